What follows belongs to an exercise in optimizing a design on an open flow for small area; a production flow would make more cautious choices. Function was checked by simulation only, so behaviour that the tests miss may differ from the original. The runs stand in the order in which they began. Some may have run side by side, so a run need not build on the results above it, and the first need not be the original design. Some runs may be left out. An edit can pass the tests and still lose a function that they never use. The flow treats the clock pin as an ideal source, which a real chip does not have. Power figures rest on the tool's default switching activity, not on a simulated workload.

$ cat design/flow/run.sh
#!/bin/bash
# synth_recipe.tcl (not shown) runs the flow's synth.tcl, then flattens the netlist and writes it again
# the make line also repeats each setting of config.mk as NAME=value (left out here)
make -C /OpenROAD-flow-scripts/flow DESIGN_CONFIG=/design/flow/config.mk WORK_HOME=/design/flow/orfs CLKGATE_MAP_FILE= SYNTH_SCRIPT=/design/flow/synth_recipe.tcl finish
$ cat design/flow/config.mk
export PLATFORM = sky130hd
export DESIGN_NAME = jbang_seq
export DESIGN_NICKNAME = jbang_seq
export VERILOG_FILES = /design/flow/design.v
export SDC_FILE = /design/flow/constraint.sdc
export NUM_CORES = 4
export LEC_CHECK = 0
export CAP_MARGIN = 20
export CORE_MARGIN = 2
export CORE_UTILIZATION = 40
export PLACE_DENSITY = 0.6
export SLEW_MARGIN = 20
export SYNTH_MEMORY_MAX_BITS = 16384
$ cat design/flow/constraint.sdc
create_clock -name core_clock -period 8.0 [get_ports {clk}]
set_input_delay 1.6000 -clock core_clock [delete_from_list [all_inputs] [get_ports {clk}]]
set_output_delay 1.6000 -clock core_clock [all_outputs]
set_load 0.01 [all_outputs]
$ cat design/flow/design.v
module jbang_seq (
    input  wire        clk,
    input  wire        rst,           
    input  wire [2:0]  bus_addr,      
    input  wire        bus_we,
    input  wire [31:0] bus_wdata,
    output reg  [31:0] bus_rdata,
    output reg         jtag_trst_n,
    output reg         jtag_tck,
    output reg         jtag_tms,
    output reg         jtag_tdi,
    input  wire        jtag_tdo
);
    localparam [2:0] PS_RESET = 3'b000, PS_IDLE = 3'b001, PS_SHIFT = 3'b010,
                     PS_EXIT1 = 3'b110, PS_UPD = 3'b100, PS_SELDR = 3'b101,
                     PS_SELIR = 3'b011, PS_CAP = 3'b111;
    localparam [2:0] P_PRE = 3'd0, P_NAVI = 3'd1, P_WALK = 3'd2, P_SH = 3'd3,
                     P_AL = 3'd4, P_NAV2 = 3'd5, P_FIN = 3'd6;
    localparam [1:0] G_NONE = 2'd0, G_PULSE = 2'd1, G_F = 2'd2, G_RI = 2'd3;
    localparam [1:0] L_K = 2'd0, L_NB = 2'd1, L_RI = 2'd2;
    localparam [1:0] A_KEEP = 2'd0, A_ZERO = 2'd1, A_D = 2'd2, A_K = 2'd3;
    localparam [2:0] C_NONE = 3'd0, C_TAPID = 3'd1, C_CONN = 3'd2, C_R60 = 3'd3,
                     C_R2C = 3'd4, C_DAPID = 3'd5, C_CSW = 3'd6;
    reg [31:0] arg0, arg1, result, fval, dreg;
    reg [2:0]  o3;
    reg [3:0]  fcode;
    reg        overrun, pid, irv, ic3, ic1, ic0;
    reg [2:0]  pos;
    reg [5:0]  pc;
    reg [2:0]  ph;
    reg        txdr;
    reg [5:0]  cnt;
    reg        bor;
    wire busy  = |pc;
    wire fault = |fcode;
    reg        s_tx, s_sel, c1, c0;
    reg [2:0]  s_op3;
    reg [1:0]  s_arg;
    reg        s_trst, s_navi, s_walk, s_wir, s_ptms, s_lastcmd, s_nav2, s_ldk, s_ldd, s_shchk;
    reg [1:0]  s_kind, s_lsrc;
    reg [5:0]  s_len;
    reg [2:0]  s_chk;
    reg        s_res, s_save, s_end, s_jmp;
    reg [5:0]  s_next;
    reg [1:0]  s_flt;
    reg [31:0] kval;
    always @* begin
        s_tx = 1'b0; s_sel = 1'b0; c1 = 1'b1; c0 = 1'b0;
        s_op3 = 3'b111; s_arg = A_ZERO;
        s_trst = 1'b0; s_navi = 1'b1; s_walk = 1'b0; s_wir = 1'b0; s_ptms = 1'b0;
        s_lastcmd = 1'b0; s_nav2 = 1'b0; s_ldk = 1'b0; s_ldd = 1'b0; s_shchk = 1'b0;
        s_kind = G_NONE; s_lsrc = L_K; s_len = 6'd0;
        s_chk = C_NONE; s_res = 1'b0; s_save = 1'b0; s_end = 1'b0; s_jmp = 1'b0; s_next = 6'd0;
        s_flt = 2'd0; kval = 32'd0;
        case (pc)
            6'h01: begin s_trst = 1'b1; s_navi = 1'b0; s_kind = G_PULSE; s_len = 6'd5; s_ptms = 1'b1; s_end = 1'b1; end
            6'h02: begin s_end = 1'b1; end
            6'h03: begin s_kind = G_RI; s_lsrc = L_RI; s_end = 1'b1; end
            6'h04: begin s_walk = 1'b1; s_wir = 1'b1; s_end = 1'b1; end
            6'h05: begin s_walk = 1'b1; s_end = 1'b1; end
            6'h06: begin s_navi = 1'b0; s_shchk = 1'b1; s_kind = G_F; s_lsrc = L_NB; s_lastcmd = 1'b1;
                         s_res = 1'b1; s_end = 1'b1; end
            6'h07: begin s_walk = 1'b1; s_wir = 1'b1; s_kind = G_F; s_lsrc = L_NB; s_nav2 = 1'b1;
                         s_res = 1'b1; s_end = 1'b1; end
            6'h08: begin s_walk = 1'b1; s_kind = G_F; s_lsrc = L_NB; s_nav2 = 1'b1;
                         s_res = 1'b1; s_end = 1'b1; end
            6'h09: begin s_tx = 1'b1; s_sel = 1'b1; c1 = dreg[12]; c0 = dreg[11]; s_end = 1'b1; end
            6'h0A: begin s_tx = 1'b1; c1 = dreg[12]; c0 = dreg[11]; s_op3 = dreg[17:15]; s_arg = A_KEEP;
                         s_res = 1'b1; s_end = 1'b1; end
            6'h0B: begin s_tx = 1'b1; c1 = 1'b0; s_op3 = 3'b000; s_arg = A_K; kval = 32'h00000001; s_res = 1'b1; s_end = 1'b1; end
            6'h0C: begin s_tx = 1'b1; s_op3 = 3'b010; s_arg = A_KEEP; s_res = 1'b1; s_end = 1'b1; end
            6'h0D: begin s_tx = 1'b1; s_op3 = 3'b011; s_res = 1'b1; s_end = 1'b1; end
            6'h0E: begin s_tx = 1'b1; s_op3 = 3'b100; s_arg = A_KEEP; s_res = 1'b1; s_end = 1'b1; end
            6'h0F: begin s_tx = 1'b1; s_op3 = 3'b111; s_res = 1'b1; s_end = 1'b1; end
            6'h10: begin s_tx = 1'b1; c0 = 1'b1; s_op3 = 3'b000; s_arg = A_KEEP; s_res = 1'b1; s_end = 1'b1; end
            6'h11: begin s_tx = 1'b1; c0 = 1'b1; s_op3 = 3'b001; s_res = 1'b1; s_end = 1'b1; end
            6'h12: begin s_tx = 1'b1; c0 = 1'b1; s_op3 = 3'b010; s_arg = A_KEEP; s_res = 1'b1; s_end = 1'b1; end
            6'h13: begin s_tx = 1'b1; c0 = 1'b1; s_op3 = 3'b011; s_res = 1'b1; s_end = 1'b1; end
            6'h14: begin s_tx = 1'b1; c0 = 1'b1; s_op3 = 3'b110; s_arg = A_KEEP; s_res = 1'b1; s_end = 1'b1; end
            6'h15: begin s_tx = 1'b1; c0 = 1'b1; s_op3 = 3'b111; s_res = 1'b1; s_end = 1'b1; end
            6'h16: begin s_tx = 1'b1; s_op3 = 3'b111; s_save = 1'b1; s_jmp = 1'b1; s_next = 6'h1F; end
            6'h1F: begin s_tx = 1'b1; s_op3 = 3'b011; end
            6'h20: begin s_tx = 1'b1; s_op3 = 3'b111; s_chk = C_CSW; end
            6'h21: begin s_navi = 1'b0; s_ldd = 1'b1; s_res = 1'b1; s_end = 1'b1; end
            6'h17: begin s_walk = 1'b1; s_kind = G_F; s_len = 6'd32; s_nav2 = 1'b1; s_ldk = 1'b1;
                         s_chk = C_TAPID; s_jmp = 1'b1; s_next = 6'h22; end
            6'h22: begin s_walk = 1'b1; s_wir = 1'b1; s_kind = G_F; s_len = 6'd6; s_nav2 = 1'b1; s_ldk = 1'b1;
                         kval = 32'h07; end
            6'h23: begin s_walk = 1'b1; s_kind = G_F; s_len = 6'd8; s_nav2 = 1'b1; s_ldk = 1'b1;
                         kval = 32'h89; end
            6'h24: begin s_walk = 1'b1; s_kind = G_F; s_len = 6'd8; s_nav2 = 1'b1; s_ldk = 1'b1;
                         s_chk = C_CONN; end
            6'h25: begin s_walk = 1'b1; s_wir = 1'b1; s_kind = G_F; s_len = 6'd6; s_nav2 = 1'b1; s_ldk = 1'b1;
                         kval = 32'h02; end
            6'h26: begin s_walk = 1'b1; s_kind = G_F; s_len = 6'd32; s_nav2 = 1'b1; s_ldk = 1'b1;
                         kval = 32'hE0002000; end
            6'h27: begin s_walk = 1'b1; s_kind = G_F; s_len = 6'd32; s_nav2 = 1'b1; s_ldk = 1'b1;
                         kval = 32'h60000000; s_chk = C_R60; end
            6'h28: begin s_kind = G_PULSE; s_len = 6'd10; end
            6'h29: begin s_walk = 1'b1; s_kind = G_F; s_len = 6'd32; s_nav2 = 1'b1; s_ldk = 1'b1;
                         kval = 32'hAC002100; end
            6'h2A: begin s_walk = 1'b1; s_kind = G_F; s_len = 6'd32; s_nav2 = 1'b1; s_ldk = 1'b1;
                         kval = 32'h2C000000; s_chk = C_R2C; end
            6'h2B: begin s_kind = G_PULSE; s_len = 6'd10; end
            6'h2C: begin s_walk = 1'b1; s_wir = 1'b1; s_kind = G_F; s_len = 6'd6; s_nav2 = 1'b1; s_ldk = 1'b1;
                         kval = 32'h3F; end
            6'h2D: begin s_kind = G_PULSE; s_len = 6'd10; s_end = 1'b1; end
            6'h18: begin s_walk = 1'b1; s_wir = 1'b1; s_kind = G_F; s_len = 6'd10; s_nav2 = 1'b1; s_ldk = 1'b1;
                         kval = 32'h3FE; s_jmp = 1'b1; s_next = 6'h2E; end
            6'h2E: begin s_walk = 1'b1; s_kind = G_F; s_len = 6'd32; s_nav2 = 1'b1; s_ldk = 1'b1;
                         s_chk = C_DAPID; end
            6'h2F: begin s_tx = 1'b1; s_op3 = 3'b010; s_arg = A_K; kval = 32'h50000032; end
            6'h30: begin s_tx = 1'b1; s_op3 = 3'b111; end
            6'h31: begin s_tx = 1'b1; s_op3 = 3'b011; end
            6'h32: begin s_tx = 1'b1; s_op3 = 3'b111; s_chk = C_CSW; end
            6'h33: begin s_tx = 1'b1; s_op3 = 3'b100; end
            6'h34: begin s_tx = 1'b1; c0 = 1'b1; s_op3 = 3'b000; s_arg = A_K; kval = 32'h00000012; s_end = 1'b1; end
            6'h19: begin s_tx = 1'b1; c0 = 1'b1; s_op3 = 3'b010; s_arg = A_KEEP; s_jmp = 1'b1; s_next = 6'h35; end
            6'h35: begin s_tx = 1'b1; c0 = 1'b1; s_op3 = 3'b111; s_jmp = 1'b1; s_next = 6'h16; end
            6'h1A: begin s_tx = 1'b1; c0 = 1'b1; s_op3 = 3'b010; s_arg = A_KEEP; end
            6'h1B: begin s_tx = 1'b1; c0 = 1'b1; s_op3 = 3'b110; s_arg = A_D; end
            6'h1C: begin s_tx = 1'b1; s_op3 = 3'b111; end
            6'h1D: begin s_tx = 1'b1; s_op3 = 3'b011; end
            6'h1E: begin s_tx = 1'b1; s_op3 = 3'b111; s_chk = C_CSW; s_end = 1'b1; end
            6'h3D: begin s_flt = 2'd1; end
            6'h3E: begin s_flt = 2'd2; end
            6'h3F: begin s_flt = 2'd3; end
            default: ;
        endcase
    end
    wire [4:0] w_opc   = bus_wdata[4:0];
    wire       w_ill   = (|bus_wdata[31:19]) || (w_opc == 5'h00) || (w_opc > 5'h1A);
    wire       w_nb    = (w_opc == 5'h06 || w_opc == 5'h07 || w_opc == 5'h08) &&
                         bus_wdata[10] && (|bus_wdata[9:5]);
    wire [3:0] w_ir    = bus_wdata[14:11];
    wire       w_bir   = (w_opc == 5'h09 || w_opc == 5'h0A) &&
                         !(w_ir == 4'b1000 || w_ir == 4'b1010 || w_ir == 4'b1011);
    wire       w_aw    = !w_ill && (w_opc == 5'h1A);
    wire [5:0] w_entry = w_ill ? 6'h3F : w_nb ? 6'h3D : w_bir ? 6'h3E : {1'b0, w_opc};
    wire cmd_we = bus_we && (bus_addr == 3'd0);
    wire acc    = cmd_we && !busy && !fault;
    wire       hit = irv && (ic1 == c1) && (ic0 == c0);
    reg  [5:0] len;
    always @* begin
        if (s_tx)                len = txdr ? 6'd36 : 6'd10;
        else if (s_lsrc == L_NB) len = dreg[10:5];
        else if (s_lsrc == L_RI) len = {1'b0, fval[4:0]};
        else                     len = s_len;
    end
    wire at_idle  = (pos == PS_IDLE);
    wire at_shift = (pos == PS_SHIFT);
    wire nav_tms  = pos[1];
    wire wir      = s_wir || (s_tx && !txdr);
    wire walk_tms = (pos == PS_IDLE) || (pos == PS_SELDR && wir);
    wire cnt_one  = (cnt == 6'd1);
    wire cnt_zero = (cnt == 6'd0);
    wire last     = s_lastcmd ? dreg[18] : 1'b1;
    wire is_ri    = !s_tx && (s_kind == G_RI);
    wire navi_en  = s_navi || s_tx;
    wire walk_en  = s_walk || s_tx;
    wire nav2_en  = s_nav2 || s_tx;
    wire post_pulse = !(nav2_en && !at_idle);
    reg  sh_tdi, sh_tms;
    always @* begin
        sh_tms = last && cnt_one;
        if (s_tx) begin
            if (!txdr) begin
                case (cnt)
                    6'd10:   sh_tdi = c0;
                    6'd9:    sh_tdi = c1;
                    6'd8:    sh_tdi = 1'b0;
                    default: sh_tdi = 1'b1;
                endcase
            end else begin
                sh_tdi = cnt_one ? 1'b0 : o3[0];
            end
        end else if (s_kind == G_F) begin
            sh_tdi = fval[0];
        end else begin
            sh_tdi = 1'b0;
            sh_tms = s_ptms;
        end
    end
    wire sh_shift = (s_tx ? (txdr && !cnt_one) : (s_kind == G_F));
    wire aligning = !s_tx && (s_kind == G_F || s_kind == G_RI);
    reg [2:0] pos_nx;
    always @* begin
        case (pos)
            PS_RESET: pos_nx = jtag_tms ? PS_RESET : PS_IDLE;
            PS_IDLE:  pos_nx = jtag_tms ? PS_SELDR : PS_IDLE;
            PS_SELDR: pos_nx = jtag_tms ? PS_SELIR : PS_CAP;
            PS_SELIR: pos_nx = PS_CAP;
            PS_CAP:   pos_nx = PS_SHIFT;
            PS_SHIFT: pos_nx = jtag_tms ? PS_EXIT1 : PS_SHIFT;
            PS_EXIT1: pos_nx = PS_UPD;
            default:  pos_nx = PS_IDLE;
        endcase
    end
    reg       chk_bad;
    reg [3:0] chk_code;
    always @* begin
        case (s_chk)
            C_TAPID: begin chk_bad = (fval[27:0] != 28'hB94402F); chk_code = 4'h1; end
            C_CONN:  begin chk_bad = (fval[3:0] != 4'b1001);      chk_code = 4'h2; end
            C_R60:   begin chk_bad = (fval[31:24] != 8'h60);      chk_code = 4'h3; end
            C_R2C:   begin chk_bad = (fval[31:24] != 8'h2C);      chk_code = 4'h3; end
            C_DAPID: begin chk_bad = (fval != 32'h3BA00477);      chk_code = 4'h4; end
            C_CSW:   begin chk_bad = (fval != 32'hF0000000);      chk_code = 4'h6; end
            default: begin chk_bad = 1'b0;                        chk_code = 4'h6; end
        endcase
    end
    wire ack_bad = (fval[31:29] != 3'b010);
    reg [5:0] n_pc, n_cnt;
    reg [2:0] n_ph, n_pos;
    reg       n_txdr, n_bor, n_tck, n_tms, n_tdi, n_trst;
    reg [3:0] n_fcode;
    reg       n_irv, n_setir;
    reg       f_hold, f_lo0, f_a0, f_d, f_k, f_sh, f_top, f_nb, f_ir, f_ack, f_pos;
    reg       r_ld, d_save, o_ld;
    always @* begin
        n_pc = pc; n_ph = ph; n_txdr = txdr; n_cnt = cnt; n_bor = bor; n_pos = pos;
        n_tck = jtag_tck; n_tms = jtag_tms; n_tdi = jtag_tdi; n_trst = jtag_trst_n;
        n_fcode = fcode; n_irv = irv; n_setir = 1'b0;
        f_hold = 1'b1; f_lo0 = 1'b0; f_a0 = 1'b0; f_d = 1'b0; f_k = 1'b0; f_sh = 1'b0; f_top = 1'b0;
        f_nb = 1'b0; f_ir = 1'b0; f_ack = 1'b0; f_pos = 1'b0;
        r_ld = 1'b0; d_save = 1'b0; o_ld = 1'b0;
        if (acc) begin
            n_pc = w_entry; n_ph = P_PRE;
            f_hold = 1'b0; f_a0 = 1'b1;
        end
        if (busy) begin
            if (jtag_tck) begin
                n_tck = 1'b0;
                n_pos = pos_nx;
                if (ph == P_SH) begin
                    n_cnt = cnt - 6'd1;
                    if (sh_shift) begin f_hold = 1'b0; f_sh = 1'b1; f_top = jtag_tdo; end
                end else if (ph == P_NAV2 && post_pulse) begin
                    n_cnt = cnt - 6'd1;
                end
            end else if (!jtag_trst_n) begin
                n_trst = 1'b1;
            end else begin
                case (ph)
                    P_PRE: begin
                        n_ph = P_NAVI;
                        if (s_flt != 2'd0) begin
                            n_pc = 6'd0; n_ph = P_PRE; f_hold = 1'b0;
                            case (s_flt)
                                2'd1:    begin f_nb = 1'b1; n_fcode = 4'hB; end
                                2'd2:    begin f_ir = 1'b1; n_fcode = 4'h9; end
                                default: begin f_d  = 1'b1; n_fcode = 4'hA; end
                            endcase
                        end else if (s_shchk && !pos[1]) begin
                            n_pc = 6'd0; n_ph = P_PRE; f_hold = 1'b0; f_pos = 1'b1; n_fcode = 4'h7;
                        end else if (s_shchk && pos[2]) begin
                            n_pc = 6'd0; n_ph = P_PRE; f_hold = 1'b0; n_fcode = 4'h8;
                        end else if (s_tx && !txdr) begin
                            if (hit) begin
                                n_ph = P_PRE;
                                if (s_sel) begin n_pc = 6'd0; f_hold = 1'b0; end
                                else n_txdr = 1'b1;
                            end
                        end else if (s_tx) begin
                            o_ld = 1'b1;
                            case (s_arg)
                                A_ZERO: f_hold = 1'b0;
                                A_D:    begin f_hold = 1'b0; f_d = 1'b1; end
                                A_K:    begin f_hold = 1'b0; f_k = 1'b1; end
                                default: ;
                            endcase
                        end else begin
                            if (s_ldk) begin f_hold = 1'b0; f_k = 1'b1; end
                            if (s_ldd) begin f_hold = 1'b0; f_d = 1'b1; end
                            if (s_trst) begin
                                n_trst = 1'b0; n_pos = PS_RESET; n_irv = 1'b0;
                            end
                        end
                    end
                    P_NAVI: begin
                        if (navi_en && !at_idle) begin
                            n_tck = 1'b1; n_tms = nav_tms; n_tdi = 1'b0;
                        end else n_ph = P_WALK;
                    end
                    P_WALK: begin
                        if (walk_en && !at_shift) begin
                            n_tck = 1'b1; n_tms = walk_tms; n_tdi = 1'b0;
                        end else begin
                            n_ph  = P_SH;
                            n_cnt = len;
                            if (is_ri) f_lo0 = 1'b1;
                            if (wir) n_irv = 1'b0;
                        end
                    end
                    P_SH: begin
                        if (!cnt_zero) begin
                            if (s_tx && txdr && cnt == 6'd33 && ack_bad) begin
                                n_pc = 6'd0; n_ph = P_PRE; n_txdr = 1'b0;
                                f_hold = 1'b0; f_ack = 1'b1; n_fcode = 4'h5;
                            end else begin
                                n_tck = 1'b1; n_tms = sh_tms; n_tdi = sh_tdi;
                            end
                        end else begin
                            n_ph  = P_AL;
                            n_cnt = ~len;
                            n_bor = 1'b1;
                        end
                    end
                    P_AL: begin
                        if (aligning && cnt != 6'd31) begin
                            n_cnt = cnt - 6'd1;
                            f_hold = 1'b0; f_sh = 1'b1;
                            if (is_ri) begin
                                f_top = fval[0] ^ bor;
                                n_bor = bor & ~fval[0];
                            end
                        end else begin
                            n_ph  = P_NAV2;
                            n_cnt = (s_tx && txdr) ? 6'd1 : is_ri ? {5'd0, ~bor} : 6'd0;
                        end
                    end
                    P_NAV2: begin
                        if (!post_pulse) begin
                            n_tck = 1'b1; n_tms = nav_tms; n_tdi = 1'b0;
                        end else if (!cnt_zero) begin
                            n_tck = 1'b1; n_tms = 1'b0; n_tdi = 1'b0;
                        end else if (is_ri && !bor) begin
                            n_ph = P_WALK;
                        end else begin
                            n_ph = P_FIN;
                        end
                    end
                    default: begin  
                        n_ph = P_PRE;
                        if (s_tx && !txdr) begin
                            n_setir = 1'b1;
                            if (s_sel) begin n_pc = 6'd0; f_hold = 1'b0; end
                            else n_txdr = 1'b1;
                        end else if (chk_bad) begin
                            n_pc = 6'd0; n_txdr = 1'b0; n_fcode = chk_code;
                        end else begin
                            n_txdr = 1'b0;
                            d_save = s_save;
                            r_ld   = s_res;
                            if (s_end) begin n_pc = 6'd0; f_hold = 1'b0; end
                            else if (s_jmp) n_pc = s_next;
                            else n_pc = pc + 6'd1;
                        end
                    end
                endcase
            end
        end
    end
    wire [31:0] f_next =
          ({32{f_hold}} & {fval[31:5], fval[4:0] & {5{~f_lo0}}})
        | ({32{f_a0}} & arg0)
        | ({32{f_d}}  & dreg)
        | ({32{f_k}}  & kval)
        | ({32{f_sh}} & {f_top, fval[31:1]})
        | ({32{f_nb}} & {26'd0, dreg[10:5]})
        | ({32{f_ir}} & {28'd0, dreg[14:11]})
        | ({32{f_ack}} & {29'd0, fval[31:29]})
        | {31'd0, f_pos & pos[0]};
    always @(posedge clk) begin
        if (rst) begin
            arg0 <= 32'd0; arg1 <= 32'd0; result <= 32'd0; fval <= 32'd0;
            fcode <= 4'd0; overrun <= 1'b0; pid <= 1'b0;
            irv <= 1'b0; ic3 <= 1'b0; ic1 <= 1'b0; ic0 <= 1'b0;
            pos <= PS_RESET; pc <= 6'd0; ph <= P_PRE; txdr <= 1'b0; cnt <= 6'd0;
            jtag_trst_n <= 1'b1; jtag_tck <= 1'b0; jtag_tms <= 1'b1; jtag_tdi <= 1'b0;
        end else begin
            if (bus_we && bus_addr == 3'd1) arg0 <= bus_wdata;
            if (bus_we && bus_addr == 3'd2) arg1 <= bus_wdata;
            if (cmd_we && busy) overrun <= 1'b1;
            if (acc && !(w_ill || w_nb || w_bir)) pid <= 1'b1;
            if (r_ld) result <= fval;
            fval <= f_next;
            pc <= n_pc; ph <= n_ph; txdr <= n_txdr; cnt <= n_cnt; pos <= n_pos;
            fcode <= n_fcode; irv <= n_irv | n_setir;
            if (n_setir) begin ic3 <= 1'b1; ic1 <= c1; ic0 <= c0; end
            jtag_tck <= n_tck; jtag_tms <= n_tms; jtag_tdi <= n_tdi; jtag_trst_n <= n_trst;
        end
        bor <= n_bor;
        if (acc) dreg <= w_aw ? arg1 : bus_wdata;
        else if (d_save) dreg <= fval;
        if (o_ld) o3 <= s_op3;
        else if (f_sh && ph == P_SH) o3 <= {fval[0], o3[2:1]};
    end
    wire [31:0] status = {8'd0, 4'd0, fcode, 4'd0, ic3, 1'b0, ic1, ic0, irv, pos,
                          pid, overrun, fault, busy};
    always @* begin
        case (bus_addr)
            3'd1:    bus_rdata = arg0;
            3'd2:    bus_rdata = arg1;
            3'd3:    bus_rdata = result;
            3'd4:    bus_rdata = status;
            3'd5:    bus_rdata = fval;
            default: bus_rdata = 32'd0;
        endcase
    end
endmodule
==> results.sh, run 1 <==
export IMPL_synth_most_common_cell="nand2_1"
export IMPL_ant_nets=0
export IMPL_synth_area_leaders="dfxtp_1, edfxtp_1, nand2_1, mux2i_1, a21oi_1"
export IMPL_ios=75
export IMPL_ctsHoldBuffers=0
export IMPL_crit_type="input pin to output port"
export IMPL_synth_top_flop_cell="dfxtp_1"
export IMPL_die_area_um2=32100
export IMPL_dp_hpwl_um=34500
export IMPL_finalCritPeriodShare_pct=73.0
export IMPL_grt_usage_pct=31.2
export IMPL_post_cts_buffers=0
export IMPL_numCtsBuffers=17
export IMPL_ir_drop_uv=104
export IMPL_worst_ep_arrival_time_ns=4.24
export IMPL_grt_pass1_vias=12000
export IMPL_fill_cells=3036
export IMPL_ys_warn_count=1
export IMPL_p_leak_nw=4.56
export IMPL_post_cts_resized_instances=0
export IMPL_cp_start_kind="input pin"
export IMPL_slew_headroom_pct=28.4
export IMPL_maxCapViolCount=0
export IMPL_slew_viol_final=0
export IMPL_synth_common_cells="nand2_1, dfxtp_1, a21oi_1, nor2_1, clkbuf_1"
export IMPL_tritoncts="built"
export IMPL_syn2layout_area_growth_pct=12.7
export IMPL_worst_pin_slew_ns=1.07
export IMPL_cts_root_buf="clkbuf_16"
export IMPL_avgRoutedWirePerCell_um=25.5
export IMPL_powerDensity_nw_per_um2=209
export IMPL_hold_violations=0
export IMPL_pre_cts_slack_ns=2.25
export IMPL_io_buffer_count=74
export IMPL_multi_input_area_um2=7360
export IMPL_ys_seq_area_share_pct=35.0
export IMPL_drt_first_iter_violations=1474
export IMPL_grt_pass1_wl_um=75700
export IMPL_drcViolationCount=0
export IMPL_fin_nets=1585
export IMPL_clk_latency_ns=0.45
export IMPL_cts_sinks=197
export IMPL_grt_overflow_total=0
export IMPL_drive_above_1_share_pct=6.67
export IMPL_rsz0062_at_grt="false"
export IMPL_synth_distinct_cells=90
export IMPL_avgSynthCellArea_um2=7.97
export IMPL_finalClockSkew_ns=0.0119
export IMPL_dr_pass1_iters=6
export IMPL_period_needed_ns=5.84
export IMPL_yosysTopAreaCell="dfxtp_1"
export IMPL_place_gp_congestion=0.999
export IMPL_report_final_setup_viol=0
export IMPL_viasPerCell=6.54
export IMPL_die_w_um=179
export IMPL_status="no timing/DRC/antenna violations"
export IMPL_fp_coreArea_um2=30400
export IMPL_synth_edf_count=36
export IMPL_synth_net_count=1594
export IMPL_clk_path_buf_depth=2
export IMPL_grt_max_degree=79
export IMPL_register_area_um2=4300
export IMPL_cts_max_level=4
export IMPL_setup_ws_ns=2.16
export IMPL_hold_class="flip-flop to flip-flop"
export IMPL_setup_worst_path_end_class="output port"
export IMPL_path_max_fanout=18
export IMPL_required_ns=6.40
export IMPL_drt_wl_total_um=49600
export IMPL_num_rows=64
export IMPL_synth_seq_cells=197
export IMPL_async_reset_ff_share_pct=0
export IMPL_syn_cell_area_um2=12300
export IMPL_vias=12700
export IMPL_antenna_cells=0
export IMPL_synth_top_area_share_pct=26.2
export IMPL_final_setup_tns_ns=0
export IMPL_die_height_um=179
export IMPL_synthCells=1541
export IMPL_cts_reportedPaths_clkPinSlew_ns=0.08
export IMPL_fmax_ghz=0.171
export IMPL_antenna_found_initial=1
export IMPL_start_util_pct=40.4
==> registers in the layout, summed over array words and instances (netlist names), 3 cells and up <==
| register | flops |
|---|---|
| arg0 | 32 |
| arg1 | 32 |
| dreg | 32 |
| fval | 32 |
| result | 32 |
| cnt | 6 |
| pc | 6 |
| fcode | 4 |
| o3 | 3 |
| ph | 3 |
| pos | 3 |
==> layer usage <==
layer  global-route usage (%)  share of wire [%]  wire [um]
met1                     43.4                 43      21100
met4                     12.7                3.9       1920
met2                     47.1                 44      21600
met5                        0              0.050         25
met3                     6.21                9.9       4890
==> per-stage QoR <==
step	power (W)	instance area (um2)	cells	hold WS, ns	utilization [%]
after global placement	0.00196	13200	1909	0.436	43.4
after CTS	0.00287	13800	1941	0.455	45.5
after detailed placement	0.00195	13200	1909	0.443	43.4
final	0.00289	13800	1941	0.465	45.5
after global routing	0.00298	13800	1941	0.480	45.5
after floorplan	0.00164	12300	1541	0.425	-
==> worst max-delay path, stage by stage <==
cell and delay, ns:
clkdlybuf4s50_1 0.61, nand2b_1 0.68, nor2_1 0.09, buf_4 0.25
a22o_1 0.26, a221o_1 0.26, clkdlybuf4s50_1 0.48
==> logic make-up (layout without fill, tap and decap cells) <==
logic type | count (synthesis) | count (layout) | share of synthesized area [%]
XOR/XNOR | 8 | 8 | 0.571
buffers and inverters | 158 | 162 | 5.47
flip-flops | 197 | 197 | 35.0
adder cells (fa/ha/maj) | 14 | 14 | 1.43
multiplexers | 73 | 73 | 5.97
AO/OA/AOI/OAI | 510 | 510 | 29.0
AND/OR/NAND/NOR | 581 | 581 | 22.5
==> cell usage in the layout, fill, tap and decap left out, drive strengths merged, types with 8 or more instances in the layout <==
cell             n
a211oi          10
a21o            10
a21oi          138
a221o           35
a221oi          12
a222oi          16
a22o            26
a22oi           19
a31oi           22
and2             9
and3            14
buf             30
clkbuf          17
clkdlybuf4s50   73
dfxtp          161
edfxtp          36
ha              14
inv             35
mux2i           71
nand2          258
nand2b          21
nand3           29
nand3b          11
nand4           17
nor2           109
nor2b           19
nor3            26
nor3b            8
nor4            16
o211ai           9
o21ai           92
o22ai           19
o2bb2ai         22
or2              9
or3              9
or4              9
==> area by class of cell <==
class | instances | share of cell area [%]
Clock buffer | 17 | 3.07
Clock inverter | 15 | 1.48
Inverter | 27 | 0.732
Multi-Input combinational cell | 1186 | 53.1
Sequential cell | 197 | 31.1
Tap cell | 396 | 3.58
Timing Repair Buffer | 103 | 6.91
==> power by group <==
| part | internal, W | total (W) | switching, W |
|---|---|---|---|
| logic | 0.000247 | 0.000877 | 0.000629 |
| clock network | 0.000458 | 0.000922 | 0.000464 |
| registers | 0.00104 | 0.00109 | 0.0000500 |
==> path summary, 6_finish.rpt <==
path / startpoint / endpoint / slack [ns] / cells past startpoint
max: bus_addr[1] / bus_rdata[26] / 2.16 / 7
min: pid / pid / 0.46 / 2
max reg2reg: pc[0] / fval[27] / 3.25 / 10
min reg2reg: pid / pid / 0.46 / 2
==> run 2: changes to the inputs <==
--- a/design/flow/design.v
+++ b/design/flow/design.v
@@ -16,11 +16,11 @@
                      PS_SELIR = 3'b011, PS_CAP = 3'b111;
     localparam [2:0] P_PRE = 3'd0, P_NAVI = 3'd1, P_WALK = 3'd2, P_SH = 3'd3,
                      P_AL = 3'd4, P_NAV2 = 3'd5, P_FIN = 3'd6;
-    localparam [1:0] G_NONE = 2'd0, G_PULSE = 2'd1, G_F = 2'd2, G_RI = 2'd3;
+    localparam [2:0] G_NONE = 3'd0, G_PULSE = 3'd1, G_F = 3'd2, G_RI = 3'd3, G_SWAP = 3'd4;
     localparam [1:0] L_K = 2'd0, L_NB = 2'd1, L_RI = 2'd2;
-    localparam [1:0] A_KEEP = 2'd0, A_ZERO = 2'd1, A_D = 2'd2, A_K = 2'd3;
+    localparam [1:0] A_KEEP = 2'd0, A_ZERO = 2'd1, A_K = 2'd3;
     localparam [2:0] C_NONE = 3'd0, C_TAPID = 3'd1, C_CONN = 3'd2, C_R60 = 3'd3,
-                     C_R2C = 3'd4, C_DAPID = 3'd5, C_CSW = 3'd6;
+                     C_R2C = 3'd4, C_DAPID = 3'd5, C_CSW = 3'd6, C_ILL = 3'd7;
     reg [31:0] arg0, arg1, result, fval, dreg;
     reg [2:0]  o3;
     reg [3:0]  fcode;
@@ -36,11 +36,12 @@
     reg        s_tx, s_sel, c1, c0;
     reg [2:0]  s_op3;
     reg [1:0]  s_arg;
-    reg        s_trst, s_navi, s_walk, s_wir, s_ptms, s_lastcmd, s_nav2, s_ldk, s_ldd, s_shchk;
-    reg [1:0]  s_kind, s_lsrc;
+    reg        s_trst, s_navi, s_walk, s_wir, s_ptms, s_lastcmd, s_nav2, s_ldk, s_shchk;
+    reg [2:0]  s_kind;
+    reg [1:0]  s_lsrc;
     reg [5:0]  s_len;
     reg [2:0]  s_chk;
-    reg        s_res, s_save, s_end, s_jmp;
+    reg        s_res, s_end, s_jmp;
     reg [5:0]  s_next;
     reg [1:0]  s_flt;
     reg [31:0] kval;
@@ -48,9 +49,9 @@
         s_tx = 1'b0; s_sel = 1'b0; c1 = 1'b1; c0 = 1'b0;
         s_op3 = 3'b111; s_arg = A_ZERO;
         s_trst = 1'b0; s_navi = 1'b1; s_walk = 1'b0; s_wir = 1'b0; s_ptms = 1'b0;
-        s_lastcmd = 1'b0; s_nav2 = 1'b0; s_ldk = 1'b0; s_ldd = 1'b0; s_shchk = 1'b0;
+        s_lastcmd = 1'b0; s_nav2 = 1'b0; s_ldk = 1'b0; s_shchk = 1'b0;
         s_kind = G_NONE; s_lsrc = L_K; s_len = 6'd0;
-        s_chk = C_NONE; s_res = 1'b0; s_save = 1'b0; s_end = 1'b0; s_jmp = 1'b0; s_next = 6'd0;
+        s_chk = C_NONE; s_res = 1'b0; s_end = 1'b0; s_jmp = 1'b0; s_next = 6'd0;
         s_flt = 2'd0; kval = 32'd0;
         case (pc)
             6'h01: begin s_trst = 1'b1; s_navi = 1'b0; s_kind = G_PULSE; s_len = 6'd5; s_ptms = 1'b1; s_end = 1'b1; end
@@ -78,53 +79,55 @@
             6'h13: begin s_tx = 1'b1; c0 = 1'b1; s_op3 = 3'b011; s_res = 1'b1; s_end = 1'b1; end
             6'h14: begin s_tx = 1'b1; c0 = 1'b1; s_op3 = 3'b110; s_arg = A_KEEP; s_res = 1'b1; s_end = 1'b1; end
             6'h15: begin s_tx = 1'b1; c0 = 1'b1; s_op3 = 3'b111; s_res = 1'b1; s_end = 1'b1; end
-            6'h16: begin s_tx = 1'b1; s_op3 = 3'b111; s_save = 1'b1; s_jmp = 1'b1; s_next = 6'h1F; end
-            6'h1F: begin s_tx = 1'b1; s_op3 = 3'b011; end
-            6'h20: begin s_tx = 1'b1; s_op3 = 3'b111; s_chk = C_CSW; end
-            6'h21: begin s_navi = 1'b0; s_ldd = 1'b1; s_res = 1'b1; s_end = 1'b1; end
+            6'h16: begin s_tx = 1'b1; s_op3 = 3'b111; s_jmp = 1'b1; s_next = 6'h20; end
+            6'h20: begin s_navi = 1'b0; s_kind = G_SWAP; end
+            6'h21: begin s_tx = 1'b1; s_op3 = 3'b011; end
+            6'h22: begin s_tx = 1'b1; s_op3 = 3'b111; s_chk = C_CSW; end
+            6'h23: begin s_navi = 1'b0; s_kind = G_SWAP; s_res = 1'b1; s_end = 1'b1; end
             6'h17: begin s_walk = 1'b1; s_kind = G_F; s_len = 6'd32; s_nav2 = 1'b1; s_ldk = 1'b1;
-                         s_chk = C_TAPID; s_jmp = 1'b1; s_next = 6'h22; end
-            6'h22: begin s_walk = 1'b1; s_wir = 1'b1; s_kind = G_F; s_len = 6'd6; s_nav2 = 1'b1; s_ldk = 1'b1;
+                         s_chk = C_TAPID; s_jmp = 1'b1; s_next = 6'h24; end
+            6'h24: begin s_walk = 1'b1; s_wir = 1'b1; s_kind = G_F; s_len = 6'd6; s_nav2 = 1'b1; s_ldk = 1'b1;
                          kval = 32'h07; end
-            6'h23: begin s_walk = 1'b1; s_kind = G_F; s_len = 6'd8; s_nav2 = 1'b1; s_ldk = 1'b1;
+            6'h25: begin s_walk = 1'b1; s_kind = G_F; s_len = 6'd8; s_nav2 = 1'b1; s_ldk = 1'b1;
                          kval = 32'h89; end
-            6'h24: begin s_walk = 1'b1; s_kind = G_F; s_len = 6'd8; s_nav2 = 1'b1; s_ldk = 1'b1;
+            6'h26: begin s_walk = 1'b1; s_kind = G_F; s_len = 6'd8; s_nav2 = 1'b1; s_ldk = 1'b1;
                          s_chk = C_CONN; end
-            6'h25: begin s_walk = 1'b1; s_wir = 1'b1; s_kind = G_F; s_len = 6'd6; s_nav2 = 1'b1; s_ldk = 1'b1;
+            6'h27: begin s_walk = 1'b1; s_wir = 1'b1; s_kind = G_F; s_len = 6'd6; s_nav2 = 1'b1; s_ldk = 1'b1;
                          kval = 32'h02; end
-            6'h26: begin s_walk = 1'b1; s_kind = G_F; s_len = 6'd32; s_nav2 = 1'b1; s_ldk = 1'b1;
+            6'h28: begin s_walk = 1'b1; s_kind = G_F; s_len = 6'd32; s_nav2 = 1'b1; s_ldk = 1'b1;
                          kval = 32'hE0002000; end
-            6'h27: begin s_walk = 1'b1; s_kind = G_F; s_len = 6'd32; s_nav2 = 1'b1; s_ldk = 1'b1;
-                         kval = 32'h60000000; s_chk = C_R60; end
-            6'h28: begin s_kind = G_PULSE; s_len = 6'd10; end
             6'h29: begin s_walk = 1'b1; s_kind = G_F; s_len = 6'd32; s_nav2 = 1'b1; s_ldk = 1'b1;
+                         kval = 32'h60000000; s_chk = C_R60; end
+            6'h2A: begin s_kind = G_PULSE; s_len = 6'd10; end
+            6'h2B: begin s_walk = 1'b1; s_kind = G_F; s_len = 6'd32; s_nav2 = 1'b1; s_ldk = 1'b1;
                          kval = 32'hAC002100; end
-            6'h2A: begin s_walk = 1'b1; s_kind = G_F; s_len = 6'd32; s_nav2 = 1'b1; s_ldk = 1'b1;
+            6'h2C: begin s_walk = 1'b1; s_kind = G_F; s_len = 6'd32; s_nav2 = 1'b1; s_ldk = 1'b1;
                          kval = 32'h2C000000; s_chk = C_R2C; end
-            6'h2B: begin s_kind = G_PULSE; s_len = 6'd10; end
-            6'h2C: begin s_walk = 1'b1; s_wir = 1'b1; s_kind = G_F; s_len = 6'd6; s_nav2 = 1'b1; s_ldk = 1'b1;
+            6'h2D: begin s_kind = G_PULSE; s_len = 6'd10; end
+            6'h2E: begin s_walk = 1'b1; s_wir = 1'b1; s_kind = G_F; s_len = 6'd6; s_nav2 = 1'b1; s_ldk = 1'b1;
                          kval = 32'h3F; end
-            6'h2D: begin s_kind = G_PULSE; s_len = 6'd10; s_end = 1'b1; end
+            6'h2F: begin s_kind = G_PULSE; s_len = 6'd10; s_end = 1'b1; end
             6'h18: begin s_walk = 1'b1; s_wir = 1'b1; s_kind = G_F; s_len = 6'd10; s_nav2 = 1'b1; s_ldk = 1'b1;
-                         kval = 32'h3FE; s_jmp = 1'b1; s_next = 6'h2E; end
-            6'h2E: begin s_walk = 1'b1; s_kind = G_F; s_len = 6'd32; s_nav2 = 1'b1; s_ldk = 1'b1;
+                         kval = 32'h3FE; s_jmp = 1'b1; s_next = 6'h30; end
+            6'h30: begin s_walk = 1'b1; s_kind = G_F; s_len = 6'd32; s_nav2 = 1'b1; s_ldk = 1'b1;
                          s_chk = C_DAPID; end
-            6'h2F: begin s_tx = 1'b1; s_op3 = 3'b010; s_arg = A_K; kval = 32'h50000032; end
-            6'h30: begin s_tx = 1'b1; s_op3 = 3'b111; end
-            6'h31: begin s_tx = 1'b1; s_op3 = 3'b011; end
-            6'h32: begin s_tx = 1'b1; s_op3 = 3'b111; s_chk = C_CSW; end
-            6'h33: begin s_tx = 1'b1; s_op3 = 3'b100; end
-            6'h34: begin s_tx = 1'b1; c0 = 1'b1; s_op3 = 3'b000; s_arg = A_K; kval = 32'h00000012; s_end = 1'b1; end
-            6'h19: begin s_tx = 1'b1; c0 = 1'b1; s_op3 = 3'b010; s_arg = A_KEEP; s_jmp = 1'b1; s_next = 6'h35; end
-            6'h35: begin s_tx = 1'b1; c0 = 1'b1; s_op3 = 3'b111; s_jmp = 1'b1; s_next = 6'h16; end
+            6'h31: begin s_tx = 1'b1; s_op3 = 3'b010; s_arg = A_K; kval = 32'h50000032; end
+            6'h32: begin s_tx = 1'b1; s_op3 = 3'b111; end
+            6'h33: begin s_tx = 1'b1; s_op3 = 3'b011; end
+            6'h34: begin s_tx = 1'b1; s_op3 = 3'b111; s_chk = C_CSW; end
+            6'h35: begin s_tx = 1'b1; s_op3 = 3'b100; end
+            6'h36: begin s_tx = 1'b1; c0 = 1'b1; s_op3 = 3'b000; s_arg = A_K; kval = 32'h00000012; s_end = 1'b1; end
+            6'h19: begin s_tx = 1'b1; c0 = 1'b1; s_op3 = 3'b010; s_arg = A_KEEP; s_jmp = 1'b1; s_next = 6'h37; end
+            6'h37: begin s_tx = 1'b1; c0 = 1'b1; s_op3 = 3'b111; s_jmp = 1'b1; s_next = 6'h16; end
             6'h1A: begin s_tx = 1'b1; c0 = 1'b1; s_op3 = 3'b010; s_arg = A_KEEP; end
-            6'h1B: begin s_tx = 1'b1; c0 = 1'b1; s_op3 = 3'b110; s_arg = A_D; end
-            6'h1C: begin s_tx = 1'b1; s_op3 = 3'b111; end
-            6'h1D: begin s_tx = 1'b1; s_op3 = 3'b011; end
-            6'h1E: begin s_tx = 1'b1; s_op3 = 3'b111; s_chk = C_CSW; s_end = 1'b1; end
+            6'h1B: begin s_navi = 1'b0; s_kind = G_SWAP; end
+            6'h1C: begin s_tx = 1'b1; c0 = 1'b1; s_op3 = 3'b110; s_arg = A_KEEP; end
+            6'h1D: begin s_tx = 1'b1; s_op3 = 3'b111; end
+            6'h1E: begin s_tx = 1'b1; s_op3 = 3'b011; end
+            6'h1F: begin s_tx = 1'b1; s_op3 = 3'b111; s_chk = C_CSW; s_end = 1'b1; end
             6'h3D: begin s_flt = 2'd1; end
             6'h3E: begin s_flt = 2'd2; end
-            6'h3F: begin s_flt = 2'd3; end
+            6'h3F: begin s_navi = 1'b0; s_kind = G_SWAP; s_chk = C_ILL; end
             default: ;
         endcase
     end
@@ -152,27 +155,29 @@
     wire nav_tms  = pos[1];
     wire wir      = s_wir || (s_tx && !txdr);
     wire walk_tms = (pos == PS_IDLE) || (pos == PS_SELDR && wir);
-    wire cnt_one  = (cnt == 6'd1);
-    wire cnt_zero = (cnt == 6'd0);
+    wire [5:0] cnt_inc = cnt + 6'd1;
+    wire cnt_end  = (cnt == len);
+    wire cnt_last = (cnt_inc == len);
     wire last     = s_lastcmd ? dreg[18] : 1'b1;
     wire is_ri    = !s_tx && (s_kind == G_RI);
     wire navi_en  = s_navi || s_tx;
     wire walk_en  = s_walk || s_tx;
     wire nav2_en  = s_nav2 || s_tx;
     wire post_pulse = !(nav2_en && !at_idle);
+    wire post_flag  = (s_tx && txdr) || (is_ri && !bor);
     reg  sh_tdi, sh_tms;
     always @* begin
-        sh_tms = last && cnt_one;
+        sh_tms = last && cnt_last;
         if (s_tx) begin
             if (!txdr) begin
                 case (cnt)
-                    6'd10:   sh_tdi = c0;
-                    6'd9:    sh_tdi = c1;
-                    6'd8:    sh_tdi = 1'b0;
+                    6'd0:    sh_tdi = c0;
+                    6'd1:    sh_tdi = c1;
+                    6'd2:    sh_tdi = 1'b0;
                     default: sh_tdi = 1'b1;
                 endcase
             end else begin
-                sh_tdi = cnt_one ? 1'b0 : o3[0];
+                sh_tdi = cnt_last ? 1'b0 : o3[0];
             end
         end else if (s_kind == G_F) begin
             sh_tdi = fval[0];
@@ -181,8 +186,9 @@
             sh_tms = s_ptms;
         end
     end
-    wire sh_shift = (s_tx ? (txdr && !cnt_one) : (s_kind == G_F));
-    wire aligning = !s_tx && (s_kind == G_F || s_kind == G_RI);
+    wire sh_shift = (s_tx ? (txdr && !cnt_last) : (s_kind == G_F));
+    wire is_swap  = !s_tx && (s_kind == G_SWAP);
+    wire aligning = !s_tx && (s_kind == G_F || s_kind == G_RI || s_kind == G_SWAP);
     reg [2:0] pos_nx;
     always @* begin
         case (pos)
@@ -206,6 +212,7 @@
             C_R2C:   begin chk_bad = (fval[31:24] != 8'h2C);      chk_code = 4'h3; end
             C_DAPID: begin chk_bad = (fval != 32'h3BA00477);      chk_code = 4'h4; end
             C_CSW:   begin chk_bad = (fval != 32'hF0000000);      chk_code = 4'h6; end
+            C_ILL:   begin chk_bad = 1'b1;                        chk_code = 4'hA; end
             default: begin chk_bad = 1'b0;                        chk_code = 4'h6; end
         endcase
     end
@@ -215,15 +222,15 @@
     reg       n_txdr, n_bor, n_tck, n_tms, n_tdi, n_trst;
     reg [3:0] n_fcode;
     reg       n_irv, n_setir;
-    reg       f_hold, f_lo0, f_a0, f_d, f_k, f_sh, f_top, f_nb, f_ir, f_ack, f_pos;
-    reg       r_ld, d_save, o_ld;
+    reg       f_hold, f_lo0, f_a0, f_k, f_sh, f_top, f_nb, f_ir, f_ack, f_pos;
+    reg       r_ld, d_rot, o_ld;
     always @* begin
         n_pc = pc; n_ph = ph; n_txdr = txdr; n_cnt = cnt; n_bor = bor; n_pos = pos;
         n_tck = jtag_tck; n_tms = jtag_tms; n_tdi = jtag_tdi; n_trst = jtag_trst_n;
         n_fcode = fcode; n_irv = irv; n_setir = 1'b0;
-        f_hold = 1'b1; f_lo0 = 1'b0; f_a0 = 1'b0; f_d = 1'b0; f_k = 1'b0; f_sh = 1'b0; f_top = 1'b0;
+        f_hold = 1'b1; f_lo0 = 1'b0; f_a0 = 1'b0; f_k = 1'b0; f_sh = 1'b0; f_top = 1'b0;
         f_nb = 1'b0; f_ir = 1'b0; f_ack = 1'b0; f_pos = 1'b0;
-        r_ld = 1'b0; d_save = 1'b0; o_ld = 1'b0;
+        r_ld = 1'b0; d_rot = 1'b0; o_ld = 1'b0;
         if (acc) begin
             n_pc = w_entry; n_ph = P_PRE;
             f_hold = 1'b0; f_a0 = 1'b1;
@@ -233,10 +240,10 @@
                 n_tck = 1'b0;
                 n_pos = pos_nx;
                 if (ph == P_SH) begin
-                    n_cnt = cnt - 6'd1;
+                    n_cnt = cnt_inc;
                     if (sh_shift) begin f_hold = 1'b0; f_sh = 1'b1; f_top = jtag_tdo; end
                 end else if (ph == P_NAV2 && post_pulse) begin
-                    n_cnt = cnt - 6'd1;
+                    n_cnt = cnt_inc;
                 end
             end else if (!jtag_trst_n) begin
                 n_trst = 1'b1;
@@ -248,8 +255,7 @@
                             n_pc = 6'd0; n_ph = P_PRE; f_hold = 1'b0;
                             case (s_flt)
                                 2'd1:    begin f_nb = 1'b1; n_fcode = 4'hB; end
-                                2'd2:    begin f_ir = 1'b1; n_fcode = 4'h9; end
-                                default: begin f_d  = 1'b1; n_fcode = 4'hA; end
+                                default: begin f_ir = 1'b1; n_fcode = 4'h9; end
                             endcase
                         end else if (s_shchk && !pos[1]) begin
                             n_pc = 6'd0; n_ph = P_PRE; f_hold = 1'b0; f_pos = 1'b1; n_fcode = 4'h7;
@@ -258,20 +264,18 @@
                         end else if (s_tx && !txdr) begin
                             if (hit) begin
                                 n_ph = P_PRE;
-                                if (s_sel) begin n_pc = 6'd0; f_hold = 1'b0; end
+                                if (s_sel) n_pc = 6'd0;
                                 else n_txdr = 1'b1;
                             end
                         end else if (s_tx) begin
                             o_ld = 1'b1;
                             case (s_arg)
                                 A_ZERO: f_hold = 1'b0;
-                                A_D:    begin f_hold = 1'b0; f_d = 1'b1; end
                                 A_K:    begin f_hold = 1'b0; f_k = 1'b1; end
                                 default: ;
                             endcase
                         end else begin
                             if (s_ldk) begin f_hold = 1'b0; f_k = 1'b1; end
-                            if (s_ldd) begin f_hold = 1'b0; f_d = 1'b1; end
                             if (s_trst) begin
                                 n_trst = 1'b0; n_pos = PS_RESET; n_irv = 1'b0;
                             end
@@ -287,14 +291,13 @@
                             n_tck = 1'b1; n_tms = walk_tms; n_tdi = 1'b0;
                         end else begin
                             n_ph  = P_SH;
-                            n_cnt = len;
-                            if (is_ri) f_lo0 = 1'b1;
+                            n_cnt = 6'd0;
                             if (wir) n_irv = 1'b0;
                         end
                     end
                     P_SH: begin
-                        if (!cnt_zero) begin
-                            if (s_tx && txdr && cnt == 6'd33 && ack_bad) begin
+                        if (!cnt_end) begin
+                            if (s_tx && txdr && cnt == 6'd3 && ack_bad) begin
                                 n_pc = 6'd0; n_ph = P_PRE; n_txdr = 1'b0;
                                 f_hold = 1'b0; f_ack = 1'b1; n_fcode = 4'h5;
                             end else begin
@@ -302,27 +305,31 @@
                             end
                         end else begin
                             n_ph  = P_AL;
-                            n_cnt = ~len;
                             n_bor = 1'b1;
+                            if (is_ri) begin n_cnt = 6'd0; f_lo0 = 1'b1; end
                         end
                     end
                     P_AL: begin
-                        if (aligning && cnt != 6'd31) begin
-                            n_cnt = cnt - 6'd1;
+                        if (aligning && !cnt[5]) begin
+                            n_cnt = cnt_inc;
                             f_hold = 1'b0; f_sh = 1'b1;
                             if (is_ri) begin
                                 f_top = fval[0] ^ bor;
                                 n_bor = bor & ~fval[0];
                             end
+                            if (is_swap) begin
+                                f_top = dreg[0];
+                                d_rot = 1'b1;
+                            end
                         end else begin
                             n_ph  = P_NAV2;
-                            n_cnt = (s_tx && txdr) ? 6'd1 : is_ri ? {5'd0, ~bor} : 6'd0;
+                            n_cnt = 6'd0;
                         end
                     end
                     P_NAV2: begin
                         if (!post_pulse) begin
                             n_tck = 1'b1; n_tms = nav_tms; n_tdi = 1'b0;
-                        end else if (!cnt_zero) begin
+                        end else if (cnt == 6'd0 && post_flag) begin
                             n_tck = 1'b1; n_tms = 1'b0; n_tdi = 1'b0;
                         end else if (is_ri && !bor) begin
                             n_ph = P_WALK;
@@ -334,15 +341,14 @@
                         n_ph = P_PRE;
                         if (s_tx && !txdr) begin
                             n_setir = 1'b1;
-                            if (s_sel) begin n_pc = 6'd0; f_hold = 1'b0; end
+                            if (s_sel) n_pc = 6'd0;
                             else n_txdr = 1'b1;
                         end else if (chk_bad) begin
                             n_pc = 6'd0; n_txdr = 1'b0; n_fcode = chk_code;
                         end else begin
                             n_txdr = 1'b0;
-                            d_save = s_save;
                             r_ld   = s_res;
-                            if (s_end) begin n_pc = 6'd0; f_hold = 1'b0; end
+                            if (s_end) n_pc = 6'd0;
                             else if (s_jmp) n_pc = s_next;
                             else n_pc = pc + 6'd1;
                         end
@@ -354,7 +360,6 @@
     wire [31:0] f_next =
           ({32{f_hold}} & {fval[31:5], fval[4:0] & {5{~f_lo0}}})
         | ({32{f_a0}} & arg0)
-        | ({32{f_d}}  & dreg)
         | ({32{f_k}}  & kval)
         | ({32{f_sh}} & {f_top, fval[31:1]})
         | ({32{f_nb}} & {26'd0, dreg[10:5]})
@@ -363,7 +368,7 @@
         | {31'd0, f_pos & pos[0]};
     always @(posedge clk) begin
         if (rst) begin
-            arg0 <= 32'd0; arg1 <= 32'd0; result <= 32'd0; fval <= 32'd0;
+            arg0 <= 32'd0; arg1 <= 32'd0; result <= 32'd0;
             fcode <= 4'd0; overrun <= 1'b0; pid <= 1'b0;
             irv <= 1'b0; ic3 <= 1'b0; ic1 <= 1'b0; ic0 <= 1'b0;
             pos <= PS_RESET; pc <= 6'd0; ph <= P_PRE; txdr <= 1'b0; cnt <= 6'd0;
@@ -374,15 +379,15 @@
             if (cmd_we && busy) overrun <= 1'b1;
             if (acc && !(w_ill || w_nb || w_bir)) pid <= 1'b1;
             if (r_ld) result <= fval;
-            fval <= f_next;
             pc <= n_pc; ph <= n_ph; txdr <= n_txdr; cnt <= n_cnt; pos <= n_pos;
             fcode <= n_fcode; irv <= n_irv | n_setir;
             if (n_setir) begin ic3 <= 1'b1; ic1 <= c1; ic0 <= c0; end
             jtag_tck <= n_tck; jtag_tms <= n_tms; jtag_tdi <= n_tdi; jtag_trst_n <= n_trst;
         end
         bor <= n_bor;
+        fval <= f_next;
         if (acc) dreg <= w_aw ? arg1 : bus_wdata;
-        else if (d_save) dreg <= fval;
+        else if (d_rot) dreg <= {fval[0], dreg[31:1]};
         if (o_ld) o3 <= s_op3;
         else if (f_sh && ph == P_SH) o3 <= {fval[0], o3[2:1]};
     end
@@ -394,7 +399,7 @@
             3'd2:    bus_rdata = arg1;
             3'd3:    bus_rdata = result;
             3'd4:    bus_rdata = status;
-            3'd5:    bus_rdata = fval;
+            3'd5:    bus_rdata = fault ? fval : 32'd0;
             default: bus_rdata = 32'd0;
         endcase
     end
==> design/flow/flow/run.sh (new file) <==
#!/bin/bash
# Layout flow: the standard ORFS flow (standard.sh, all targets up to finish) with one
# change in synthesis. The technology-mapping call to ABC runs ABC's default area-oriented
# mapping instead of ORFS's speed script: no delay target, and no buffering or gate
# upsizing at synthesis time (the placer's and router's repair steps still fix slew, load
# and timing). Everything else, including the flip-flop mapping before ABC, is the
# standard synthesis script (synth_recipe.tcl), so the registers keep their names and cells.
set -euo pipefail
W=$(pwd)
{ cat "$W/flow/abc_area.tcl"; cat "$W/synth_recipe.tcl"; } > "$W/area_synth.tcl"
sed "s#SYNTH_SCRIPT=[^ ']*#SYNTH_SCRIPT=$W/area_synth.tcl#" "$W/standard.sh" > "$W/area_standard.sh"
grep -q "SYNTH_SCRIPT=$W/area_synth.tcl" "$W/area_standard.sh"
bash "$W/area_standard.sh" finish > "$W/orfs_make.log" 2>&1
==> design/flow/flow/abc_area.tcl (new file) <==
# Area-oriented technology mapping: drop the speed script, the delay target and the
# driver/load constraints from ORFS's abc call, keeping the liberty and dont_use cells.
proc abc {args} {
  set out {}
  set skip 0
  foreach a $args {
    if {$skip} { set skip 0; continue }
    if {$a eq "-script" || $a eq "-constr" || $a eq "-D"} { set skip 1; continue }
    lappend out $a
  }
  yosys abc {*}$out
}
==> design/flow/standard.sh (new file) <==
#!/bin/bash
# synth_recipe.tcl (not shown) runs the flow's synth.tcl, then flattens the netlist and writes it again
# the make line also repeats each setting of config.mk as NAME=value (left out here)
make -C /OpenROAD-flow-scripts/flow DESIGN_CONFIG=/design/flow/config.mk WORK_HOME=/design/flow/orfs CLKGATE_MAP_FILE= SYNTH_SCRIPT=/design/flow/synth_recipe.tcl "${@:-finish}"
removed: design/flow/run.sh
==> run 2 against run 1 <==
Still clean. Sequential share of layout area grew 2.6 points. Register-to-register slack lost 1.1 ns. First-iteration DRC count grew 2.0%. Critical path type is now flip-flop to flip-flop. Critical endpoint is now cnt[3]. Largest cell class unchanged.
==> results.sh, run 2 <==
export IMPL_status="no timing/DRC/antenna violations"
export IMPL_hold_violations=0
export IMPL_synth_edf_count=36
export IMPL_synth_common_cells="nand2_1, nor2_1, dfxtp_1, a21oi_1, nand3_1"
export IMPL_report_final_setup_viol=0
export IMPL_min_to="arg1[27]"
export IMPL_mostFrequentLayoutCells="nand2_1, nor2_1, dfxtp_1, a21oi_1, clkdlybuf4s50_1"
export IMPL_cpPeakStageDelay_ns=0.94
export IMPL_final_setup_tns_ns=0
export IMPL_cts_sinks=197
export IMPL_fmax_ghz=0.170
export IMPL_syn_cell_area_um2=10700
export IMPL_ctsHoldBuffers=0
export IMPL_cts_root_buf="clkbuf_16"
export IMPL_avgSynthCellArea_um2=8.04
export IMPL_drt_first_iter_violations=1503
export IMPL_r2r_end="cnt[3]"
export IMPL_grt_pass1_wl_um=67800
export IMPL_p_comb_share_pct=30.1
export IMPL_synth_fa_ha_area_share_pct=1.17
export IMPL_cts_reportedPaths_clkPinSlew_ns=0.09
export IMPL_tritoncts="built"
export IMPL_synth_distinct_cells=60
export IMPL_p_switching_w=0.00131
export IMPL_synth_area_leaders="dfxtp_1, edfxtp_1, nand2_1, a21oi_1, nor2_1"
export IMPL_p_int_w=0.00186
export IMPL_vias=11600
export IMPL_cts_max_level=4
export IMPL_power_switching_share_pct=41.4
export IMPL_avgRoutedWirePerCell_um=24.8
export IMPL_layout_commonest_cell="nand2_1"
export IMPL_grt_pass1_vias=11100
export IMPL_worst_ep_arrival_time_ns=6.23
export IMPL_antenna_found_initial=0
export IMPL_ios=75
export IMPL_hold_class="flip-flop to flip-flop"
export IMPL_fp_coreArea_um2=26200
export IMPL_clkPwrFrac_pct=30.3
export IMPL_die_height_um=168
export IMPL_drcViolationCount=0
export IMPL_fin_nets=1503
export IMPL_grt_overflow_total=0
export IMPL_clk_latency_ns=0.46
export IMPL_finalCritPeriodShare_pct=73.5
export IMPL_io_buffer_count=74
export IMPL_ys_seq_area_share_pct=40.1
export IMPL_synth_top_area_share_pct=30.0
export IMPL_slew_viol_final=0
export IMPL_crit_slowest_cell="a2111oi_0"
export IMPL_cp_start_kind="flip-flop"
export IMPL_synth_comb_area_leader="simple AND/OR/NAND/NOR gates"
export IMPL_dp_hpwl_um=31100
export IMPL_start_util_pct=41.0
export IMPL_synth_net_count=1383
export IMPL_num_rows=59
export IMPL_ant_nets=0
export IMPL_path_max_fanout=12
export IMPL_period_needed_ns=5.88
export IMPL_final_util_pct=48.8
export IMPL_place_gp_congestion=1.00
export IMPL_hold_depth=2
export IMPL_synth_compound_area_share_pct=26.9
export IMPL_grt_max_degree=82
export IMPL_ys_warn_count=1
export IMPL_grt_usage_pct=31.2
export IMPL_synth_top_flop_cell="dfxtp_1"
export IMPL_pwr_share_seq_pct=39.6
export IMPL_rsz0062_at_grt="false"
export IMPL_r2r_start="pc[0]"
export IMPL_synth_xor_area_share_pct=0.898
export IMPL_slew_headroom_pct=28.3
export IMPL_drive_above_1_share_pct=4.70
export IMPL_antenna_cells=0
export IMPL_hold_path_startpoint="arg1[27]"
export IMPL_finalClockSkew_ns=0.0255
export IMPL_synthMuxAreaShare_pct=3.28
export IMPL_worst_pin_slew_ns=1.05
export IMPL_ir_drop_uv=152
export IMPL_setup_worst_path_end_class="flip-flop"
export IMPL_required_ns=8.35
export IMPL_reg2reg_slack_ns=2.12
export IMPL_crit_chain="clkinv_1 -> ha_1 -> nand3b_1 -> o22ai_1 -> or2_0 -> or4_1 -> a2111oi_0 -> nor3_1 -> a2111oi_0 -> a21oi_1 -> o31ai_2 -> a21oi_1 -> a311oi_1"
export IMPL_drt_wl_total_um=44600
export IMPL_synth_most_common_cell="nand2_1"
export IMPL_viasPerCell=6.46
export IMPL_synth_seq_cells=197
export IMPL_powerDensity_nw_per_um2=248
export IMPL_yosys_area_share_simple_pct=27.0
export IMPL_die_w_um=168
export IMPL_async_reset_ff_share_pct=0
export IMPL_yosysTopAreaCell="dfxtp_1"
export IMPL_dr_pass1_iters=9
export IMPL_post_cts_resized_instances=0
export IMPL_worstRegToRegCells=13
export IMPL_synthCells=1334
export IMPL_syn2layout_area_growth_pct=19.2
export IMPL_post_cts_buffers=0
export IMPL_die_area_um2=28200
export IMPL_maxCapViolCount=0
export IMPL_crit_type="flip-flop to flip-flop"
export IMPL_clk_path_buf_depth=2
export IMPL_numCtsBuffers=17
export IMPL_p_leak_nw=4.69
-- run 2: changes by cell type in the layout (fill, tap and decap cells not counted), sizes merged, moves of 14 or more --
cell,change
inv,-25
o2bb2ai,-22
a21o,+18
a222oi,+16
a211oi,+20
a221o,-21
o21ai,-59
nand3,+14
a21oi,+18
mux2i,-37
clkinv,+17
nor2,+73
-- run 2: cell families after synthesis --
| kind of cell | count (synthesis) |
|---|---|
| AO/OA/AOI/OAI | 424 |
| adder cells (fa/ha/maj) | 10 |
| buffers and inverters | 18 |
| AND/OR/NAND/NOR | 639 |
| XOR/XNOR | 11 |
| flip-flops | 197 |
| multiplexers | 35 |
-- run 2: final cells by class --
cell class / instances / area (um2)
Clock buffer: 17 / 425
Clock inverter: 15 / 226
Fill cell: 2626 / 13400
Inverter: 18 / 67.6
Multi-Input combinational cell: 1119 / 6400
Sequential cell: 197 / 4300
Tap cell: 335 / 419
Timing Repair Buffer: 101 / 941
-- run 2: per-layer routing --
layer	vias up	track usage, %	wire length (um)
met5	-	0	0
met4	0	11.4	1560
met3	100	4.75	3670
met2	604	49.1	20000
met1	5614	43.4	19400
li1	5323	-	-
-- run 2: worst max-delay path, delay by kind of cell (launching register included) --
| family | cells | cell delay (ns) |
|---|---|---|
| fa+ha+maj | 1 | 0.31 |
| flops | 1 | 0.47 |
| simple gates | 4 | 1.49 |
| buf+inv | 1 | 0.17 |
| compound gates | 7 | 3.33 |
-- run 2: worst max-delay path by stage --
| stage | start | end | slack, ns |
|---|---|---|---|
| after CTS | pc[0] | cnt[3] | 1.90 |
| after global routing | pc[0] | cnt[5] | 1.72 |
| after detailed placement | pc[0] | cnt[5] | 1.93 |
| after floorplan | pc[4] | result[0] | 0.15 |
| final | pc[0] | cnt[3] | 2.12 |
| after global placement | pc[0] | cnt[0] | 2.15 |
-- run 2: stage by stage --
| stage | worst slack [ns] | total power [W] | area [um2] | hold WS, ns | std cells |
|---|---|---|---|---|---|
| 6_report | 2.12 | 0.00317 | 12800 | 0.480 | 1802 |
| 2_1_floorplan | 0.150 | 0.00178 | 10700 | 0.414 | 1334 |
| 5_1_grt | 1.72 | 0.00328 | 12800 | 0.494 | 1802 |
| 3_3_place_gp | 2.15 | 0.00219 | 12100 | 0.459 | 1770 |
| 3_5_place_dp | 1.93 | 0.00219 | 12100 | 0.456 | 1770 |
| 4_1_cts | 1.90 | 0.00314 | 12800 | 0.473 | 1802 |
-- run 2: power groups by stage --
stage	registers (W)	logic (W)	clock network, W
after floorplan	0.00120	0.000572	0
after global placement	0.00127	0.000919	0
after detailed placement	0.00127	0.000918	0
after CTS	0.00124	0.000923	0.000972
after global routing	0.00126	0.00101	0.00101
final	0.00125	0.000953	0.000961
==> run 3: changes to the inputs <==
==> design/flow/flow/run.sh (replaced) <==
#!/bin/bash
# Layout flow: the standard ORFS flow (standard.sh, all targets up to finish) with three
# changes that only affect how the layout is built:
#  - synthesis: the technology-mapping call to ABC runs ABC's default area-oriented mapping
#    instead of ORFS's speed script (no delay target, no buffering or gate upsizing at
#    synthesis time). Everything else, including the flip-flop mapping before ABC, is the
#    standard synthesis script (synth_recipe.tcl), so the registers keep their names and cells.
#  - placement: every input and output port still gets a buffer, but the buffer is the
#    platform's smallest one (buf_1) rather than the delay buffer buffer_ports picks.
#  - clock tree: the same CTS call without dummy loads.
set -euo pipefail
W=$(pwd)
{ cat "$W/flow/abc_area.tcl"; cat "$W/synth_recipe.tcl"; } > "$W/area_synth.tcl"
sed "s#SYNTH_SCRIPT=[^ ']*#SYNTH_SCRIPT=$W/area_synth.tcl#" "$W/standard.sh" > "$W/area_standard.sh"
grep -q "SYNTH_SCRIPT=$W/area_synth.tcl" "$W/area_standard.sh"
export BUFFER_PORTS_ARGS="-buffer_cell sky130_fd_sc_hd__buf_1"
export CTS_ARGS="-sink_clustering_enable -repair_clock_nets -dont_use_dummy_load"
bash "$W/area_standard.sh" "BUFFER_PORTS_ARGS=$BUFFER_PORTS_ARGS" "CTS_ARGS=$CTS_ARGS" finish > "$W/orfs_make.log" 2>&1
--- a/design/flow/config.mk
+++ b/design/flow/config.mk
@@ -7,7 +7,8 @@
 export LEC_CHECK = 0
 export CAP_MARGIN = 20
 export CORE_MARGIN = 2
-export CORE_UTILIZATION = 40
-export PLACE_DENSITY = 0.6
+export CORE_UTILIZATION = 65
+export CTS_BUF_LIST = sky130_fd_sc_hd__clkbuf_8
+export PLACE_DENSITY = 0.75
 export SLEW_MARGIN = 20
 export SYNTH_MEMORY_MAX_BITS = 16384
==> run 3 against run 2 <==
Core utilization grew 26 points. Sequential power is essentially flat. Sequential share of layout area grew 2.4 points. Largest cell class unchanged.
==> results.sh, run 3 <==
export IMPL_status="no timing/DRC/antenna violations"
export IMPL_fp_coreArea_um2=16000
export IMPL_layout_commonest_cell="nand2_1"
export IMPL_synth_edf_count=36
export IMPL_die_area_um2=17600
export IMPL_synth_compound_area_share_pct=26.9
export IMPL_rsz0062_at_grt="false"
export IMPL_yosys_area_share_simple_pct=27.0
export IMPL_tritoncts="built"
export IMPL_synth_fa_ha_area_share_pct=1.17
export IMPL_finalCritPeriodShare_pct=71.3
export IMPL_ys_seq_area_share_pct=40.1
export IMPL_fill_cells=1192
export IMPL_final_area_um2=11900
export IMPL_ant_nets=0
export IMPL_antenna_cells=0
export IMPL_worst_ep_arrival_time_ns=6.04
export IMPL_async_reset_ff_share_pct=0
export IMPL_grt_pass1_vias=11400
export IMPL_clk_path_buf_depth=2
export IMPL_vias=12400
export IMPL_final_util_pct=74.5
export IMPL_synth_distinct_cells=60
export IMPL_crit_type="flip-flop to flip-flop"
export IMPL_start_util_pct=67.1
export IMPL_worstRegToRegCells=13
export IMPL_fin_nets=1499
export IMPL_crit_slowest_cell="a2111oi_0"
export IMPL_setup_worst_path_end_class="flip-flop"
export IMPL_hold_ws_ns=0.452
export IMPL_grt_usage_pct=46.5
export IMPL_crit_chain="clkinv_1 -> ha_1 -> nand3b_1 -> o22ai_1 -> or2_0 -> or4_1 -> a2111oi_1 -> nor3_1 -> a2111oi_0 -> a21oi_1 -> o31ai_2 -> a21oi_1 -> a311oi_1"
export IMPL_cts_root_buf="clkbuf_16"
export IMPL_ios=75
export IMPL_post_cts_buffers=0
export IMPL_synth_most_common_cell="nand2_1"
export IMPL_p_leak_nw=4.38
export IMPL_die_w_um=132
export IMPL_drt_first_iter_violations=2382
export IMPL_report_final_setup_viol=0
export IMPL_ctsHoldBuffers=0
export IMPL_cp_start_kind="flip-flop"
export IMPL_antenna_found_initial=0
export IMPL_mostFrequentLayoutCells="nand2_1, nor2_1, dfxtp_1, a21oi_1, buf_1"
export IMPL_cts_sinks=197
export IMPL_grt_pass1_wl_um=64000
export IMPL_synth_top_flop_cell="dfxtp_1"
export IMPL_viasPerCell=7.48
export IMPL_cts_reportedPaths_clkPinSlew_ns=0.08
export IMPL_cpPeakStageDelay_ns=0.91
export IMPL_yosysTopAreaCell="dfxtp_1"
export IMPL_synth_area_leaders="dfxtp_1, edfxtp_1, nand2_1, a21oi_1, nor2_1"
export IMPL_ys_warn_count=1
export IMPL_die_height_um=132
export IMPL_io_buffer_count=74
export IMPL_synth_common_cells="nand2_1, nor2_1, dfxtp_1, a21oi_1, nand3_1"
export IMPL_synth_top_area_share_pct=30.0
export IMPL_post_layout_nonfiller_instances=1664
export IMPL_avgSynthCellArea_um2=8.04
export IMPL_path_max_fanout=12
export IMPL_powerDensity_nw_per_um2=242
export IMPL_num_rows=46
export IMPL_drive_above_1_share_pct=3.45
export IMPL_dp_hpwl_um=28700
export IMPL_required_ns=8.34
export IMPL_final_setup_tns_ns=0
export IMPL_worst_pin_slew_ns=1.11
export IMPL_crit_family="compound AO/OA/AOI/OAI gates"
export IMPL_finalClockSkew_ns=0.0290
export IMPL_numCtsBuffers=17
export IMPL_clk_latency_ns=0.45
export IMPL_synth_seq_cells=197
export IMPL_cts_max_level=4
export IMPL_synthCells=1334
export IMPL_post_place_cells=1646
export IMPL_post_cts_resized_instances=0
export IMPL_syn_cell_area_um2=10700
export IMPL_placed_cell_area_um2=11500
export IMPL_synthMuxAreaShare_pct=3.28
export IMPL_cp_num_buf_inv=1
export IMPL_synth_comb_area_leader="simple AND/OR/NAND/NOR gates"
export IMPL_hold_depth=2
export IMPL_synth_xor_area_share_pct=0.898
export IMPL_grt_overflow_total=0
export IMPL_ir_drop_uv=187
export IMPL_avgRoutedWirePerCell_um=25.1
export IMPL_place_gp_congestion=1.03
export IMPL_drt_wl_total_um=41800
export IMPL_path_common_cell="a21oi_1"
export IMPL_dr_pass1_iters=12
export IMPL_hold_class="flip-flop to flip-flop"
export IMPL_fmax_ghz=0.175
export IMPL_slew_viol_final=0
export IMPL_path_depth=13
export IMPL_slew_headroom_pct=26.2
export IMPL_maxCapViolCount=0
export IMPL_drcViolationCount=0
export IMPL_grt_max_degree=92
export IMPL_syn2layout_area_growth_pct=11.1
export IMPL_synth_net_count=1383
export IMPL_period_needed_ns=5.71
export IMPL_hold_violations=0
-- run 3: final timing paths --
path,slack (ns),endpoint,startpoint
worst max-delay path,2.29,cnt[4],pc[0]
worst min-delay path,0.45,pid,pid
worst max register to register,2.29,cnt[4],pc[0]
worst min register to register,0.45,pid,pid
-- run 3: kinds of logic after synthesis --
group	after synthesis
mux	35
buf+inv	18
compound gates	424
fa+ha+maj	10
xor+xnor	11
simple gates	639
flops	197
-- run 3: final cells by class --
cell class / instances / area (um2) / area share (%)
Tap cell: 216 / 270 / 2.27
Timing Repair Buffer: 97 / 452 / 3.79
Multi-Input combinational cell: 1119 / 6410 / 53.7
Clock buffer: 17 / 425 / 3.57
Sequential cell: 197 / 4300 / 36.1
Inverter: 18 / 67.6 / 0.566
-- run 3: worst min-delay path, delay by kind of cell (launching register included) --
| family | cells | cell delay, ns |
|---|---|---|
| flops | 1 | 0.31 |
| buf+inv | 1 | 0.05 |
| compound gates | 1 | 0.05 |
-- run 3: layer usage --
layer	track usage (%)	share of wire, %
met1	57.9	35
met2	71.8	44
met3	13.3	14
met4	27.7	7.3
met5	0	0
-- run 3: through the flow --
| stage | setup slack [ns] | total power (W) |
|---|---|---|
| final | 2.29 | 0.00288 |
| after global routing | 1.65 | 0.00296 |
| after CTS | 1.98 | 0.00280 |
| after detailed placement | 1.99 | 0.00211 |
| after global placement | 2.44 | 0.00210 |
| after floorplan | 0.150 | 0.00178 |
-- run 3: report_power, final --
part           internal, W  total [W]  switching, W
clock network     0.000371   0.000720      0.000350
registers          0.00110    0.00125      0.000156
logic             0.000285   0.000912      0.000626
total              0.00175    0.00288       0.00113
==> run 4: changes to the inputs <==
--- a/design/flow/config.mk
+++ b/design/flow/config.mk
@@ -7,8 +7,7 @@
 export LEC_CHECK = 0
 export CAP_MARGIN = 20
 export CORE_MARGIN = 2
-export CORE_UTILIZATION = 65
-export CTS_BUF_LIST = sky130_fd_sc_hd__clkbuf_8
-export PLACE_DENSITY = 0.75
+export CORE_UTILIZATION = 40
+export PLACE_DENSITY = 0.6
 export SLEW_MARGIN = 20
 export SYNTH_MEMORY_MAX_BITS = 16384
==> run 4 against run 3 <==
Still clean. Clock skew rose by 0.0074 ns. Area after synthesis unchanged. Global-route usage is 16 points lower. Count of clock-buffer cells in the layout unchanged. Fmax shrank 4.0%. Power up 0.69%. Via count down 6.7%. Sequential share of layout area decreased by 0.45 points. Hold slack gained 0.0016 ns. Combinational power increased by 0.9%. Synthesized cell count unchanged. Critical path type unchanged.
==> results.sh, run 4 <==
export IMPL_status="no timing/DRC/antenna violations"
export IMPL_power_switching_share_pct=39.7
export IMPL_clk_path_buf_depth=2
export IMPL_drive_above_1_share_pct=3.45
export IMPL_hold_class="flip-flop to flip-flop"
export IMPL_fin_nets=1499
export IMPL_cp_start_kind="flip-flop"
export IMPL_grt_overflow_total=0
export IMPL_grt_usage_pct=30.6
export IMPL_worst_ep_arrival_time_ns=6.26
export IMPL_synth_top_flop_cell="dfxtp_1"
export IMPL_final_util_pct=46.1
export IMPL_synth_edf_count=36
export IMPL_ios=75
export IMPL_yosysTopAreaCell="dfxtp_1"
export IMPL_start_util_pct=41.0
export IMPL_crit_slowest_cell="a2111oi_0"
export IMPL_hold_depth=2
export IMPL_synthCells=1334
export IMPL_dr_pass1_iters=9
export IMPL_final_setup_tns_ns=0
export IMPL_placed_cell_area_um2=11600
export IMPL_path_max_fanout=12
export IMPL_synth_most_common_cell="nand2_1"
export IMPL_vias=11600
export IMPL_hold_violations=0
export IMPL_viasPerCell=6.51
export IMPL_antenna_found_initial=0
export IMPL_setup_ws_ns=2.06
export IMPL_p_leak_nw=4.38
export IMPL_pre_cts_slack_ns=1.91
export IMPL_report_final_setup_viol=0
export IMPL_ant_nets=0
export IMPL_maxCapViolCount=0
export IMPL_final_area_um2=12100
export IMPL_fmax_ghz=0.168
export IMPL_antenna_cells=0
export IMPL_grt_pass1_vias=10700
export IMPL_clkPwrFrac_pct=25.4
export IMPL_clk_latency_ns=0.45
export IMPL_layout_commonest_cell="nand2_1"
export IMPL_synth_distinct_cells=60
export IMPL_drt_first_iter_violations=1460
export IMPL_avgRoutedWirePerCell_um=24.5
export IMPL_io_buffer_count=74
export IMPL_dp_hpwl_um=30700
export IMPL_worstRegToRegCells=13
export IMPL_tritoncts="built"
export IMPL_async_reset_ff_share_pct=0
export IMPL_post_cts_buffers=0
export IMPL_setup_worst_path_end_class="flip-flop"
export IMPL_grt_max_degree=83
export IMPL_worst_pin_slew_ns=1.17
export IMPL_mostFrequentLayoutCells="nand2_1, nor2_1, dfxtp_1, a21oi_1, buf_1"
export IMPL_cts_sinks=197
export IMPL_avgSynthCellArea_um2=8.04
export IMPL_cpPeakStageDelay_ns=0.95
export IMPL_period_needed_ns=5.94
export IMPL_ir_drop_uv=131
export IMPL_ys_warn_count=1
export IMPL_die_w_um=168
export IMPL_powerDensity_nw_per_um2=240
export IMPL_finalClockSkew_ns=0.0364
export IMPL_p_comb_share_pct=31.7
export IMPL_drcViolationCount=0
export IMPL_finalCritPeriodShare_pct=74.3
export IMPL_slew_headroom_pct=20.0
export IMPL_cts_max_level=4
export IMPL_synth_seq_cells=197
export IMPL_num_rows=59
export IMPL_synth_area_leaders="dfxtp_1, edfxtp_1, nand2_1, a21oi_1, nor2_1"
export IMPL_crit_type="flip-flop to flip-flop"
export IMPL_fill_cells=2634
export IMPL_synth_common_cells="nand2_1, nor2_1, dfxtp_1, a21oi_1, nand3_1"
export IMPL_post_cts_resized_instances=0
export IMPL_ctsHoldBuffers=0
export IMPL_required_ns=8.32
export IMPL_synth_net_count=1383
export IMPL_numCtsBuffers=17
export IMPL_place_gp_congestion=1.02
export IMPL_ys_seq_area_share_pct=40.1
export IMPL_fp_coreArea_um2=26200
export IMPL_crit_chain="clkinv_1 -> ha_1 -> nand3_1 -> o22ai_1 -> or3b_1 -> or4_1 -> a2111oi_0 -> nor3_1 -> a2111oi_0 -> a21oi_1 -> o31ai_2 -> a21oi_1 -> a311oi_1"
export IMPL_p_switching_w=0.00115
export IMPL_pwr_share_seq_pct=42.9
export IMPL_syn2layout_area_growth_pct=12.6
export IMPL_syn_cell_area_um2=10700
export IMPL_cts_root_buf="clkbuf_16"
export IMPL_rsz0062_at_grt="false"
export IMPL_slew_viol_final=0
export IMPL_die_area_um2=28200
export IMPL_drt_wl_total_um=43800
export IMPL_p_int_w=0.00175
export IMPL_die_height_um=168
export IMPL_cts_reportedPaths_clkPinSlew_ns=0.06
export IMPL_grt_pass1_wl_um=66200
export IMPL_synth_top_area_share_pct=30.0
## run 4: cell count changes in the layout (fill, tap and decap cells not counted), sizes merged
| cell | before | now |
|---|---|---|
| buf | 95 | 96 |
| clkbuf | 19 | 18 |
## run 4: metal layers
layer | share of wire (%) | vias to the layer above | routed length (um) | global-route usage (%)
li1 | - | 5309 | - | -
met1 | 43 | 5641 | 19000 | 42.2
met2 | 46 | 567 | 20100 | 49.8
met3 | 7.4 | 98 | 3240 | 4.16
met4 | 3.3 | 0 | 1460 | 9.53
met5 | 0 | - | 0 | 0
## run 4: worst max-delay path: cells and delay by family (launching register included)
kind            cells  cell delay, ns
buf+inv             1            0.18
simple gates        4            1.43
fa+ha+maj           1            0.31
compound gates      7            3.46
flops               1            0.47
## run 4: through the flow
step / hold WS [ns] / instances / power, W
6_report: 0.454 / 1783 / 0.00290
3_5_place_dp: 0.443 / 1766 / 0.00215
4_1_cts: 0.451 / 1783 / 0.00287
5_1_grt: 0.491 / 1783 / 0.00302
3_3_place_gp: 0.441 / 1766 / 0.00214
2_1_floorplan: 0.414 / 1334 / 0.00178
## run 4: final timing paths
check	startpoint	end	slack [ns]
max	pc[0]	cnt[3]	2.06
min	pid	pid	0.45
min reg2reg	pid	pid	0.45
max reg2reg	pc[0]	cnt[3]	2.06
## run 4: logic make-up after synthesis
group | count (synthesis) | share of synthesized area [%]
AO/OA/AOI/OAI | 424 | 26.9
XOR/XNOR | 11 | 0.898
adder cells (fa/ha/maj) | 10 | 1.17
buffers and inverters | 18 | 0.630
flip-flops | 197 | 40.1
multiplexers | 35 | 3.28
AND/OR/NAND/NOR | 639 | 27.0
## run 4: final cells by class
class / instances / area, um2 / area share (%)
Inverter: 18 / 67.6 / 0.559
Multi-Input combinational cell: 1119 / 6410 / 53.1
Sequential cell: 197 / 4300 / 35.6
Tap cell: 335 / 419 / 3.47
Timing Repair Buffer: 97 / 454 / 3.76
Clock buffer: 17 / 425 / 3.52
## run 4: power by group through the flow
stage	clock (W)	sequential (W)	combinational (W)
3_3_place_gp	0	0.00126	0.000880
5_1_grt	0.000774	0.00126	0.000989
4_1_cts	0.000740	0.00124	0.000888
3_5_place_dp	0	0.00126	0.000885
6_report	0.000737	0.00125	0.000920
2_1_floorplan	0	0.00120	0.000572
==> run 5: changes to the inputs <==
--- a/design/flow/config.mk
+++ b/design/flow/config.mk
@@ -8,6 +8,7 @@
 export CAP_MARGIN = 20
 export CORE_MARGIN = 2
 export CORE_UTILIZATION = 40
+export GPL_TIMING_DRIVEN = 0
 export PLACE_DENSITY = 0.6
 export SLEW_MARGIN = 20
 export SYNTH_MEMORY_MAX_BITS = 16384
==> run 5 against run 4 <==
Core utilization up 1.0 points. Still clean. Die area is the same. Count of clock-buffer cells in the layout is the same. Hold slack better by 0.0083 ns. Clock power about the same. Routed wire length decreased by 1.5%. Area after synthesis stayed put. Non-clock buffer count up 13. Fmax fell by 2.3%. Combinational power down 1%. Power decreased by 0.21%. Sequential power hardly changed.
==> results.sh, run 5 <==
export IMPL_status="no timing/DRC/antenna violations"
export IMPL_grt_pass1_wl_um=66400
export IMPL_grt_max_degree=41
export IMPL_fp_coreArea_um2=26200
export IMPL_dp_hpwl_um=31800
export IMPL_die_height_um=168
export IMPL_num_rows=59
export IMPL_report_final_setup_viol=0
export IMPL_yosysTopAreaCell="dfxtp_1"
export IMPL_cts_sinks=197
export IMPL_finalCritPeriodShare_pct=76.1
export IMPL_synth_distinct_cells=60
export IMPL_avgRoutedWirePerCell_um=24.0
export IMPL_ctsHoldBuffers=0
export IMPL_async_reset_ff_share_pct=0
export IMPL_die_area_um2=28200
export IMPL_synth_seq_cells=197
export IMPL_hold_ws_ns=0.462
export IMPL_cts_max_level=4
export IMPL_clk_path_buf_depth=2
export IMPL_cts_root_buf="clkbuf_16"
export IMPL_avgSynthCellArea_um2=8.04
export IMPL_path_max_fanout=10
export IMPL_synthCells=1334
export IMPL_clk_latency_ns=0.45
export IMPL_grt_overflow_total=0
export IMPL_p_leak_nw=4.51
export IMPL_syn2layout_area_growth_pct=15.0
export IMPL_syn_cell_area_um2=10700
export IMPL_final_setup_tns_ns=0
export IMPL_numCtsBuffers=17
export IMPL_ys_warn_count=1
export IMPL_synth_edf_count=36
export IMPL_mostFrequentLayoutCells="nand2_1, nor2_1, dfxtp_1, a21oi_1, buf_1"
export IMPL_ant_nets=0
export IMPL_finalClockSkew_ns=0.0357
export IMPL_antenna_found_initial=0
export IMPL_synth_top_area_share_pct=30.0
export IMPL_fmax_ghz=0.164
export IMPL_setup_worst_path_end_class="flip-flop"
export IMPL_ir_drop_uv=149
export IMPL_period_needed_ns=6.09
export IMPL_drive_above_1_share_pct=5.00
export IMPL_dr_pass1_iters=8
export IMPL_required_ns=8.36
export IMPL_fin_nets=1512
export IMPL_hold_class="flip-flop to flip-flop"
export IMPL_place_gp_congestion=1.01
export IMPL_synth_common_cells="nand2_1, nor2_1, dfxtp_1, a21oi_1, nand3_1"
export IMPL_worst_pin_slew_ns=0.996
export IMPL_slew_viol_final=0
export IMPL_drt_first_iter_violations=1434
export IMPL_cp_start_kind="flip-flop"
export IMPL_synth_most_common_cell="nand2_1"
export IMPL_grt_pass1_vias=11000
export IMPL_post_cts_buffers=0
export IMPL_synth_area_leaders="dfxtp_1, edfxtp_1, nand2_1, a21oi_1, nor2_1"
export IMPL_start_util_pct=41.0
export IMPL_synth_net_count=1383
export IMPL_layout_commonest_cell="nand2_1"
export IMPL_maxCapViolCount=0
export IMPL_rsz0062_at_grt="false"
export IMPL_io_buffer_count=74
export IMPL_hold_violations=0
export IMPL_tritoncts="built"
export IMPL_powerDensity_nw_per_um2=235
export IMPL_crit_type="flip-flop to flip-flop"
export IMPL_fill_cells=2608
export IMPL_synth_top_flop_cell="dfxtp_1"
export IMPL_ys_seq_area_share_pct=40.1
export IMPL_slew_headroom_pct=33.4
export IMPL_viasPerCell=6.44
export IMPL_die_w_um=168
export IMPL_post_cts_resized_instances=0
export IMPL_drcViolationCount=0
export IMPL_worst_ep_arrival_time_ns=6.45
export IMPL_grt_usage_pct=30.3
export IMPL_cts_reportedPaths_clkPinSlew_ns=0.06
export IMPL_drt_wl_total_um=43100
export IMPL_vias=11600
export IMPL_ios=75
## run 5: cell counts after synthesis
Identical to the previous run, type by type.
## run 5: final timing paths
kind / from / end / slack (ns) / cells past startpoint
setup / recovery: pc[0] / fval[3] / 1.91 / 13
hold / removal: pid / pid / 0.46 / 2
setup reg to reg: pc[0] / fval[3] / 1.91 / 13
hold reg to reg: pid / pid / 0.46 / 2
## run 5: layout make-up
class / instances / area, um2 / area share (%)
multi-input cells: 1119 / 6440 / 52.2
inverters: 18 / 67.6 / 0.547
clock buffers: 17 / 425 / 3.45
flip-flops and latches: 197 / 4300 / 34.9
diodes: 1 / 2.50 / 0.0203
repair buffers: 110 / 684 / 5.55
well taps: 335 / 419 / 3.40
## run 5: routing by layer
layer / GRT usage [%] / vias to the layer above / routed length, um
li1: - / 5349 / -
met1: 41.2 / 5613 / 18500
met2: 49.2 / 547 / 20000
met3: 4.91 / 72 / 3360
met4: 10.3 / 0 / 1240
met5: 0 / - / 0
## run 5: cell families after synthesis
kind of cell               synth area share (%)
AOI/OAI and AO/OA                          26.9
xor gates and xnor gates                  0.898
adders and majority gates                  1.17
buffers and inverters                     0.630
DFF                                        40.1
muxes                                      3.28
and+or+nand+nor                            27.0
## run 5: power breakdown
group | total [W] | switching [W] | internal [W]
Clock | 0.000738 | 0.000366 | 0.000372
Combinational | 0.000907 | 0.000617 | 0.000291
Sequential | 0.00125 | 0.000157 | 0.00110
Total | 0.00290 | 0.00114 | 0.00176
## run 5: critical path, cell delays in order (launching register included)
cell and delay [ns]:
dfxtp_1 0.47, clkinv_1 0.18, ha_1 0.34, nand3_1 0.40
o22ai_1 0.23, or3b_1 0.45, or4_1 0.57, a2111oi_1 0.86
or3_1 0.21, o211ai_1 0.14, o31ai_1 0.77, a21oi_1 0.36
nor3_1 0.79, a221o_1 0.26
## run 5: through the flow
step / std cells / area, um2 / total power (W) / setup WS, ns / util (%)
detailed placement: 1779 / 11900 / 0.00215 / 1.76 / 45.4
CTS: 1796 / 12300 / 0.00288 / 1.72 / 47.1
floorplan: 1334 / 10700 / 0.00178 / 0.150 / -
global route: 1796 / 12300 / 0.00302 / 1.74 / 47.1
finish: 1797 / 12300 / 0.00290 / 1.91 / 47.1
global placement: 1743 / 11400 / 0.00212 / -3.98 / 43.6
==> run 6: changes to the inputs <==
==> design/flow/flow/run.sh (replaced) <==
#!/bin/bash
# Layout flow: the standard ORFS flow (standard.sh) with changes that only affect how
# the layout is built:
#  - synthesis: the technology-mapping call to ABC runs ABC's default area-oriented mapping
#    instead of ORFS's speed script (no delay target, no buffering or gate upsizing at
#    synthesis time). Everything else, including the flip-flop mapping before ABC, is the
#    standard synthesis script (synth_recipe.tcl), so the registers keep their names and cells.
#  - placement: every input and output port still gets a buffer, but the buffer is the
#    platform's smallest one (buf_1) rather than the delay buffer buffer_ports picks.
#  - clock tree: the same CTS call without dummy loads; then clk_downsize.tcl swaps clock
#    buffers for smaller ones while the flip-flop clock-pin slew stays well under the limit.
# Each tool's output goes to its own log in this folder.
set -euo pipefail
W=$(pwd)
{ cat "$W/flow/abc_area.tcl"; cat "$W/synth_recipe.tcl"; } > "$W/area_synth.tcl"
sed "s#SYNTH_SCRIPT=[^ ']*#SYNTH_SCRIPT=$W/area_synth.tcl#" "$W/standard.sh" > "$W/area_standard.sh"
grep -q "SYNTH_SCRIPT=$W/area_synth.tcl" "$W/area_standard.sh"
export BUFFER_PORTS_ARGS="-buffer_cell sky130_fd_sc_hd__buf_1"
export CTS_ARGS="-sink_clustering_enable -repair_clock_nets -dont_use_dummy_load"
ARGS=("BUFFER_PORTS_ARGS=$BUFFER_PORTS_ARGS" "CTS_ARGS=$CTS_ARGS")
bash "$W/area_standard.sh" "${ARGS[@]}" cts > "$W/orfs_make_to_cts.log" 2>&1
PLATFORM_DIR="$FLOW_HOME/platforms/$FLOW_PLATFORM" \
RESULTS_DIR="$W/orfs/results/$FLOW_PLATFORM/jbang_seq/base" \
CLK_SLEW_BOUND=0.105 \
  openroad -no_init -exit "$W/flow/clk_downsize.tcl" > "$W/clk_downsize.log" 2>&1
bash "$W/area_standard.sh" "${ARGS[@]}" finish > "$W/orfs_make_finish.log" 2>&1
==> design/flow/flow/clk_downsize.tcl (new file) <==
set plat $::env(PLATFORM_DIR)
set res $::env(RESULTS_DIR)
read_lef $plat/lef/sky130_fd_sc_hd.tlef
read_lef $plat/lef/sky130_fd_sc_hd_merged.lef
read_liberty $plat/lib/sky130_fd_sc_hd__tt_025C_1v80.lib
read_db $res/4_cts.odb
read_sdc $res/4_cts.sdc
source $plat/setRC.tcl
set_propagated_clock [all_clocks]
estimate_parasitics -placement

proc worst_clk_slew {} {
  set ws 0
  foreach pin [get_pins -hierarchical */CLK] {
    foreach t {rise fall} {
      set s [get_property $pin slew_max_$t]
      if {$s > $ws} {set ws $s}
    }
  }
  return $ws
}

set bound $::env(CLK_SLEW_BOUND)
puts "worst clock-pin slew before: [worst_clk_slew]"
set changed 0
foreach inst [get_cells *] {
  if {[get_property $inst ref_name] ne "sky130_fd_sc_hd__clkbuf_16"} { continue }
  set name [get_property $inst name]
  foreach c {sky130_fd_sc_hd__clkbuf_4 sky130_fd_sc_hd__clkbuf_8} {
    replace_cell $name $c
    estimate_parasitics -placement
    if {[worst_clk_slew] <= $bound} {
      puts "clock buffer $name -> $c"
      incr changed
      break
    }
    replace_cell $name sky130_fd_sc_hd__clkbuf_16
    estimate_parasitics -placement
  }
}
puts "downsized $changed clock buffers; worst clock-pin slew after: [worst_clk_slew]"
check_placement -verbose
write_db $res/4_cts.odb
--- a/design/flow/config.mk
+++ b/design/flow/config.mk
@@ -8,7 +8,6 @@
 export CAP_MARGIN = 20
 export CORE_MARGIN = 2
 export CORE_UTILIZATION = 40
-export GPL_TIMING_DRIVEN = 0
 export PLACE_DENSITY = 0.6
 export SLEW_MARGIN = 20
 export SYNTH_MEMORY_MAX_BITS = 16384
==> run 6 against run 5 <==
Register-to-register slack better by 0.06 ns. Clock skew decreased by 0.010 ns. Highest routed layer unchanged. First-iteration DRC count fell by 8.6%. Die area is the same. Synthesized cell count unchanged.
==> results.sh, run 6 <==
export IMPL_yosysTopAreaCell="dfxtp_1"
export IMPL_dr_pass1_iters=9
export IMPL_die_w_um=168
export IMPL_placed_cell_area_um2=11600
export IMPL_worst_ep_arrival_time_ns=6.54
export IMPL_synth_top_flop_cell="dfxtp_1"
export IMPL_synth_net_count=1383
export IMPL_final_area_um2=11900
export IMPL_maxCapViolCount=0
export IMPL_layout_commonest_cell="nand2_1"
export IMPL_ctsHoldBuffers=0
export IMPL_required_ns=8.52
export IMPL_setup_ws_ns=1.98
export IMPL_cts_max_level=4
export IMPL_synth_area_leaders="dfxtp_1, edfxtp_1, nand2_1, a21oi_1, nor2_1"
export IMPL_finalClockSkew_ns=0.0253
export IMPL_ir_drop_uv=100
export IMPL_num_rows=59
export IMPL_synth_top_area_share_pct=30.0
export IMPL_synth_edf_count=36
export IMPL_fp_coreArea_um2=26200
export IMPL_die_area_um2=28200
export IMPL_p_leak_nw=4.30
export IMPL_avgRoutedWirePerCell_um=24.4
export IMPL_synth_most_common_cell="nand2_1"
export IMPL_fin_nets=1499
export IMPL_synth_distinct_cells=60
export IMPL_tritoncts="built"
export IMPL_die_height_um=168
export IMPL_drt_wl_total_um=43600
export IMPL_mostFrequentLayoutCells="nand2_1, nor2_1, dfxtp_1, a21oi_1, buf_1"
export IMPL_pre_cts_slack_ns=1.91
export IMPL_ys_seq_area_share_pct=40.1
export IMPL_cts_root_buf="clkbuf_16"
export IMPL_clk_path_buf_depth=2
export IMPL_period_needed_ns=6.02
export IMPL_setup_worst_path_end_class="flip-flop"
export IMPL_ios=75
export IMPL_report_final_setup_viol=0
export IMPL_io_buffer_count=74
export IMPL_vias=11600
export IMPL_fill_cells=2652
export IMPL_cts_reportedPaths_clkPinSlew_ns=0.08
export IMPL_drive_above_1_share_pct=3.45
export IMPL_crit_type="flip-flop to flip-flop"
export IMPL_synthCells=1334
export IMPL_place_gp_congestion=1.02
export IMPL_grt_pass1_wl_um=66000
export IMPL_path_max_fanout=12
export IMPL_syn2layout_area_growth_pct=10.9
export IMPL_post_cts_buffers=0
export IMPL_drt_first_iter_violations=1311
export IMPL_async_reset_ff_share_pct=0
export IMPL_grt_max_degree=83
export IMPL_powerDensity_nw_per_um2=227
export IMPL_synth_seq_cells=197
export IMPL_ant_nets=0
export IMPL_grt_overflow_total=0
export IMPL_start_util_pct=41.0
export IMPL_final_setup_tns_ns=0
export IMPL_numCtsBuffers=17
export IMPL_antenna_found_initial=1
export IMPL_status="no timing/DRC/antenna violations"
export IMPL_synth_common_cells="nand2_1, nor2_1, dfxtp_1, a21oi_1, nand3_1"
export IMPL_hold_class="flip-flop to flip-flop"
export IMPL_drcViolationCount=0
export IMPL_slew_viol_final=0
export IMPL_cp_start_kind="flip-flop"
export IMPL_grt_pass1_vias=10600
export IMPL_fmax_ghz=0.166
export IMPL_rsz0062_at_grt="false"
export IMPL_avgSynthCellArea_um2=8.04
export IMPL_viasPerCell=6.52
export IMPL_slew_headroom_pct=16.4
export IMPL_post_cts_resized_instances=0
export IMPL_finalCritPeriodShare_pct=75.3
export IMPL_cts_sinks=197
export IMPL_dp_hpwl_um=30700
export IMPL_hold_violations=0
export IMPL_hold_ws_ns=0.460
export IMPL_clk_latency_ns=0.64
export IMPL_worst_pin_slew_ns=1.22
export IMPL_ys_warn_count=1
export IMPL_syn_cell_area_um2=10700
export IMPL_grt_usage_pct=30.5
==> run 6: cell counts after synthesis <==
Identical to the previous run, type by type.
==> run 6: cell type report <==
class	instances	area [um2]	share of cell area [%]
Inverter	18	67.6	0.567
Clock buffer	17	250	2.10
Multi-Input combinational cell	1119	6410	53.8
Tap cell	335	419	3.52
Sequential cell	197	4300	36.1
Timing Repair Buffer	97	454	3.81
Antenna cell	1	2.50	0.0210
==> run 6: report_power, final <==
| part | internal [W] | switching (W) |
|---|---|---|
| logic | 0.000284 | 0.000632 |
| registers | 0.00110 | 0.000151 |
| clock network | 0.000203 | 0.000338 |
==> run 6: worst paths after layout <==
| path | start | endpoint | slack [ns] | cells after the start |
|---|---|---|---|---|
| setup / recovery | pc[0] | cnt[3] | 1.98 | 13 |
| hold / removal | pid | pid | 0.46 | 2 |
| setup reg to reg | pc[0] | cnt[3] | 1.98 | 13 |
| hold reg to reg | pid | pid | 0.46 | 2 |
==> run 6: through the flow <==
step	utilization [%]	total power, W	cells
2_1_floorplan	-	0.00178	1334
5_1_grt	45.4	0.00283	1784
3_3_place_gp	44.4	0.00214	1766
4_1_cts	46.1	0.00287	1783
3_5_place_dp	44.4	0.00215	1766
6_report	45.4	0.00270	1784
==> run 6: logic make-up after synthesis <==
logic type | synth area share (%)
AO/OA/AOI/OAI | 26.9
XOR/XNOR | 0.898
adder cells (fa/ha/maj) | 1.17
buffers and inverters | 0.630
flip-flops | 40.1
multiplexers | 3.28
AND/OR/NAND/NOR | 27.0
==> run 6: worst max-delay path, cell delays in order (launching register included) <==
cell and delay (ns):
dfxtp_1 0.48, clkinv_1 0.17, ha_1 0.30, nand3_1 0.37, o22ai_1 0.24, or3b_1 0.42, or4_1 0.54, a2111oi_0 0.87
nor3_1 0.08, a2111oi_0 1.07, a21oi_1 0.18, o31ai_2 0.76, a21oi_1 0.14, a311oi_1 0.28
==> run 6: per-layer routing <==
layer,GRT usage (%),wire [um]
met1,42.0,18600
met2,49.6,20100
met3,4.04,3410
met4,10.1,1480
met5,0,0
==> run 7: changes to the inputs <==
--- a/design/flow/config.mk
+++ b/design/flow/config.mk
@@ -5,9 +5,9 @@
 export SDC_FILE = /design/flow/constraint.sdc
 export NUM_CORES = 4
 export LEC_CHECK = 0
-export CAP_MARGIN = 20
+export CAP_MARGIN = 5
 export CORE_MARGIN = 2
 export CORE_UTILIZATION = 40
 export PLACE_DENSITY = 0.6
-export SLEW_MARGIN = 20
+export SLEW_MARGIN = 5
 export SYNTH_MEMORY_MAX_BITS = 16384
==> run 7 against run 6 <==
Via count is 0.49% lower. Die area stayed put. Routed wire length barely moved. Largest power group unchanged. First-iteration DRC count fell by 1.1%. Largest cell class unchanged. Highest routed layer unchanged. Cell area down 0.20%. Critical path depth is the same. Sequential share of layout area up 0.072 points. Critical path type unchanged. Power fell by 0.57%.
==> results.sh, run 7 <==
export IMPL_status="no timing/DRC/antenna violations"
export IMPL_fill_cells=2699
export IMPL_syn2layout_area_growth_pct=10.7
export IMPL_worstRegToRegCells=13
export IMPL_setup_worst_path_end_class="flip-flop"
export IMPL_ys_warn_count=1
export IMPL_vias=11600
export IMPL_num_rows=59
export IMPL_grt_pass1_vias=10700
export IMPL_grt_pass1_wl_um=66100
export IMPL_mostFrequentLayoutCells="nand2_1, nor2_1, dfxtp_1, a21oi_1, buf_1"
export IMPL_slew_headroom_pct=21.1
export IMPL_slew_viol_final=0
export IMPL_avgRoutedWirePerCell_um=24.4
export IMPL_synth_top_flop_cell="dfxtp_1"
export IMPL_yosysTopAreaCell="dfxtp_1"
export IMPL_p_leak_nw=4.29
export IMPL_grt_max_degree=83
export IMPL_post_cts_resized_instances=0
export IMPL_crit_chain="clkinv_1 -> ha_1 -> nand3_1 -> o22ai_1 -> or3b_1 -> or4_1 -> a2111oi_0 -> or3_1 -> o211ai_1 -> o31ai_1 -> a21oi_1 -> nor2_2 -> a221o_1"
export IMPL_die_area_um2=28200
export IMPL_drive_above_1_share_pct=3.38
export IMPL_start_util_pct=41.0
export IMPL_final_area_um2=11900
export IMPL_power_switching_share_pct=41.5
export IMPL_synth_edf_count=36
export IMPL_worst_ep_arrival_time_ns=6.61
export IMPL_ys_seq_area_share_pct=40.1
export IMPL_wl_met2_um=19700
export IMPL_crit_slowest_cell="nor2_2"
export IMPL_clk_path_buf_depth=2
export IMPL_viasPerCell=6.49
export IMPL_worstSetupStartpoint="pc[0]"
export IMPL_async_reset_ff_share_pct=0
export IMPL_synth_most_common_cell="nand2_1"
export IMPL_synth_net_count=1383
export IMPL_rsz0062_at_grt="false"
export IMPL_ir_drop_uv=116
export IMPL_hold_path_startpoint="pid"
export IMPL_post_cts_buffers=0
export IMPL_cpPeakStageDelay_ns=0.94
export IMPL_cts_sinks=197
export IMPL_p_comb_share_pct=34.0
export IMPL_synth_area_leaders="dfxtp_1, edfxtp_1, nand2_1, a21oi_1, nor2_1"
export IMPL_synth_common_cells="nand2_1, nor2_1, dfxtp_1, a21oi_1, nand3_1"
export IMPL_tritoncts="built"
export IMPL_place_gp_congestion=1.02
export IMPL_die_height_um=168
export IMPL_hold_class="flip-flop to flip-flop"
export IMPL_worst_pin_slew_ns=1.17
export IMPL_ant_nets=0
export IMPL_p_int_w=0.00157
export IMPL_hold_violations=0
export IMPL_layout_commonest_cell="nand2_1"
export IMPL_met3WireLength_um=3420
export IMPL_finalClockSkew_ns=0.0326
export IMPL_syn_cell_area_um2=10700
export IMPL_crit_type="flip-flop to flip-flop"
export IMPL_path_max_fanout=26
export IMPL_highest_layer="met4"
export IMPL_io_buffer_count=74
export IMPL_wl_met1_um=18700
export IMPL_grt_usage_pct=30.4
export IMPL_synth_distinct_cells=60
export IMPL_report_final_setup_viol=0
export IMPL_p_switching_w=0.00112
export IMPL_powerDensity_nw_per_um2=226
export IMPL_final_setup_tns_ns=0
export IMPL_period_needed_ns=6.06
export IMPL_clk_latency_ns=0.62
export IMPL_drcViolationCount=0
export IMPL_cts_reportedPaths_clkPinSlew_ns=0.09
export IMPL_cp_start_kind="flip-flop"
export IMPL_p_total_w=0.00269
export IMPL_antenna_found_initial=1
export IMPL_grt_overflow_total=0
export IMPL_fmax_ghz=0.165
export IMPL_ios=75
export IMPL_drt_wl_total_um=43600
export IMPL_numCtsBuffers=17
export IMPL_avgSynthCellArea_um2=8.04
export IMPL_fin_nets=1499
export IMPL_cts_root_buf="clkbuf_16"
export IMPL_synthCells=1334
export IMPL_die_w_um=168
export IMPL_dr_pass1_iters=9
export IMPL_ctsHoldBuffers=0
export IMPL_cts_max_level=4
export IMPL_synth_top_area_share_pct=30.0
export IMPL_dp_hpwl_um=30700
export IMPL_r2r_start="pc[0]"
export IMPL_maxCapViolCount=0
export IMPL_reg2reg_slack_ns=1.94
export IMPL_r2r_end="fval[29]"
export IMPL_hold_ws_ns=0.464
export IMPL_clkPwrFrac_pct=19.6
export IMPL_fp_coreArea_um2=26200
export IMPL_placed_cell_area_um2=11600
export IMPL_synth_seq_cells=197
export IMPL_pwr_share_seq_pct=46.4
export IMPL_finalCritPeriodShare_pct=75.7
export IMPL_drt_first_iter_violations=1296
export IMPL_endpoint="fval[29]"
export IMPL_required_ns=8.55
export IMPL_final_util_pct=45.3
## run 7: cell types whose count changed in the layout (fill, tap and decap cells not counted)
| cell | previous run | this run |
|---|---|---|
| clkbuf_8 | 14 | 12 |
| nor2_4 | 1 | 0 |
| clkbuf_4 | 2 | 4 |
| nor2_2 | 0 | 1 |
| nor4_1 | 17 | 18 |
| nor4_2 | 2 | 1 |
## run 7: critical path: cells and delay by family, from the launching register on
family / cells / cell delay (ns)
AO/OA/AOI/OAI: 6 / 2.52
AND/OR/NAND/NOR: 5 / 2.49
flip-flops: 1 / 0.48
adder cells (fa/ha/maj): 1 / 0.31
buffers and inverters: 1 / 0.18
## run 7: how the worst min path moves through the flow
stage / end / slack [ns] / depth (start not counted)
detailed placement: pid / 0.44 / 2
global route: pid / 0.50 / 2
finish: pid / 0.46 / 2
CTS: pid / 0.46 / 2
global placement: pid / 0.44 / 2
floorplan: pid / 0.41 / 2
## run 7: layer usage
layer	track usage, %	vias up
met5	0	-
met4	10.8	0
met3	4.18	95
met2	48.1	535
met1	42.5	5632
li1	-	5309
## run 7: kinds of logic (layout without fill, tap and decap cells)
logic type,Yosys count,in the layout,share of synthesized area (%)
multiplexers,35,35,3.28
XOR/XNOR,11,11,0.898
AND/OR/NAND/NOR,639,639,27.0
adder cells (fa/ha/maj),10,10,1.17
buffers and inverters,18,132,0.630
other,0,1,0
AO/OA/AOI/OAI,424,424,26.9
flip-flops,197,197,40.1
## run 7: cell type report
class	instances	area (um2)	area share, %
Clock buffer	17	238	2.00
Multi-Input combinational cell	1119	6400	53.8
Timing Repair Buffer	97	454	3.82
Antenna cell	1	2.50	0.0211
Sequential cell	197	4300	36.2
Inverter	18	67.6	0.569
Tap cell	335	419	3.53
## run 7: per-stage QoR
step / worst slack (ns) / cells
floorplan: 0.150 / 1334
global placement: 2.35 / 1766
detailed placement: 1.90 / 1766
CTS: 1.87 / 1783
global route: 1.56 / 1784
finish: 1.94 / 1784
## run 7: power groups by stage
stage | registers [W] | logic [W] | clock network [W]
CTS | 0.00124 | 0.000885 | 0.000736
detailed placement | 0.00126 | 0.000881 | 0
global placement | 0.00126 | 0.000880 | 0
floorplan | 0.00120 | 0.000572 | 0
finish | 0.00125 | 0.000914 | 0.000528
global route | 0.00126 | 0.000984 | 0.000569
==> run 8: changes to the inputs <==
--- a/design/flow/design.v
+++ b/design/flow/design.v
@@ -22,6 +22,7 @@
     localparam [2:0] C_NONE = 3'd0, C_TAPID = 3'd1, C_CONN = 3'd2, C_R60 = 3'd3,
                      C_R2C = 3'd4, C_DAPID = 3'd5, C_CSW = 3'd6, C_ILL = 3'd7;
     reg [31:0] arg0, arg1, result, fval, dreg;
+    reg        arg0_v, arg1_v, result_v;
     reg [2:0]  o3;
     reg [3:0]  fcode;
     reg        overrun, pid, irv, ic3, ic1, ic0;
@@ -232,7 +233,7 @@
         f_nb = 1'b0; f_ir = 1'b0; f_ack = 1'b0; f_pos = 1'b0;
         r_ld = 1'b0; d_rot = 1'b0; o_ld = 1'b0;
         if (acc) begin
-            n_pc = w_entry; n_ph = P_PRE;
+            n_pc = w_entry; n_ph = P_PRE; n_txdr = 1'b0;
             f_hold = 1'b0; f_a0 = 1'b1;
         end
         if (busy) begin
@@ -359,7 +360,7 @@
     end
     wire [31:0] f_next =
           ({32{f_hold}} & {fval[31:5], fval[4:0] & {5{~f_lo0}}})
-        | ({32{f_a0}} & arg0)
+        | ({32{f_a0 & arg0_v}} & arg0)
         | ({32{f_k}}  & kval)
         | ({32{f_sh}} & {f_top, fval[31:1]})
         | ({32{f_nb}} & {26'd0, dreg[10:5]})
@@ -368,25 +369,29 @@
         | {31'd0, f_pos & pos[0]};
     always @(posedge clk) begin
         if (rst) begin
-            arg0 <= 32'd0; arg1 <= 32'd0; result <= 32'd0;
+            arg0_v <= 1'b0; arg1_v <= 1'b0; result_v <= 1'b0;
             fcode <= 4'd0; overrun <= 1'b0; pid <= 1'b0;
             irv <= 1'b0; ic3 <= 1'b0; ic1 <= 1'b0; ic0 <= 1'b0;
-            pos <= PS_RESET; pc <= 6'd0; ph <= P_PRE; txdr <= 1'b0; cnt <= 6'd0;
+            pos <= PS_RESET; pc <= 6'd0;
             jtag_trst_n <= 1'b1; jtag_tck <= 1'b0; jtag_tms <= 1'b1; jtag_tdi <= 1'b0;
         end else begin
-            if (bus_we && bus_addr == 3'd1) arg0 <= bus_wdata;
-            if (bus_we && bus_addr == 3'd2) arg1 <= bus_wdata;
+            if (bus_we && bus_addr == 3'd1) arg0_v <= 1'b1;
+            if (bus_we && bus_addr == 3'd2) arg1_v <= 1'b1;
+            if (r_ld) result_v <= 1'b1;
             if (cmd_we && busy) overrun <= 1'b1;
             if (acc && !(w_ill || w_nb || w_bir)) pid <= 1'b1;
-            if (r_ld) result <= fval;
-            pc <= n_pc; ph <= n_ph; txdr <= n_txdr; cnt <= n_cnt; pos <= n_pos;
+            pc <= n_pc; pos <= n_pos;
             fcode <= n_fcode; irv <= n_irv | n_setir;
             if (n_setir) begin ic3 <= 1'b1; ic1 <= c1; ic0 <= c0; end
             jtag_tck <= n_tck; jtag_tms <= n_tms; jtag_tdi <= n_tdi; jtag_trst_n <= n_trst;
         end
+        if (bus_we && bus_addr == 3'd1) arg0 <= bus_wdata;
+        if (bus_we && bus_addr == 3'd2) arg1 <= bus_wdata;
+        if (r_ld) result <= fval;
+        ph <= n_ph; txdr <= n_txdr; cnt <= n_cnt;
         bor <= n_bor;
         fval <= f_next;
-        if (acc) dreg <= w_aw ? arg1 : bus_wdata;
+        if (acc) dreg <= w_aw ? (arg1 & {32{arg1_v}}) : bus_wdata;
         else if (d_rot) dreg <= {fval[0], dreg[31:1]};
         if (o_ld) o3 <= s_op3;
         else if (f_sh && ph == P_SH) o3 <= {fval[0], o3[2:1]};
@@ -395,9 +400,9 @@
                           pid, overrun, fault, busy};
     always @* begin
         case (bus_addr)
-            3'd1:    bus_rdata = arg0;
-            3'd2:    bus_rdata = arg1;
-            3'd3:    bus_rdata = result;
+            3'd1:    bus_rdata = arg0_v ? arg0 : 32'd0;
+            3'd2:    bus_rdata = arg1_v ? arg1 : 32'd0;
+            3'd3:    bus_rdata = result_v ? result : 32'd0;
             3'd4:    bus_rdata = status;
             3'd5:    bus_rdata = fault ? fval : 32'd0;
             default: bus_rdata = 32'd0;
--- a/design/flow/config.mk
+++ b/design/flow/config.mk
@@ -5,9 +5,9 @@
 export SDC_FILE = /design/flow/constraint.sdc
 export NUM_CORES = 4
 export LEC_CHECK = 0
-export CAP_MARGIN = 5
+export CAP_MARGIN = 20
 export CORE_MARGIN = 2
 export CORE_UTILIZATION = 40
 export PLACE_DENSITY = 0.6
-export SLEW_MARGIN = 5
+export SLEW_MARGIN = 20
 export SYNTH_MEMORY_MAX_BITS = 16384
==> run 8 against run 7 <==
Largest cell class is now registers. Highest routed layer unchanged. Synthesized cell count down 21%. Count of clock-buffer cells in the layout unchanged. Still clean. Combinational power down 12%. Hold slack worse by 0.0025 ns. Via count down 13%. Fmax up 5.3%. Die area down 2.0%. First-iteration DRC count up 25%. Sequential power up 13%. Register-to-register slack better by 0.31 ns. Final cell count down 15%.
==> results.sh, run 8 <==
export IMPL_status="no timing/DRC/antenna violations"
export IMPL_syn_cell_area_um2=10500
export IMPL_crit_slowest_cell="or4_1"
export IMPL_drcViolationCount=0
export IMPL_start_util_pct=40.6
export IMPL_synth_most_common_cell="edfxtp_1"
export IMPL_ys_seq_area_share_pct=51.2
export IMPL_dr_pass1_iters=8
export IMPL_layout_commonest_cell="edfxtp_1"
export IMPL_worstRegToRegCells=12
export IMPL_fp_coreArea_um2=25900
export IMPL_fmax_ghz=0.174
export IMPL_rsz0062_at_grt="false"
export IMPL_worst_pin_slew_ns=1.07
export IMPL_crit_family="simple AND/OR/NAND/NOR gates"
export IMPL_synth_seq_cells=200
export IMPL_period_needed_ns=5.75
export IMPL_synth_distinct_cells=61
export IMPL_io_buffer_count=74
export IMPL_finalClockSkew_ns=0.0386
export IMPL_tritoncts="built"
export IMPL_yosysTopAreaCell="edfxtp_1"
export IMPL_die_area_um2=27600
export IMPL_fin_nets=1223
export IMPL_endpoint="fval[8]"
export IMPL_crit_type="flip-flop to flip-flop"
export IMPL_cpPeakStageDelay_ns=0.73
export IMPL_drt_wl_total_um=40700
export IMPL_ios=75
export IMPL_num_rows=59
export IMPL_ant_nets=0
export IMPL_synth_top_area_share_pct=39.4
export IMPL_drt_first_iter_violations=1625
export IMPL_multi_input_area_um2=5150
export IMPL_hold_violations=0
export IMPL_cts_max_level=4
export IMPL_cts_root_buf="clkbuf_16"
export IMPL_grt_usage_pct=28.8
export IMPL_numCtsBuffers=17
export IMPL_synth_common_cells="edfxtp_1, nand2_1, nor2_1, dfxtp_1, a21oi_1"
export IMPL_powerDensity_nw_per_um2=236
export IMPL_antenna_found_initial=1
export IMPL_clk_path_buf_depth=2
export IMPL_syn2layout_area_growth_pct=11.8
export IMPL_slew_headroom_pct=28.2
export IMPL_synth_edf_count=138
export IMPL_required_ns=8.57
export IMPL_finalCritPeriodShare_pct=71.9
export IMPL_cp_num_buf_inv=1
export IMPL_hold_class="flip-flop to flip-flop"
export IMPL_register_area_um2=5390
export IMPL_synth_area_leaders="edfxtp_1, dfxtp_1, nand2_1, nor2_1, a21oi_1"
export IMPL_grt_max_degree=66
export IMPL_vias=10000
export IMPL_grt_pass1_wl_um=60600
export IMPL_path_common_cell="or4_1"
export IMPL_cts_sinks=200
export IMPL_grt_overflow_total=0
export IMPL_worst_ep_arrival_time_ns=6.32
export IMPL_post_cts_buffers=0
export IMPL_place_gp_congestion=0.988
export IMPL_path_depth=12
export IMPL_cts_reportedPaths_clkPinSlew_ns=0.09
export IMPL_async_reset_ff_share_pct=0
export IMPL_fill_cells=2535
export IMPL_slew_viol_final=0
export IMPL_setup_worst_path_end_class="flip-flop"
export IMPL_cp_start_kind="flip-flop"
export IMPL_die_w_um=166
export IMPL_r2r_end="fval[8]"
export IMPL_drive_above_1_share_pct=4.69
export IMPL_r2r_start="pc[4]"
export IMPL_ys_warn_count=1
export IMPL_post_cts_resized_instances=0
export IMPL_viasPerCell=6.65
export IMPL_p_leak_nw=4.12
export IMPL_path_max_fanout=22
export IMPL_avgSynthCellArea_um2=9.96
export IMPL_ctsHoldBuffers=0
export IMPL_synth_net_count=1103
export IMPL_report_final_setup_viol=0
export IMPL_mostFrequentLayoutCells="edfxtp_1, nand2_1, nor2_1, buf_1, dfxtp_1"
export IMPL_final_setup_tns_ns=0
export IMPL_worstSetupStartpoint="pc[4]"
export IMPL_synthCells=1055
export IMPL_avgRoutedWirePerCell_um=26.9
export IMPL_maxCapViolCount=0
export IMPL_hold_ws_ns=0.462
export IMPL_clk_latency_ns=0.64
export IMPL_crit_chain="nand2b_1 -> o22a_1 -> or4b_1 -> or4_1 -> o31a_1 -> xor2_1 -> or4_1 -> o31ai_1 -> a22oi_1 -> nor2_2 -> buf_4 -> a221o_1"
export IMPL_dp_hpwl_um=28300
export IMPL_die_height_um=166
export IMPL_reg2reg_slack_ns=2.25
export IMPL_synth_top_flop_cell="edfxtp_1"
export IMPL_ir_drop_uv=153
export IMPL_grt_pass1_vias=9291
-- run 8: layout make-up --
class,count,share of cell area [%]
Sequential cell,200,45.8
Timing Repair Buffer,101,4.09
Tap cell,335,3.57
Antenna cell,1,0.0213
Inverter,14,0.447
Clock buffer,17,2.16
Multi-Input combinational cell,841,43.9
-- run 8: worst min-delay path by stage --
stage           to  startpoint  cells after the start
6_report       pid         pid                      2
5_1_grt        pid         pid                      2
4_1_cts        pid         pid                      2
3_5_place_dp   pid         pid                      2
3_3_place_gp   pid         pid                      2
2_1_floorplan  pid         pid                      2
-- run 8: cells by family after synthesis --
logic type	share of synthesized area, %
adder cells (fa/ha/maj)	1.07
AND/OR/NAND/NOR	20.6
flip-flops	51.2
multiplexers	0.583
XOR/XNOR	1.58
buffers and inverters	0.500
AO/OA/AOI/OAI	24.4
-- run 8: through the flow --
stage	utilization, %	std cells	worst slack (ns)	cell area, um2	power, W
floorplan	-	1055	1.95	10500	0.00185
CTS	46.0	1508	2.31	11900	0.00293
finish	45.3	1509	2.25	11800	0.00277
global route	45.3	1509	2.06	11800	0.00288
global placement	44.3	1491	2.45	11500	0.00220
detailed placement	44.3	1491	2.34	11500	0.00220
-- run 8: metal layers --
layer / wire length, um / global-route usage [%] / up-vias / share of wire, %
met5: 0 / 0 / - / 0
met1: 17400 / 41.5 / 4953 / 43
li1: - / - / 4464 / -
met2: 18400 / 44.2 / 548 / 45
met3: 3490 / 4.69 / 70 / 8.6
met4: 1280 / 9.94 / 0 / 3.2
-- run 8: worst reg2reg max path, delay by kind of cell (launching register included) --
family          cells  cell delay, ns
flops               1            0.49
xor+xnor            1            0.15
buf+inv             1            0.34
simple gates        5            2.99
compound gates      5            1.72
-- run 8: report_power, final --
| part | total, W | switching [W] | internal, W |
|---|---|---|---|
| clock | 0.000556 | 0.000347 | 0.000209 |
| sequential | 0.00141 | 0.000184 | 0.00122 |
| combinational | 0.000807 | 0.000535 | 0.000272 |
| total | 0.00277 | 0.00107 | 0.00170 |

-- static timing again, ports no longer ideal --
The flow's constraints put no driver on any port. The routed layouts listed below were extracted and timed again, unchanged, in two steps.
Step 1, drivers: a clkbuf_16 drives clk and a buf_2 each remaining input, both assumed.
Step 2 moves the port delays by t, midway between the first and last clock arrival at a register: inputs arrive t later, outputs are due t later. That takes back most of the time a late clock gives input paths.
a / b / c = ideal / step 1 / step 2; a / b = the first two.
run	t (ns)	setup slack, ns	worst setup path at the end	worst data-port slew with drivers (ns)
run 1	0.497	2.160 / 2.137 / 2.137	input to output	0.04
run 2	0.496	2.118 / 2.118 / 2.118	register to register	0.05
run 3	0.483	2.294 / 2.294 / 2.294	register to register	0.04
run 4	0.490	2.057 / 2.057 / 2.057	register to register	0.06
run 5	0.484	1.914 / 1.914 / 1.914	register to register	0.05
run 6	0.673	1.976 / 1.976 / 1.976	register to register	0.06
run 7	0.651	1.944 / 1.944 / 1.944	register to register	0.05
run 8	0.669	2.251 / 2.251 / 2.251	register to register	0.04
After both steps setup and hold are still met in every run listed. The setup slack of run 1, which loses most, moves by -0.023 ns with the drivers and by -0.023 ns with both steps.
